Background: an optimization exercise with open tools, aiming at small area. Do not read the settings as production practice.
RTL that was checked went through simulation tests only; none was proved equivalent to the original.
Runs are listed by start time; runs that overlapped did not see each other's results, and the first one shown may already differ from the original design.
The series may have gaps, and a smaller design here may also do less where the tests do not look.
Function not checked in run 1: the RTL went through the layout flow alone.
No activity file was given, so power comes from the tool's default toggle rates.

===== flow/config.mk =====
export PLATFORM = sky130hd
export DESIGN_NAME = udma_uart
export DESIGN_NICKNAME = udma_uart
export VERILOG_FILES = /design/flow/design.v
export SDC_FILE = /design/flow/constraint.sdc
export NUM_CORES = 4
export LEC_CHECK = 0
export CAP_MARGIN = 20
export CORE_MARGIN = 2
export CORE_UTILIZATION = 40
export SLEW_MARGIN = 20

===== flow/constraint.sdc =====
create_clock -name core_clock -period 12.0 [get_ports {clk}]
set_input_delay 2.4000 -clock core_clock [delete_from_list [all_inputs] [get_ports {clk}]]
set_output_delay 2.4000 -clock core_clock [all_outputs]
set_load 0.01 [all_outputs]

===== flow/design.v =====
module udma_uart (
  input  wire        clk,
  input  wire        rst,
  input  wire        cg,
  input  wire        rx_in,
  output wire        tx_out,
  output reg         evt_rx,
  output reg         evt_tx,
  input  wire        reg_valid,
  input  wire        reg_write,
  input  wire [1:0]  reg_sz,
  input  wire [6:0]  reg_off,
  input  wire [31:0] reg_wdata,
  output reg  [31:0] reg_rdata,
  output reg         reg_err,
  output reg         tx_req_valid,
  output reg  [31:0] tx_req_addr,
  output reg  [2:0]  tx_req_n,
  input  wire        tx_rsp_valid,
  input  wire [31:0] tx_rsp_data,
  output reg         rx_req_valid,
  output reg  [31:0] rx_req_addr,
  output reg  [2:0]  rx_req_n,
  output reg  [31:0] rx_req_data,
  input  wire        rx_rsp_valid
);
  localparam POOL = 4;
  localparam TX_IDLE   = 3'd0;
  localparam TX_START  = 3'd1;
  localparam TX_DATA   = 3'd2;
  localparam TX_PARITY = 3'd3;
  localparam TX_STOP   = 3'd4;
  localparam RX_WAIT_START = 2'd0;
  localparam RX_DATA       = 2'd1;
  localparam RX_PARITY     = 2'd2;
  localparam RX_WAIT_STOP  = 2'd3;
  reg [31:0] rx_saddr, tx_saddr;
  reg [19:0] rx_size,  tx_size;
  reg        rx_cont,  tx_cont;
  reg [1:0]  rx_ds,    tx_ds;
  reg        rx_en,    tx_en;
  reg [2:0]             rx_dcnt,   tx_dcnt;
  reg [POOL-1:0][31:0]  rx_dstart, tx_dstart;
  reg [POOL-1:0][19:0]  rx_dtotal, tx_dtotal;
  reg [POOL-1:0][1:0]   rx_dds,    tx_dds;
  reg [POOL-1:0]        rx_dcont,  tx_dcont;
  reg [POOL-1:0][31:0]  rx_daddr,  tx_daddr;
  reg [POOL-1:0][19:0]  rx_drem,   tx_drem;
  reg [3:0][7:0] rx_stage, tx_stage;
  reg [2:0]      rx_scnt,  tx_scnt;
  reg        rx_out_v,  tx_out_v;
  reg [2:0]  rx_out_n,  tx_out_n;
  reg        rx_out_disc, tx_out_disc;
  reg        rx_rdy_v,  tx_rdy_v;
  reg [31:0] tx_rdy_data;
  reg [1:0]  parity_mode;
  reg        stop2;
  reg [15:0] clkdiv;
  reg [2:0]  tx_state;
  reg [7:0]  tx_shift;
  reg [2:0]  tx_bit;
  reg        tx_stop;
  reg [15:0] tx_cnt;
  reg        tx_line;
  reg [1:0]  rx_state;
  reg [7:0]  rx_shift;
  reg [2:0]  rx_bit;
  reg [16:0] rx_cnt;
  reg        rx_prev;
  assign tx_out = tx_line;
  reg [31:0] n_rx_saddr, n_tx_saddr;
  reg [19:0] n_rx_size,  n_tx_size;
  reg        n_rx_cont,  n_tx_cont;
  reg [1:0]  n_rx_ds,    n_tx_ds;
  reg        n_rx_en,    n_tx_en;
  reg [2:0]             n_rx_dcnt,   n_tx_dcnt;
  reg [POOL-1:0][31:0]  n_rx_dstart, n_tx_dstart;
  reg [POOL-1:0][19:0]  n_rx_dtotal, n_tx_dtotal;
  reg [POOL-1:0][1:0]   n_rx_dds,    n_tx_dds;
  reg [POOL-1:0]        n_rx_dcont,  n_tx_dcont;
  reg [POOL-1:0][31:0]  n_rx_daddr,  n_tx_daddr;
  reg [POOL-1:0][19:0]  n_rx_drem,   n_tx_drem;
  reg [3:0][7:0] n_rx_stage, n_tx_stage;
  reg [2:0]      n_rx_scnt,  n_tx_scnt;
  reg        n_rx_out_v,  n_tx_out_v;
  reg [2:0]  n_rx_out_n,  n_tx_out_n;
  reg        n_rx_out_disc, n_tx_out_disc;
  reg        n_rx_rdy_v,  n_tx_rdy_v;
  reg [31:0] n_tx_rdy_data;
  reg [1:0]  n_parity_mode;
  reg        n_stop2;
  reg [15:0] n_clkdiv;
  reg [2:0]  n_tx_state;
  reg [7:0]  n_tx_shift;
  reg [2:0]  n_tx_bit;
  reg        n_tx_stop;
  reg [15:0] n_tx_cnt;
  reg        n_tx_line;
  reg [1:0]  n_rx_state;
  reg [7:0]  n_rx_shift;
  reg [2:0]  n_rx_bit;
  reg [16:0] n_rx_cnt;
  reg        n_rx_prev;
  reg        n_evt_rx, n_evt_tx;
  reg        n_tx_req_valid, n_rx_req_valid;
  reg [31:0] n_tx_req_addr,  n_rx_req_addr;
  reg [2:0]  n_tx_req_n,     n_rx_req_n;
  reg [31:0] n_rx_req_data;
  reg        acc_ok;
  reg [2:0]  unit;
  reg [2:0]  nn;
  reg        pb;
  integer    i;
  always @* begin
    n_rx_saddr = rx_saddr;   n_tx_saddr = tx_saddr;
    n_rx_size  = rx_size;    n_tx_size  = tx_size;
    n_rx_cont  = rx_cont;    n_tx_cont  = tx_cont;
    n_rx_ds    = rx_ds;      n_tx_ds    = tx_ds;
    n_rx_en    = rx_en;      n_tx_en    = tx_en;
    n_rx_dcnt   = rx_dcnt;   n_tx_dcnt   = tx_dcnt;
    n_rx_dstart = rx_dstart; n_tx_dstart = tx_dstart;
    n_rx_dtotal = rx_dtotal; n_tx_dtotal = tx_dtotal;
    n_rx_dds    = rx_dds;    n_tx_dds    = tx_dds;
    n_rx_dcont  = rx_dcont;  n_tx_dcont  = tx_dcont;
    n_rx_daddr  = rx_daddr;  n_tx_daddr  = tx_daddr;
    n_rx_drem   = rx_drem;   n_tx_drem   = tx_drem;
    n_rx_stage = rx_stage;   n_tx_stage = tx_stage;
    n_rx_scnt  = rx_scnt;    n_tx_scnt  = tx_scnt;
    n_rx_out_v    = rx_out_v;    n_tx_out_v    = tx_out_v;
    n_rx_out_n    = rx_out_n;    n_tx_out_n    = tx_out_n;
    n_rx_out_disc = rx_out_disc; n_tx_out_disc = tx_out_disc;
    n_rx_rdy_v    = rx_rdy_v;    n_tx_rdy_v    = tx_rdy_v;
    n_tx_rdy_data = tx_rdy_data;
    n_parity_mode = parity_mode;
    n_stop2       = stop2;
    n_clkdiv      = clkdiv;
    n_tx_state = tx_state;  n_tx_shift = tx_shift;  n_tx_bit = tx_bit;
    n_tx_stop  = tx_stop;   n_tx_cnt   = tx_cnt;    n_tx_line = tx_line;
    n_rx_state = rx_state;  n_rx_shift = rx_shift;  n_rx_bit = rx_bit;
    n_rx_cnt   = rx_cnt;    n_rx_prev  = rx_prev;
    n_evt_rx = 1'b0;
    n_evt_tx = 1'b0;
    n_tx_req_valid = 1'b0;  n_tx_req_addr = tx_req_addr;  n_tx_req_n = tx_req_n;
    n_rx_req_valid = 1'b0;  n_rx_req_addr = rx_req_addr;  n_rx_req_n = rx_req_n;
    n_rx_req_data  = rx_req_data;
    reg_rdata = 32'd0;
    reg_err   = 1'b0;
    acc_ok    = 1'b0;
    unit      = 3'd0;
    nn        = 3'd0;
    pb        = 1'b0;
    if (n_rx_rdy_v) begin
      if (!n_rx_out_disc) begin
        n_rx_daddr[0] = n_rx_daddr[0] + {29'd0, n_rx_out_n};
        n_rx_drem[0]  = n_rx_drem[0]  - {17'd0, n_rx_out_n};
        if (n_rx_drem[0] == 20'd0) begin
          n_evt_rx = 1'b1;
          if (n_rx_dcont[0]) begin
            n_rx_daddr[0] = n_rx_dstart[0];
            n_rx_drem[0]  = n_rx_dtotal[0];
          end else begin
            for (i = 0; i < POOL-1; i = i + 1) begin
              n_rx_dstart[i] = n_rx_dstart[i+1];
              n_rx_dtotal[i] = n_rx_dtotal[i+1];
              n_rx_dds[i]    = n_rx_dds[i+1];
              n_rx_dcont[i]  = n_rx_dcont[i+1];
              n_rx_daddr[i]  = n_rx_daddr[i+1];
              n_rx_drem[i]   = n_rx_drem[i+1];
            end
            n_rx_dcnt = n_rx_dcnt - 3'd1;
            if (n_rx_dcnt == 3'd0)
              n_rx_scnt = 3'd0;           
          end
        end
      end
      n_rx_out_v = 1'b0;
      n_rx_rdy_v = 1'b0;
    end
    if (n_tx_rdy_v) begin
      if (!n_tx_out_disc) begin
        for (i = 0; i < 4; i = i + 1)
          n_tx_stage[i] = n_tx_rdy_data[8*i +: 8];
        n_tx_scnt = n_tx_out_n;
        n_tx_daddr[0] = n_tx_daddr[0] + {29'd0, n_tx_out_n};
        n_tx_drem[0]  = n_tx_drem[0]  - {17'd0, n_tx_out_n};
        if (n_tx_drem[0] == 20'd0) begin
          n_evt_tx = 1'b1;
          if (n_tx_dcont[0]) begin
            n_tx_daddr[0] = n_tx_dstart[0];
            n_tx_drem[0]  = n_tx_dtotal[0];
          end else begin
            for (i = 0; i < POOL-1; i = i + 1) begin
              n_tx_dstart[i] = n_tx_dstart[i+1];
              n_tx_dtotal[i] = n_tx_dtotal[i+1];
              n_tx_dds[i]    = n_tx_dds[i+1];
              n_tx_dcont[i]  = n_tx_dcont[i+1];
              n_tx_daddr[i]  = n_tx_daddr[i+1];
              n_tx_drem[i]   = n_tx_drem[i+1];
            end
            n_tx_dcnt = n_tx_dcnt - 3'd1;
          end
        end
      end
      n_tx_out_v = 1'b0;
      n_tx_rdy_v = 1'b0;
    end
    if (rx_rsp_valid) n_rx_rdy_v = 1'b1;
    if (tx_rsp_valid) begin
      n_tx_rdy_v    = 1'b1;
      n_tx_rdy_data = tx_rsp_data;
    end
    if (reg_valid) begin
      acc_ok = (reg_sz == 2'b10) && (reg_off[1:0] == 2'b00) &&
               (reg_off == 7'h00 || reg_off == 7'h04 || reg_off == 7'h08 ||
                reg_off == 7'h10 || reg_off == 7'h14 || reg_off == 7'h18 ||
                reg_off == 7'h20 || reg_off == 7'h24);
      if (acc_ok && reg_write) begin
        if ((reg_off == 7'h08 || reg_off == 7'h18) && reg_wdata[2:1] == 2'b11)
          acc_ok = 1'b0;
        if (reg_off == 7'h24 && reg_wdata[1:0] == 2'b11)
          acc_ok = 1'b0;
      end
      if (acc_ok && !reg_write) begin
        case (reg_off)
          7'h00: reg_rdata = n_rx_saddr;
          7'h04: reg_rdata = (n_rx_dcnt != 3'd0) ? {12'd0, n_rx_drem[0]} : 32'd0;
          7'h08: reg_rdata = {26'd0, (n_rx_dcnt != 3'd0), n_rx_en, 1'b0, n_rx_ds, n_rx_cont};
          7'h10: reg_rdata = n_tx_saddr;
          7'h14: reg_rdata = (n_tx_dcnt != 3'd0) ? {12'd0, n_tx_drem[0]} : 32'd0;
          7'h18: reg_rdata = {26'd0, (n_tx_dcnt != 3'd0), n_tx_en, 1'b0, n_tx_ds, n_tx_cont};
          7'h20: reg_rdata = {30'd0, (n_rx_state != RX_WAIT_START),
                              (n_tx_state != TX_IDLE) || (n_tx_scnt != 3'd0)};
          7'h24: reg_rdata = {n_clkdiv, 13'd0, n_stop2, n_parity_mode};
          default: reg_rdata = 32'd0;
        endcase
      end
      if (acc_ok && reg_write) begin
        case (reg_off)
          7'h00: n_rx_saddr = reg_wdata;
          7'h04: begin
            n_rx_size = reg_wdata[19:0];
            if (n_rx_en && n_rx_size != 20'd0 && n_rx_dcnt != POOL) begin
              for (i = 0; i < POOL; i = i + 1) begin
                if (i[2:0] == n_rx_dcnt) begin
                  n_rx_dstart[i] = n_rx_saddr;
                  n_rx_dtotal[i] = n_rx_size;
                  n_rx_dds[i]    = n_rx_ds;
                  n_rx_dcont[i]  = n_rx_cont;
                  n_rx_daddr[i]  = n_rx_saddr;
                  n_rx_drem[i]   = n_rx_size;
                end
              end
              n_rx_dcnt = n_rx_dcnt + 3'd1;
            end
          end
          7'h08: begin
            n_rx_cont = reg_wdata[0];
            n_rx_ds   = reg_wdata[2:1];
            n_rx_en   = reg_wdata[4];
            if (reg_wdata[6]) begin
              n_rx_dcnt = 3'd0;
              n_rx_scnt = 3'd0;
              if (n_rx_out_v) n_rx_out_disc = 1'b1;
            end
          end
          7'h10: n_tx_saddr = reg_wdata;
          7'h14: begin
            n_tx_size = reg_wdata[19:0];
            if (n_tx_en && n_tx_size != 20'd0 && n_tx_dcnt != POOL) begin
              for (i = 0; i < POOL; i = i + 1) begin
                if (i[2:0] == n_tx_dcnt) begin
                  n_tx_dstart[i] = n_tx_saddr;
                  n_tx_dtotal[i] = n_tx_size;
                  n_tx_dds[i]    = n_tx_ds;
                  n_tx_dcont[i]  = n_tx_cont;
                  n_tx_daddr[i]  = n_tx_saddr;
                  n_tx_drem[i]   = n_tx_size;
                end
              end
              n_tx_dcnt = n_tx_dcnt + 3'd1;
            end
          end
          7'h18: begin
            n_tx_cont = reg_wdata[0];
            n_tx_ds   = reg_wdata[2:1];
            n_tx_en   = reg_wdata[4];
            if (reg_wdata[6]) begin
              n_tx_dcnt = 3'd0;
              n_tx_scnt = 3'd0;
              if (n_tx_out_v) n_tx_out_disc = 1'b1;
            end
          end
          7'h24: begin
            n_parity_mode = reg_wdata[1:0];
            n_stop2       = reg_wdata[2];
            n_clkdiv      = reg_wdata[31:16];
          end
          default: ;   
        endcase
      end
      reg_err = !acc_ok;
    end
    if (cg) begin
      if (n_tx_state == TX_IDLE) begin
        if (n_tx_scnt != 3'd0) begin
          n_tx_shift = n_tx_stage[0];
          for (i = 0; i < 3; i = i + 1) n_tx_stage[i] = n_tx_stage[i+1];
          n_tx_stage[3] = 8'd0;
          n_tx_scnt  = n_tx_scnt - 3'd1;
          n_tx_state = TX_START;
          n_tx_line  = 1'b0;
          n_tx_cnt   = n_clkdiv;
        end
      end else if (n_tx_cnt != 16'd0) begin
        n_tx_cnt = n_tx_cnt - 16'd1;
      end else begin
        case (n_tx_state)
          TX_START: begin
            n_tx_state = TX_DATA;
            n_tx_bit   = 3'd0;
            n_tx_line  = n_tx_shift[0];
            n_tx_cnt   = n_clkdiv;
          end
          TX_DATA: begin
            if (n_tx_bit != 3'd7) begin
              n_tx_bit  = n_tx_bit + 3'd1;
              n_tx_line = n_tx_shift[n_tx_bit];
            end else if (n_parity_mode != 2'd0) begin
              n_tx_state = TX_PARITY;
              n_tx_line  = (n_parity_mode == 2'd1) ? ^n_tx_shift : ~^n_tx_shift;
            end else begin
              n_tx_state = TX_STOP;
              n_tx_stop  = 1'b0;
              n_tx_line  = 1'b1;
            end
            n_tx_cnt = n_clkdiv;
          end
          TX_PARITY: begin
            n_tx_state = TX_STOP;
            n_tx_stop  = 1'b0;
            n_tx_line  = 1'b1;
            n_tx_cnt   = n_clkdiv;
          end
          TX_STOP: begin
            if (!n_tx_stop && n_stop2) begin
              n_tx_stop = 1'b1;
              n_tx_line = 1'b1;
              n_tx_cnt  = n_clkdiv;
            end else if (n_tx_scnt != 3'd0) begin
              n_tx_shift = n_tx_stage[0];
              for (i = 0; i < 3; i = i + 1) n_tx_stage[i] = n_tx_stage[i+1];
              n_tx_stage[3] = 8'd0;
              n_tx_scnt  = n_tx_scnt - 3'd1;
              n_tx_state = TX_START;
              n_tx_line  = 1'b0;
              n_tx_cnt   = n_clkdiv;
            end else begin
              n_tx_state = TX_IDLE;
              n_tx_line  = 1'b1;
            end
          end
          default: ;
        endcase
      end
      case (n_rx_state)
        RX_WAIT_START: begin
          if (n_rx_prev && !rx_in) begin
            n_rx_state = RX_DATA;
            n_rx_bit   = 3'd0;
            n_rx_cnt   = {1'b0, n_clkdiv} + {2'b00, n_clkdiv[15:1]} + {16'd0, n_clkdiv[0]};
          end
        end
        RX_DATA: begin
          if (n_rx_cnt != 17'd0) begin
            n_rx_cnt = n_rx_cnt - 17'd1;
          end else begin
            n_rx_shift[n_rx_bit] = rx_in;
            n_rx_cnt = {1'b0, n_clkdiv};
            if (n_rx_bit != 3'd7) begin
              n_rx_bit = n_rx_bit + 3'd1;
            end else if (n_parity_mode != 2'd0) begin
              n_rx_state = RX_PARITY;
            end else begin
              if (n_rx_dcnt != 3'd0 && n_rx_scnt != 3'd4) begin
                n_rx_stage[n_rx_scnt[1:0]] = n_rx_shift;
                n_rx_scnt = n_rx_scnt + 3'd1;
              end
              n_rx_state = RX_WAIT_STOP;
            end
          end
        end
        RX_PARITY: begin
          if (n_rx_cnt != 17'd0) begin
            n_rx_cnt = n_rx_cnt - 17'd1;
          end else begin
            pb = (n_parity_mode == 2'd1) ? ^n_rx_shift : ~^n_rx_shift;
            if (n_parity_mode == 2'd0 || rx_in == pb) begin
              if (n_rx_dcnt != 3'd0 && n_rx_scnt != 3'd4) begin
                n_rx_stage[n_rx_scnt[1:0]] = n_rx_shift;
                n_rx_scnt = n_rx_scnt + 3'd1;
              end
            end
            n_rx_state = RX_WAIT_STOP;
            n_rx_cnt   = {1'b0, n_clkdiv};
          end
        end
        RX_WAIT_STOP: begin
          if (n_rx_cnt != 17'd0) n_rx_cnt = n_rx_cnt - 17'd1;
          else                   n_rx_state = RX_WAIT_START;
        end
        default: ;
      endcase
      n_rx_prev = rx_in;
    end
    if (n_rx_dcnt != 3'd0 && !n_rx_out_v) begin
      unit = 3'd1 << n_rx_dds[0];
      nn   = (n_rx_drem[0] < {17'd0, unit}) ? n_rx_drem[0][2:0] : unit;
      if (n_rx_scnt >= nn) begin
        n_rx_out_v     = 1'b1;
        n_rx_out_n     = nn;
        n_rx_out_disc  = 1'b0;
        n_rx_req_valid = 1'b1;
        n_rx_req_addr  = n_rx_daddr[0];
        n_rx_req_n     = nn;
        for (i = 0; i < 4; i = i + 1)
          n_rx_req_data[8*i +: 8] = (i < nn) ? n_rx_stage[i] : 8'd0;
        n_rx_stage = n_rx_stage >> {nn, 3'b000};
        n_rx_scnt = n_rx_scnt - nn;
      end
    end
    if (n_tx_dcnt != 3'd0 && !n_tx_out_v && n_tx_scnt == 3'd0) begin
      unit = 3'd1 << n_tx_dds[0];
      nn   = (n_tx_drem[0] < {17'd0, unit}) ? n_tx_drem[0][2:0] : unit;
      n_tx_out_v     = 1'b1;
      n_tx_out_n     = nn;
      n_tx_out_disc  = 1'b0;
      n_tx_req_valid = 1'b1;
      n_tx_req_addr  = n_tx_daddr[0];
      n_tx_req_n     = nn;
    end
    if (rst && reg_valid)
      reg_err = 1'b1;
  end
  always @(posedge clk) begin
    if (rst) begin
      rx_saddr <= 32'd0;  tx_saddr <= 32'd0;
      rx_size  <= 20'd0;  tx_size  <= 20'd0;
      rx_cont  <= 1'b0;   tx_cont  <= 1'b0;
      rx_ds    <= 2'd0;   tx_ds    <= 2'd0;
      rx_en    <= 1'b0;   tx_en    <= 1'b0;
      rx_dcnt   <= 3'd0;  tx_dcnt   <= 3'd0;
      rx_dstart <= '0;    tx_dstart <= '0;
      rx_dtotal <= '0;    tx_dtotal <= '0;
      rx_dds    <= '0;    tx_dds    <= '0;
      rx_dcont  <= '0;    tx_dcont  <= '0;
      rx_daddr  <= '0;    tx_daddr  <= '0;
      rx_drem   <= '0;    tx_drem   <= '0;
      rx_stage <= '0;     tx_stage <= '0;
      rx_scnt  <= 3'd0;   tx_scnt  <= 3'd0;
      rx_out_v    <= 1'b0;  tx_out_v    <= 1'b0;
      rx_out_n    <= 3'd0;  tx_out_n    <= 3'd0;
      rx_out_disc <= 1'b0;  tx_out_disc <= 1'b0;
      rx_rdy_v    <= 1'b0;  tx_rdy_v    <= 1'b0;
      tx_rdy_data <= 32'd0;
      parity_mode <= 2'd0;
      stop2       <= 1'b0;
      clkdiv      <= 16'd0;
      tx_state <= TX_IDLE;  tx_shift <= 8'd0;  tx_bit <= 3'd0;
      tx_stop  <= 1'b0;     tx_cnt   <= 16'd0; tx_line <= 1'b1;
      rx_state <= RX_WAIT_START;  rx_shift <= 8'd0;  rx_bit <= 3'd0;
      rx_cnt   <= 17'd0;          rx_prev  <= 1'b1;
      evt_rx <= 1'b0;
      evt_tx <= 1'b0;
      tx_req_valid <= 1'b0;  tx_req_addr <= 32'd0;  tx_req_n <= 3'd0;
      rx_req_valid <= 1'b0;  rx_req_addr <= 32'd0;  rx_req_n <= 3'd0;
      rx_req_data  <= 32'd0;
    end else begin
      rx_saddr <= n_rx_saddr;  tx_saddr <= n_tx_saddr;
      rx_size  <= n_rx_size;   tx_size  <= n_tx_size;
      rx_cont  <= n_rx_cont;   tx_cont  <= n_tx_cont;
      rx_ds    <= n_rx_ds;     tx_ds    <= n_tx_ds;
      rx_en    <= n_rx_en;     tx_en    <= n_tx_en;
      rx_dcnt   <= n_rx_dcnt;    tx_dcnt   <= n_tx_dcnt;
      rx_dstart <= n_rx_dstart;  tx_dstart <= n_tx_dstart;
      rx_dtotal <= n_rx_dtotal;  tx_dtotal <= n_tx_dtotal;
      rx_dds    <= n_rx_dds;     tx_dds    <= n_tx_dds;
      rx_dcont  <= n_rx_dcont;   tx_dcont  <= n_tx_dcont;
      rx_daddr  <= n_rx_daddr;   tx_daddr  <= n_tx_daddr;
      rx_drem   <= n_rx_drem;    tx_drem   <= n_tx_drem;
      rx_stage <= n_rx_stage;  tx_stage <= n_tx_stage;
      rx_scnt  <= n_rx_scnt;   tx_scnt  <= n_tx_scnt;
      rx_out_v    <= n_rx_out_v;     tx_out_v    <= n_tx_out_v;
      rx_out_n    <= n_rx_out_n;     tx_out_n    <= n_tx_out_n;
      rx_out_disc <= n_rx_out_disc;  tx_out_disc <= n_tx_out_disc;
      rx_rdy_v    <= n_rx_rdy_v;     tx_rdy_v    <= n_tx_rdy_v;
      tx_rdy_data <= n_tx_rdy_data;
      parity_mode <= n_parity_mode;
      stop2       <= n_stop2;
      clkdiv      <= n_clkdiv;
      tx_state <= n_tx_state;  tx_shift <= n_tx_shift;  tx_bit  <= n_tx_bit;
      tx_stop  <= n_tx_stop;   tx_cnt   <= n_tx_cnt;    tx_line <= n_tx_line;
      rx_state <= n_rx_state;  rx_shift <= n_rx_shift;  rx_bit <= n_rx_bit;
      rx_cnt   <= n_rx_cnt;    rx_prev  <= n_rx_prev;
      evt_rx <= n_evt_rx;
      evt_tx <= n_evt_tx;
      tx_req_valid <= n_tx_req_valid;  tx_req_addr <= n_tx_req_addr;  tx_req_n <= n_tx_req_n;
      rx_req_valid <= n_rx_req_valid;  rx_req_addr <= n_rx_req_addr;  rx_req_n <= n_rx_req_n;
      rx_req_data  <= n_rx_req_data;
    end
  end
endmodule

===== flow/run.sh =====
#!/bin/bash
# synth_recipe.tcl (not shown) runs the flow's synth.tcl, then flattens the netlist and writes it again
# the make line also repeats each setting of config.mk as NAME=value (left out here)
make -C /OpenROAD-flow-scripts/flow DESIGN_CONFIG=/design/flow/config.mk WORK_HOME=/design/flow/orfs CLKGATE_MAP_FILE= SYNTH_SCRIPT=/design/flow/synth_recipe.tcl finish

==> impl_results.md, run 1 <==
- Tmin final: between 10 and 15 ns
- Post-synth EDFFs: 0
- F_max: approximately 90 MHz
- H-tree lvl count: 3
- Fraction of registers with async set/reset: 0%
- DP Worst Slack: roughly 0.9 ns
- CTS Sinks: 1126
- Worst clock skew: ~0.037 ns
- TritonCTS Buffers: 120
- Post-CTS Hold Fix Bufs: 0
- Post-CTS Setup Bufs: 0
- Die Wd: 371 µm
- Synthesized instance count: 6966
- Fillers: 13200
- Worst path arrival time: 11.61 ns
- Worst Setup Start Kind: register
- TritonCTS clock tree: done
- Pwr/cell area: 200 nW/µm²
- Post-synth top flop: dfxtp_1
- I/O pin total: 221
- Aggregate global routing overflow: 0
- Total Power: 12.3 mW
- Vias per cell: 5.99
- Area growth syn-to-layout: 14.1%
- Minimum hold slack: 0.449 ns
- Global-route wire length before repair: 303 mm
- CP max stage delay: 0.70 ns
- Post_cts resized: 0
- Crit-path max FO: 79
- Synthesis warning total: 1
- Register area share after synthesis: around two fifths
- Dpl cell area: around 57000 µm²
- Worst VDD drop: 151 µV
- Vias in the first global route: 47500
- Mapped cell area: around 54000 µm²
- Final Util: 46.0%
- Via count: roughly 52000
- PnR worst setup slack: 1.01 ns
- DR WL/cell: 23.3 µm
- Final Cell Area: 61400 µm²
- Final setup fails: 0
- Period utilisation layout: 91.6%
- Syn Nets: 7122
- Crit path required time: 12.63 ns
- Cell variety after synth: 94
- Port Buffers: 220
- DRT Pass-1 Iters: 8
- Die ar.: between 100000 and 150000 µm²
- CP dominant cell by count: ha_1
- Total Wirelength: 203 mm
- Crit Path Class: reg2reg
- Root Buffer: clkbuf_16
- Core ar.: 133000 µm²
- Placer's final routability congestion estimate: 0.971
- CTS clk-pin slew, worst paths: 0.06 ns
- CP delay by family, top: simple AND/OR/NAND/NOR gates
- CP endpoint kind: register
- Total GRT Usage: 28.5%
- Least-Margin Pin Slew: about 1.1 ns
- Hold Vio Cnt, Final: 0
- Post-DP HPWL: 136 mm
- Share of cells above drive strength 1: approximately 6.6%
- Setup TNS: 0 ns
- DRC viols: 0
- Site row count: approximately 130
- Largest net degree at the start of global routing: around 160
- Initial Utilization: 40.3%
- Status: no timing/DRC/antenna violations
- Max_cap viols: 0
- Die Y: 371 µm
- Fin cells: 8735
- Detail Route Antenna Nets: 0
- Crit path max-delay cell type: or3_4
- #FFs+latches synth: roughly 1100
- CP bufs+invs: 2
- Initial antenna violation count: 5
- Mean Syn Cell Area: between 7 and 8 µm²
- Iter 0 DRT Violations: 5933
- Fin nets: 7023
- Worst min path class: reg2reg
- Leak pwr: roughly 21 nW
- RSZ-0062 raised after global routing: false
- Inst Count DP: 8513
- Max clock buf depth: 3
- Pins Over Slew Limit: 0
- Relative slew margins: 24.4%
- Clk latency of the worst-skew pair: ~0.76 ns
[Yosys cell counts (36+ instances only)]
| master | n | area, µm² |
|---|---|---|
| clkbuf_1 | 476 | 1790 |
| dfxtp_1 | 1126 | 22500 |
| a211oi_1 | 166 | 1250 |
| a31oi_1 | 255 | 1600 |
| a221oi_1 | 63 | 552 |
| a22oi_1 | 53 | 398 |
| buf_1 | 59 | 221 |
| mux2i_1 | 198 | 1980 |
| a311oi_1 | 40 | 350 |
| nand3_1 | 120 | 601 |
| nand2_1 | 1624 | 6100 |
| a21boi_0 | 62 | 465 |
| o22ai_1 | 49 | 307 |
| nor3_1 | 107 | 536 |
| mux2_2 | 39 | 439 |
| inv_1 | 99 | 372 |
| o21ai_0 | 320 | 1600 |
| and3_1 | 63 | 394 |
| xnor2_1 | 52 | 455 |
| ha_1 | 69 | 863 |
| a21oi_1 | 694 | 3470 |
| a21o_1 | 36 | 270 |
| nor4_1 | 45 | 282 |
| nor2_1 | 575 | 2160 |
[worst paths after layout]
kind	start	end	slack [ns]	cells past startpoint
worst min register to register	tx_dstart[110]	tx_dstart[110]	0.45	2
worst min-delay path	tx_dstart[110]	tx_dstart[110]	0.45	2
worst max-delay path	rx_req_n[0]	rx_stage[2]	1.01	35
worst max register to register	rx_req_n[0]	rx_stage[2]	1.01	35
[sequential cells by signal, indices dropped and copies added, names as in the netlist, 17 cells and up]
signal,count
rx_req_data,32
rx_saddr,32
tx_rdy_data,32
tx_stage,32
rx_req_addr,32
rx_stage,32
rx_dtotal,80
tx_dtotal,60
tx_req_addr,32
rx_daddr,96
tx_saddr,32
tx_dstart,128
rx_dstart,128
rx_drem,60
tx_drem,80
tx_daddr,96
rx_cnt,17
[where the power goes]
part	switching, mW	internal, mW	leakage, nW
logic	2.96	1.27	10.1
registers	0.188	3.94	9.09
clock network	1.61	2.29	2.04
[logic make-up (layout without fill, tap and decap cells)]
kind of cell,Yosys count,in the layout,share of synthesized area [%]
and+or+nand+nor,2775,2775,21.8
xor gates and xnor gates,79,79,1.29
other,0,3,0
adders and majority gates,75,75,1.83
AOI/OAI and AO/OA,2006,2006,23.5
DFF,1126,1126,41.9
buffers and inverters,653,651,4.61
muxes,252,252,5.03
[tightest hold or removal path, cell delays in order (launching register included)]
cell and delay (ns):
dfxtp_1 0.31, nand2_1 0.05, a21oi_1 0.05
[layout by cell type (no fill, tap or decap), drive strengths merged, types with 69 or more instances in the layout]
| cell type | n |
|---|---|
| a21oi | 694 |
| nand2 | 1624 |
| clkbuf | 177 |
| nor2 | 575 |
| dfxtp | 1126 |
| buf | 113 |
| inv | 104 |
| nor3 | 108 |
| o21ai | 326 |
| a211oi | 166 |
| nand3 | 121 |
| a31oi | 255 |
| clkdlybuf4s50 | 218 |
| mux2i | 201 |
| ha | 69 |
[final cells by class]
cell class / instances / area [µm²] / share of cell area (%)
tap: 1768 / 2210 / 3.60
sequential: 1126 / 22500 / 36.7
inverter: 101 / 384 / 0.626
clock inverter: 42 / 500 / 0.816
antenna: 3 / 7.51 / 0.0122
multi-input combinational: 5187 / 29000 / 47.3
clock buffer: 177 / 3620 / 5.90
timing repair buffer: 331 / 3060 / 4.99
[metal layers]
layer  up-vias  GRT usage [%]  part of all wire, %
met4         2           10.1                  3.6
li1      24500              -                    -
met5         -          0.629                0.058
met1     25300           40.9                   45
met2      2136           42.8                   43
met3       372           4.79                  8.1
==> inputs of run 2 (changes only) <==
--- a/flow/design.v
+++ b/flow/design.v
@@ -16,4 +16,4 @@
   output reg         tx_req_valid,
-  output reg  [31:0] tx_req_addr,
-  output reg  [2:0]  tx_req_n,
+  output wire [31:0] tx_req_addr,
+  output wire [2:0]  tx_req_n,
   input  wire        tx_rsp_valid,
@@ -21,5 +21,5 @@
   output reg         rx_req_valid,
-  output reg  [31:0] rx_req_addr,
-  output reg  [2:0]  rx_req_n,
-  output reg  [31:0] rx_req_data,
+  output wire [31:0] rx_req_addr,
+  output wire [2:0]  rx_req_n,
+  output wire [31:0] rx_req_data,
   input  wire        rx_rsp_valid
@@ -37,3 +37,2 @@
   reg [31:0] rx_saddr, tx_saddr;
-  reg [19:0] rx_size,  tx_size;
   reg        rx_cont,  tx_cont;
@@ -46,4 +45,3 @@
   reg [POOL-1:0]        rx_dcont,  tx_dcont;
-  reg [POOL-1:0][31:0]  rx_daddr,  tx_daddr;
-  reg [POOL-1:0][19:0]  rx_drem,   tx_drem;
+  reg [19:0]            rx_off,    tx_off;
   reg [3:0][7:0] rx_stage, tx_stage;
@@ -54,3 +52,2 @@
   reg        rx_rdy_v,  tx_rdy_v;
-  reg [31:0] tx_rdy_data;
   reg [1:0]  parity_mode;
@@ -69,5 +66,9 @@
   reg        rx_prev;
-  assign tx_out = tx_line;
+  assign tx_out      = tx_line;
+  assign tx_req_addr = tx_dstart[0] + {12'd0, tx_off};
+  assign tx_req_n    = tx_out_n;
+  assign rx_req_addr = rx_dstart[0] + {12'd0, rx_off};
+  assign rx_req_n    = rx_out_n;
+  assign rx_req_data = rx_stage;
   reg [31:0] n_rx_saddr, n_tx_saddr;
-  reg [19:0] n_rx_size,  n_tx_size;
   reg        n_rx_cont,  n_tx_cont;
@@ -80,4 +81,3 @@
   reg [POOL-1:0]        n_rx_dcont,  n_tx_dcont;
-  reg [POOL-1:0][31:0]  n_rx_daddr,  n_tx_daddr;
-  reg [POOL-1:0][19:0]  n_rx_drem,   n_tx_drem;
+  reg [19:0]            n_rx_off,    n_tx_off;
   reg [3:0][7:0] n_rx_stage, n_tx_stage;
@@ -88,3 +88,2 @@
   reg        n_rx_rdy_v,  n_tx_rdy_v;
-  reg [31:0] n_tx_rdy_data;
   reg [1:0]  n_parity_mode;
@@ -105,5 +104,2 @@
   reg        n_tx_req_valid, n_rx_req_valid;
-  reg [31:0] n_tx_req_addr,  n_rx_req_addr;
-  reg [2:0]  n_tx_req_n,     n_rx_req_n;
-  reg [31:0] n_rx_req_data;
   reg        acc_ok;
@@ -112,2 +108,5 @@
   reg        pb;
+  reg [19:0] rx_offn, tx_offn;
+  reg [19:0] rx_rem,  tx_rem;
+  reg [1:0]  tx_idx;
   integer    i;
@@ -115,3 +114,2 @@
     n_rx_saddr = rx_saddr;   n_tx_saddr = tx_saddr;
-    n_rx_size  = rx_size;    n_tx_size  = tx_size;
     n_rx_cont  = rx_cont;    n_tx_cont  = tx_cont;
@@ -124,5 +122,5 @@
     n_rx_dcont  = rx_dcont;  n_tx_dcont  = tx_dcont;
-    n_rx_daddr  = rx_daddr;  n_tx_daddr  = tx_daddr;
-    n_rx_drem   = rx_drem;   n_tx_drem   = tx_drem;
-    n_rx_stage = rx_stage;   n_tx_stage = tx_stage;
+    n_rx_off    = rx_off;    n_tx_off    = tx_off;
+    n_rx_stage = rx_req_valid ? (rx_stage >> {rx_out_n, 3'b000}) : rx_stage;
+    n_tx_stage = tx_stage;
     n_rx_scnt  = rx_scnt;    n_tx_scnt  = tx_scnt;
@@ -132,3 +130,2 @@
     n_rx_rdy_v    = rx_rdy_v;    n_tx_rdy_v    = tx_rdy_v;
-    n_tx_rdy_data = tx_rdy_data;
     n_parity_mode = parity_mode;
@@ -142,5 +139,4 @@
     n_evt_tx = 1'b0;
-    n_tx_req_valid = 1'b0;  n_tx_req_addr = tx_req_addr;  n_tx_req_n = tx_req_n;
-    n_rx_req_valid = 1'b0;  n_rx_req_addr = rx_req_addr;  n_rx_req_n = rx_req_n;
-    n_rx_req_data  = rx_req_data;
+    n_tx_req_valid = 1'b0;
+    n_rx_req_valid = 1'b0;
     reg_rdata = 32'd0;
@@ -151,12 +147,11 @@
     pb        = 1'b0;
+    tx_idx    = 2'd0;
+    rx_offn = rx_off + {17'd0, rx_out_n};
     if (n_rx_rdy_v) begin
       if (!n_rx_out_disc) begin
-        n_rx_daddr[0] = n_rx_daddr[0] + {29'd0, n_rx_out_n};
-        n_rx_drem[0]  = n_rx_drem[0]  - {17'd0, n_rx_out_n};
-        if (n_rx_drem[0] == 20'd0) begin
+        n_rx_off = rx_offn;
+        if (rx_offn == rx_dtotal[0]) begin
           n_evt_rx = 1'b1;
-          if (n_rx_dcont[0]) begin
-            n_rx_daddr[0] = n_rx_dstart[0];
-            n_rx_drem[0]  = n_rx_dtotal[0];
-          end else begin
+          n_rx_off = 20'd0;
+          if (!n_rx_dcont[0]) begin
             for (i = 0; i < POOL-1; i = i + 1) begin
@@ -166,4 +161,2 @@
               n_rx_dcont[i]  = n_rx_dcont[i+1];
-              n_rx_daddr[i]  = n_rx_daddr[i+1];
-              n_rx_drem[i]   = n_rx_drem[i+1];
             end
@@ -178,15 +171,11 @@
     end
+    tx_offn = tx_off + {17'd0, tx_out_n};
     if (n_tx_rdy_v) begin
       if (!n_tx_out_disc) begin
-        for (i = 0; i < 4; i = i + 1)
-          n_tx_stage[i] = n_tx_rdy_data[8*i +: 8];
         n_tx_scnt = n_tx_out_n;
-        n_tx_daddr[0] = n_tx_daddr[0] + {29'd0, n_tx_out_n};
-        n_tx_drem[0]  = n_tx_drem[0]  - {17'd0, n_tx_out_n};
-        if (n_tx_drem[0] == 20'd0) begin
+        n_tx_off  = tx_offn;
+        if (tx_offn == tx_dtotal[0]) begin
           n_evt_tx = 1'b1;
-          if (n_tx_dcont[0]) begin
-            n_tx_daddr[0] = n_tx_dstart[0];
-            n_tx_drem[0]  = n_tx_dtotal[0];
-          end else begin
+          n_tx_off = 20'd0;
+          if (!n_tx_dcont[0]) begin
             for (i = 0; i < POOL-1; i = i + 1) begin
@@ -196,4 +185,2 @@
               n_tx_dcont[i]  = n_tx_dcont[i+1];
-              n_tx_daddr[i]  = n_tx_daddr[i+1];
-              n_tx_drem[i]   = n_tx_drem[i+1];
             end
@@ -208,4 +195,4 @@
     if (tx_rsp_valid) begin
-      n_tx_rdy_v    = 1'b1;
-      n_tx_rdy_data = tx_rsp_data;
+      n_tx_rdy_v = 1'b1;
+      n_tx_stage = tx_rsp_data;
     end
@@ -222,16 +209,2 @@
       end
-      if (acc_ok && !reg_write) begin
-        case (reg_off)
-          7'h00: reg_rdata = n_rx_saddr;
-          7'h04: reg_rdata = (n_rx_dcnt != 3'd0) ? {12'd0, n_rx_drem[0]} : 32'd0;
-          7'h08: reg_rdata = {26'd0, (n_rx_dcnt != 3'd0), n_rx_en, 1'b0, n_rx_ds, n_rx_cont};
-          7'h10: reg_rdata = n_tx_saddr;
-          7'h14: reg_rdata = (n_tx_dcnt != 3'd0) ? {12'd0, n_tx_drem[0]} : 32'd0;
-          7'h18: reg_rdata = {26'd0, (n_tx_dcnt != 3'd0), n_tx_en, 1'b0, n_tx_ds, n_tx_cont};
-          7'h20: reg_rdata = {30'd0, (n_rx_state != RX_WAIT_START),
-                              (n_tx_state != TX_IDLE) || (n_tx_scnt != 3'd0)};
-          7'h24: reg_rdata = {n_clkdiv, 13'd0, n_stop2, n_parity_mode};
-          default: reg_rdata = 32'd0;
-        endcase
-      end
       if (acc_ok && reg_write) begin
@@ -240,4 +213,3 @@
           7'h04: begin
-            n_rx_size = reg_wdata[19:0];
-            if (n_rx_en && n_rx_size != 20'd0 && n_rx_dcnt != POOL) begin
+            if (n_rx_en && reg_wdata[19:0] != 20'd0 && n_rx_dcnt != POOL) begin
               for (i = 0; i < POOL; i = i + 1) begin
@@ -245,9 +217,8 @@
                   n_rx_dstart[i] = n_rx_saddr;
-                  n_rx_dtotal[i] = n_rx_size;
+                  n_rx_dtotal[i] = reg_wdata[19:0];
                   n_rx_dds[i]    = n_rx_ds;
                   n_rx_dcont[i]  = n_rx_cont;
-                  n_rx_daddr[i]  = n_rx_saddr;
-                  n_rx_drem[i]   = n_rx_size;
                 end
               end
+              if (n_rx_dcnt == 3'd0) n_rx_off = 20'd0;
               n_rx_dcnt = n_rx_dcnt + 3'd1;
@@ -267,4 +238,3 @@
           7'h14: begin
-            n_tx_size = reg_wdata[19:0];
-            if (n_tx_en && n_tx_size != 20'd0 && n_tx_dcnt != POOL) begin
+            if (n_tx_en && reg_wdata[19:0] != 20'd0 && n_tx_dcnt != POOL) begin
               for (i = 0; i < POOL; i = i + 1) begin
@@ -272,9 +242,8 @@
                   n_tx_dstart[i] = n_tx_saddr;
-                  n_tx_dtotal[i] = n_tx_size;
+                  n_tx_dtotal[i] = reg_wdata[19:0];
                   n_tx_dds[i]    = n_tx_ds;
                   n_tx_dcont[i]  = n_tx_cont;
-                  n_tx_daddr[i]  = n_tx_saddr;
-                  n_tx_drem[i]   = n_tx_size;
                 end
               end
+              if (n_tx_dcnt == 3'd0) n_tx_off = 20'd0;
               n_tx_dcnt = n_tx_dcnt + 3'd1;
@@ -300,2 +269,20 @@
       end
+    end
+    rx_rem = n_rx_dtotal[0] - n_rx_off;
+    tx_rem = n_tx_dtotal[0] - n_tx_off;
+    if (reg_valid) begin
+      if (acc_ok && !reg_write) begin
+        case (reg_off)
+          7'h00: reg_rdata = n_rx_saddr;
+          7'h04: reg_rdata = (n_rx_dcnt != 3'd0) ? {12'd0, rx_rem} : 32'd0;
+          7'h08: reg_rdata = {26'd0, (n_rx_dcnt != 3'd0), n_rx_en, 1'b0, n_rx_ds, n_rx_cont};
+          7'h10: reg_rdata = n_tx_saddr;
+          7'h14: reg_rdata = (n_tx_dcnt != 3'd0) ? {12'd0, tx_rem} : 32'd0;
+          7'h18: reg_rdata = {26'd0, (n_tx_dcnt != 3'd0), n_tx_en, 1'b0, n_tx_ds, n_tx_cont};
+          7'h20: reg_rdata = {30'd0, (n_rx_state != RX_WAIT_START),
+                              (n_tx_state != TX_IDLE) || (n_tx_scnt != 3'd0)};
+          7'h24: reg_rdata = {n_clkdiv, 13'd0, n_stop2, n_parity_mode};
+          default: reg_rdata = 32'd0;
+        endcase
+      end
       reg_err = !acc_ok;
@@ -303,7 +290,6 @@
     if (cg) begin
+      tx_idx = n_tx_out_n[1:0] - n_tx_scnt[1:0];
       if (n_tx_state == TX_IDLE) begin
         if (n_tx_scnt != 3'd0) begin
-          n_tx_shift = n_tx_stage[0];
-          for (i = 0; i < 3; i = i + 1) n_tx_stage[i] = n_tx_stage[i+1];
-          n_tx_stage[3] = 8'd0;
+          n_tx_shift = n_tx_stage[tx_idx];
           n_tx_scnt  = n_tx_scnt - 3'd1;
@@ -349,5 +335,3 @@
             end else if (n_tx_scnt != 3'd0) begin
-              n_tx_shift = n_tx_stage[0];
-              for (i = 0; i < 3; i = i + 1) n_tx_stage[i] = n_tx_stage[i+1];
-              n_tx_stage[3] = 8'd0;
+              n_tx_shift = n_tx_stage[tx_idx];
               n_tx_scnt  = n_tx_scnt - 3'd1;
@@ -376,3 +360,3 @@
           end else begin
-            n_rx_shift[n_rx_bit] = rx_in;
+            n_rx_shift = {rx_in, n_rx_shift[7:1]};
             n_rx_cnt = {1'b0, n_clkdiv};
@@ -416,3 +400,3 @@
       unit = 3'd1 << n_rx_dds[0];
-      nn   = (n_rx_drem[0] < {17'd0, unit}) ? n_rx_drem[0][2:0] : unit;
+      nn   = (rx_rem < {17'd0, unit}) ? rx_rem[2:0] : unit;
       if (n_rx_scnt >= nn) begin
@@ -422,8 +406,3 @@
         n_rx_req_valid = 1'b1;
-        n_rx_req_addr  = n_rx_daddr[0];
-        n_rx_req_n     = nn;
-        for (i = 0; i < 4; i = i + 1)
-          n_rx_req_data[8*i +: 8] = (i < nn) ? n_rx_stage[i] : 8'd0;
-        n_rx_stage = n_rx_stage >> {nn, 3'b000};
-        n_rx_scnt = n_rx_scnt - nn;
+        n_rx_scnt      = n_rx_scnt - nn;
       end
@@ -432,3 +411,3 @@
       unit = 3'd1 << n_tx_dds[0];
-      nn   = (n_tx_drem[0] < {17'd0, unit}) ? n_tx_drem[0][2:0] : unit;
+      nn   = (tx_rem < {17'd0, unit}) ? tx_rem[2:0] : unit;
       n_tx_out_v     = 1'b1;
@@ -437,4 +416,2 @@
       n_tx_req_valid = 1'b1;
-      n_tx_req_addr  = n_tx_daddr[0];
-      n_tx_req_n     = nn;
     end
@@ -446,3 +423,2 @@
       rx_saddr <= 32'd0;  tx_saddr <= 32'd0;
-      rx_size  <= 20'd0;  tx_size  <= 20'd0;
       rx_cont  <= 1'b0;   tx_cont  <= 1'b0;
@@ -450,16 +426,6 @@
       rx_en    <= 1'b0;   tx_en    <= 1'b0;
-      rx_dcnt   <= 3'd0;  tx_dcnt   <= 3'd0;
-      rx_dstart <= '0;    tx_dstart <= '0;
-      rx_dtotal <= '0;    tx_dtotal <= '0;
-      rx_dds    <= '0;    tx_dds    <= '0;
-      rx_dcont  <= '0;    tx_dcont  <= '0;
-      rx_daddr  <= '0;    tx_daddr  <= '0;
-      rx_drem   <= '0;    tx_drem   <= '0;
-      rx_stage <= '0;     tx_stage <= '0;
+      rx_dcnt  <= 3'd0;   tx_dcnt  <= 3'd0;
       rx_scnt  <= 3'd0;   tx_scnt  <= 3'd0;
-      rx_out_v    <= 1'b0;  tx_out_v    <= 1'b0;
-      rx_out_n    <= 3'd0;  tx_out_n    <= 3'd0;
-      rx_out_disc <= 1'b0;  tx_out_disc <= 1'b0;
-      rx_rdy_v    <= 1'b0;  tx_rdy_v    <= 1'b0;
-      tx_rdy_data <= 32'd0;
+      rx_out_v <= 1'b0;   tx_out_v <= 1'b0;
+      rx_rdy_v <= 1'b0;   tx_rdy_v <= 1'b0;
       parity_mode <= 2'd0;
@@ -467,14 +433,12 @@
       clkdiv      <= 16'd0;
-      tx_state <= TX_IDLE;  tx_shift <= 8'd0;  tx_bit <= 3'd0;
-      tx_stop  <= 1'b0;     tx_cnt   <= 16'd0; tx_line <= 1'b1;
-      rx_state <= RX_WAIT_START;  rx_shift <= 8'd0;  rx_bit <= 3'd0;
-      rx_cnt   <= 17'd0;          rx_prev  <= 1'b1;
+      tx_state <= TX_IDLE;
+      tx_line  <= 1'b1;
+      rx_state <= RX_WAIT_START;
+      rx_prev  <= 1'b1;
       evt_rx <= 1'b0;
       evt_tx <= 1'b0;
-      tx_req_valid <= 1'b0;  tx_req_addr <= 32'd0;  tx_req_n <= 3'd0;
-      rx_req_valid <= 1'b0;  rx_req_addr <= 32'd0;  rx_req_n <= 3'd0;
-      rx_req_data  <= 32'd0;
+      tx_req_valid <= 1'b0;
+      rx_req_valid <= 1'b0;
     end else begin
       rx_saddr <= n_rx_saddr;  tx_saddr <= n_tx_saddr;
-      rx_size  <= n_rx_size;   tx_size  <= n_tx_size;
       rx_cont  <= n_rx_cont;   tx_cont  <= n_tx_cont;
@@ -482,16 +446,6 @@
       rx_en    <= n_rx_en;     tx_en    <= n_tx_en;
-      rx_dcnt   <= n_rx_dcnt;    tx_dcnt   <= n_tx_dcnt;
-      rx_dstart <= n_rx_dstart;  tx_dstart <= n_tx_dstart;
-      rx_dtotal <= n_rx_dtotal;  tx_dtotal <= n_tx_dtotal;
-      rx_dds    <= n_rx_dds;     tx_dds    <= n_tx_dds;
-      rx_dcont  <= n_rx_dcont;   tx_dcont  <= n_tx_dcont;
-      rx_daddr  <= n_rx_daddr;   tx_daddr  <= n_tx_daddr;
-      rx_drem   <= n_rx_drem;    tx_drem   <= n_tx_drem;
-      rx_stage <= n_rx_stage;  tx_stage <= n_tx_stage;
+      rx_dcnt  <= n_rx_dcnt;   tx_dcnt  <= n_tx_dcnt;
       rx_scnt  <= n_rx_scnt;   tx_scnt  <= n_tx_scnt;
-      rx_out_v    <= n_rx_out_v;     tx_out_v    <= n_tx_out_v;
-      rx_out_n    <= n_rx_out_n;     tx_out_n    <= n_tx_out_n;
-      rx_out_disc <= n_rx_out_disc;  tx_out_disc <= n_tx_out_disc;
-      rx_rdy_v    <= n_rx_rdy_v;     tx_rdy_v    <= n_tx_rdy_v;
-      tx_rdy_data <= n_tx_rdy_data;
+      rx_out_v <= n_rx_out_v;  tx_out_v <= n_tx_out_v;
+      rx_rdy_v <= n_rx_rdy_v;  tx_rdy_v <= n_tx_rdy_v;
       parity_mode <= n_parity_mode;
@@ -499,13 +453,26 @@
       clkdiv      <= n_clkdiv;
-      tx_state <= n_tx_state;  tx_shift <= n_tx_shift;  tx_bit  <= n_tx_bit;
-      tx_stop  <= n_tx_stop;   tx_cnt   <= n_tx_cnt;    tx_line <= n_tx_line;
-      rx_state <= n_rx_state;  rx_shift <= n_rx_shift;  rx_bit <= n_rx_bit;
-      rx_cnt   <= n_rx_cnt;    rx_prev  <= n_rx_prev;
+      tx_state <= n_tx_state;
+      tx_line  <= n_tx_line;
+      rx_state <= n_rx_state;
+      rx_prev  <= n_rx_prev;
       evt_rx <= n_evt_rx;
       evt_tx <= n_evt_tx;
-      tx_req_valid <= n_tx_req_valid;  tx_req_addr <= n_tx_req_addr;  tx_req_n <= n_tx_req_n;
-      rx_req_valid <= n_rx_req_valid;  rx_req_addr <= n_rx_req_addr;  rx_req_n <= n_rx_req_n;
-      rx_req_data  <= n_rx_req_data;
+      tx_req_valid <= n_tx_req_valid;
+      rx_req_valid <= n_rx_req_valid;
     end
   end
+  always @(posedge clk) begin
+    rx_dstart <= n_rx_dstart;  tx_dstart <= n_tx_dstart;
+    rx_dtotal <= n_rx_dtotal;  tx_dtotal <= n_tx_dtotal;
+    rx_dds    <= n_rx_dds;     tx_dds    <= n_tx_dds;
+    rx_dcont  <= n_rx_dcont;   tx_dcont  <= n_tx_dcont;
+    rx_off    <= n_rx_off;     tx_off    <= n_tx_off;
+    rx_stage <= n_rx_stage;    tx_stage <= n_tx_stage;
+    rx_out_n    <= n_rx_out_n;     tx_out_n    <= n_tx_out_n;
+    rx_out_disc <= n_rx_out_disc;  tx_out_disc <= n_tx_out_disc;
+    tx_shift <= n_tx_shift;  tx_bit <= n_tx_bit;
+    tx_stop  <= n_tx_stop;   tx_cnt <= n_tx_cnt;
+    rx_shift <= n_rx_shift;  rx_bit <= n_rx_bit;
+    rx_cnt   <= n_rx_cnt;
+  end
 endmodule
==> run 2 against run 1 <==
  * Still clean
  * First-iteration DRC count is 42% lower
  * Register-to-register slack better by 0.60 ns
  * Clock skew is 0.0093 ns lower
  * Maximum frequency is 3.9% lower
  * Area after synthesis is 26% lower
  * Count of clock-buffer cells in the layout is 58 lower
  * Combinational power is about 60% lower
  * Power is 44% lower
  * Sequential cell count is 400 lower
  * Worst setup slack worse by 0.44 ns
  * Largest cell class unchanged
  * Largest power group is now registers
==> impl_results.md, run 2 <==
- Status: no timing/DRC/antenna violations
- DRT Pass-1 Iters: 7
- Relative slew margins: between 15 and 20%
- Die Wd: 319 µm
- Post-CTS Hold Fix Bufs: 0
- Area growth syn-to-layout: 16.1%
- CTS Sinks: 726
- I/O pin total: 221
- DR WL/cell: ~21 µm
- Fin nets: 4916
- Iter 0 DRT Violations: 3465
- Worst VDD drop: 89.7 µV
- PnR worst setup slack: 0.568 ns
- Mean Syn Cell Area: 8.68 µm²
- Register area share after synthesis: approximately two fifths
- F_max: 87.5 MHz
- Worst path arrival time: 9.03 ns
- Mapped cell area: 39700 µm²
- Vias per cell: 5.67
- Core ar.: 98300 µm²
- Placer's final routability congestion estimate: 0.926
- Setup TNS: 0 ns
- Fraction of registers with async set/reset: 0%
- Synthesized instance count: 4566
- Initial Utilization: 40.3%
- Crit-path max FO: 7
- Detail Route Antenna Nets: 0
- Initial antenna violation count: 5
- Share of cells above drive strength 1: between 7 and 8%
- Synth cell count leaders: a21oi_1, dfxtp_1, nand2_1
- Worst Setup Start Kind: input pin
- Commonest cells after routing, fill and taps aside: a21oi_1, dfxtp_1, nand2_1, nor2_1, mux2i_1
- Worst clock skew: 0.0276 ns
- Vias in the first global route: around 32000
- Post-synth top area share: between 20% and 30%
- Synthesis warning total: 1
- Cell with the most instances after synthesis: a21oi_1
- Crit path required time: 9.60 ns
- Commonest non-fill, non-tap cell in the layout: a21oi_1
- Pins Over Slew Limit: 0
- Aggregate global routing overflow: 0
- Pwr/cell area: 150 nW/µm²
- CP endpoint kind: output port
- Dpl cell area: 43300 µm²
- Total GRT Usage: 24.5%
- Crit path max-delay cell type: clkdlybuf4s50_1
- Final setup fails: 0
- Least-Margin Pin Slew: ~1.2 ns
- Leak pwr: 18.0 nW
- Cell variety after synth: 92
- Global-route wire length before repair: 196 mm
- CP max stage delay: 0.67 ns
- Die ar.: ~100000 µm²
- #FFs+latches synth: 726
- Period utilisation layout: around 95%
- TritonCTS clock tree: done
- CP dominant cell by count: o21ai_1
- Port Buffers: 220
- Hold Vio Cnt, Final: 0
- Worst min path class: reg2reg
- Area leader, netlist: dfxtp_1
- Post-DP HPWL: around 90 mm
- Largest net degree at the start of global routing: 128
- Total Wirelength: 128 mm
- H-tree lvl count: 3
- Root Buffer: clkbuf_16
- Die Y: around 320 µm
- DP Worst Slack: about 0.18 ns
- Syn Nets: approximately 4800
- Max clock buf depth: 3
- Max_cap viols: 0
- Post-synth top flop: dfxtp_1
- Via count: approximately 34000
- Final Cell Area: approximately 46000 µm²
- Top cells by area, synth: dfxtp_1, edfxtp_1, mux2i_1
- Site row count: 115
- TritonCTS Buffers: 81
- Largest regs: rx_dstart: 128 flops, tx_dstart: 128 flops
- Tmin final: 11.43 ns
- Crit Path Class: in2out
- Clk latency of the worst-skew pair: 0.66 ns
- DRC viols: 0
- Post-synth EDFFs: ~170
- CTS clk-pin slew, worst paths: 0.06 ns
==> run 2: cell count changes in the layout (fill, tap and decap cells not counted), sizes merged, moves of 80 or more <==
| cell | before | now |
|---|---|---|
| nand2 | 1624 | 506 |
| o21ai | 326 | 210 |
| dfxtp | 1126 | 554 |
| edfxtp | 0 | 172 |
| a21oi | 694 | 561 |
| mux2i | 201 | 355 |
| nor2 | 575 | 495 |
| a211oi | 166 | 21 |
| a31oi | 255 | 63 |
==> run 2: final timing paths <==
check              start            end  slack [ns]  cells past startpoint
max           reg_off[3]  reg_rdata[18]        0.57                     30
min          tx_stage[3]    tx_stage[3]        0.47                      1
max reg2reg  rx_out_n[0]     rx_scnt[2]        1.61                     37
min reg2reg  tx_stage[3]    tx_stage[3]        0.47                      1
==> run 2: stage by stage <==
| stage | power, mW | instances | utilization [%] | hold WS (ns) |
|---|---|---|---|---|
| 3_3_place_gp | 4.46 | 5893 | 44.1 | 0.454 |
| 4_1_cts | 6.94 | 6045 | 46.7 | 0.473 |
| 3_5_place_dp | 4.47 | 5893 | 44.1 | 0.461 |
| 2_1_floorplan | 3.75 | 4566 | - | 0.424 |
| 6_report | 6.90 | 6050 | 46.9 | 0.470 |
| 5_1_grt | 7.20 | 6049 | 46.9 | 0.486 |
==> run 2: routing by layer <==
layer	up-vias	GRT usage [%]	share of wire [%]
li1	16600	-	-
met1	16300	34.6	46
met2	1206	37.6	44
met3	194	4.63	7.5
met4	4	7.50	2.9
met5	-	0	0.019
==> run 2: worst max-delay path, delay by kind of cell <==
family	cells	cell delay, ns
XOR/XNOR	1	0.20
adder cells (fa/ha/maj)	2	0.66
AND/OR/NAND/NOR	7	1.40
AO/OA/AOI/OAI	16	2.74
buffers and inverters	4	1.64
==> run 2: area by class of cell <==
cell class	instances	area, µm²
Fill cell	9530	52200
Antenna cell	2	5.00
Clock buffer	119	2310
Multi-Input combinational cell	3388	21900
Tap cell	1287	1610
Timing Repair Buffer	335	3100
Clock inverter	33	313
Inverter	160	601
Sequential cell	726	16300
==> run 2: what timing repair did <==
item                       CTS  global route
gates resized for setup      3            25
pin swaps                    0             2
setup endpoints to repair    3             8
setup buffers                0             2
==> run 2: cell families after synthesis <==
group / Yosys count / share of synthesized area, %
buf+inv: 452 / 4.33
mux: 418 / 11.0
xor+xnor: 179 / 3.95
fa+ha+maj: 144 / 4.67
compound gates: 1260 / 19.3
simple gates: 1387 / 15.7
flops: 726 / 41.0
==> run 2: report_power, final <==
part           internal (mW)  total (mW)  switching [mW]
combinational          0.782        1.69           0.905
sequential              2.62        2.75           0.126
clock                   1.39        2.47            1.08
total                   4.80        6.90            2.11
==> inputs of run 3 (changes only) <==
--- a/flow/design.v
+++ b/flow/design.v
@@ -36,2 +36,48 @@
   localparam RX_WAIT_STOP  = 2'd3;
+  function automatic [31:0] add3_32(input [31:0] a, input [2:0] b);
+    reg c, bk;
+    integer k;
+    begin
+      c = 1'b0;
+      for (k = 0; k < 32; k = k + 1) begin
+        bk = (k < 3) ? b[k] : 1'b0;
+        add3_32[k] = a[k] ^ bk ^ c;
+        c = (a[k] & bk) | (a[k] & c) | (bk & c);
+      end
+    end
+  endfunction
+  function automatic [19:0] sub3_20(input [19:0] a, input [2:0] b);
+    reg w, bk;
+    integer k;
+    begin
+      w = 1'b0;
+      for (k = 0; k < 20; k = k + 1) begin
+        bk = (k < 3) ? b[k] : 1'b0;
+        sub3_20[k] = a[k] ^ bk ^ w;
+        w = (~a[k] & bk) | (~a[k] & w) | (bk & w);
+      end
+    end
+  endfunction
+  function automatic [16:0] dec17(input [16:0] a);
+    reg w;
+    integer k;
+    begin
+      w = 1'b1;
+      for (k = 0; k < 17; k = k + 1) begin
+        dec17[k] = a[k] ^ w;
+        w = ~a[k] & w;
+      end
+    end
+  endfunction
+  function automatic [16:0] add17(input [16:0] a, input [16:0] b, input ci);
+    reg c;
+    integer k;
+    begin
+      c = ci;
+      for (k = 0; k < 17; k = k + 1) begin
+        add17[k] = a[k] ^ b[k] ^ c;
+        c = (a[k] & b[k]) | (a[k] & c) | (b[k] & c);
+      end
+    end
+  endfunction
   reg [31:0] rx_saddr, tx_saddr;
@@ -40,8 +86,11 @@
   reg        rx_en,    tx_en;
-  reg [2:0]             rx_dcnt,   tx_dcnt;
-  reg [POOL-1:0][31:0]  rx_dstart, tx_dstart;
-  reg [POOL-1:0][19:0]  rx_dtotal, tx_dtotal;
-  reg [POOL-1:0][1:0]   rx_dds,    tx_dds;
-  reg [POOL-1:0]        rx_dcont,  tx_dcont;
-  reg [19:0]            rx_off,    tx_off;
+  reg [2:0]               rx_dcnt,   tx_dcnt;
+  reg [POOL-2:0][31:0]    rx_pstart, tx_pstart;
+  reg [POOL-2:0][19:0]    rx_ptotal, tx_ptotal;
+  reg [POOL-2:0][1:0]     rx_pds,    tx_pds;
+  reg [POOL-2:0]          rx_pcont,  tx_pcont;
+  reg [31:0]              rx_daddr,  tx_daddr;
+  reg [19:0]              rx_drem,   tx_drem;
+  reg [1:0]               rx_cds,    tx_cds;
+  reg                     rx_ccont,  tx_ccont;
   reg [3:0][7:0] rx_stage, tx_stage;
@@ -67,5 +116,5 @@
   assign tx_out      = tx_line;
-  assign tx_req_addr = tx_dstart[0] + {12'd0, tx_off};
+  assign tx_req_addr = tx_daddr;
   assign tx_req_n    = tx_out_n;
-  assign rx_req_addr = rx_dstart[0] + {12'd0, rx_off};
+  assign rx_req_addr = rx_daddr;
   assign rx_req_n    = rx_out_n;
@@ -76,8 +125,11 @@
   reg        n_rx_en,    n_tx_en;
-  reg [2:0]             n_rx_dcnt,   n_tx_dcnt;
-  reg [POOL-1:0][31:0]  n_rx_dstart, n_tx_dstart;
-  reg [POOL-1:0][19:0]  n_rx_dtotal, n_tx_dtotal;
-  reg [POOL-1:0][1:0]   n_rx_dds,    n_tx_dds;
-  reg [POOL-1:0]        n_rx_dcont,  n_tx_dcont;
-  reg [19:0]            n_rx_off,    n_tx_off;
+  reg [2:0]               n_rx_dcnt,   n_tx_dcnt;
+  reg [POOL-2:0][31:0]    n_rx_pstart, n_tx_pstart;
+  reg [POOL-2:0][19:0]    n_rx_ptotal, n_tx_ptotal;
+  reg [POOL-2:0][1:0]     n_rx_pds,    n_tx_pds;
+  reg [POOL-2:0]          n_rx_pcont,  n_tx_pcont;
+  reg [31:0]              n_rx_daddr,  n_tx_daddr;
+  reg [19:0]              n_rx_drem,   n_tx_drem;
+  reg [1:0]               n_rx_cds,    n_tx_cds;
+  reg                     n_rx_ccont,  n_tx_ccont;
   reg [3:0][7:0] n_rx_stage, n_tx_stage;
@@ -108,5 +160,4 @@
   reg        pb;
-  reg [19:0] rx_offn, tx_offn;
-  reg [19:0] rx_rem,  tx_rem;
   reg [1:0]  tx_idx;
+  reg [16:0] tx_cnt_dec, rx_cnt_dec;
   integer    i;
@@ -118,7 +169,10 @@
     n_rx_dcnt   = rx_dcnt;   n_tx_dcnt   = tx_dcnt;
-    n_rx_dstart = rx_dstart; n_tx_dstart = tx_dstart;
-    n_rx_dtotal = rx_dtotal; n_tx_dtotal = tx_dtotal;
-    n_rx_dds    = rx_dds;    n_tx_dds    = tx_dds;
-    n_rx_dcont  = rx_dcont;  n_tx_dcont  = tx_dcont;
-    n_rx_off    = rx_off;    n_tx_off    = tx_off;
+    n_rx_pstart = rx_pstart; n_tx_pstart = tx_pstart;
+    n_rx_ptotal = rx_ptotal; n_tx_ptotal = tx_ptotal;
+    n_rx_pds    = rx_pds;    n_tx_pds    = tx_pds;
+    n_rx_pcont  = rx_pcont;  n_tx_pcont  = tx_pcont;
+    n_rx_daddr  = rx_daddr;  n_tx_daddr  = tx_daddr;
+    n_rx_drem   = rx_drem;   n_tx_drem   = tx_drem;
+    n_rx_cds    = rx_cds;    n_tx_cds    = tx_cds;
+    n_rx_ccont  = rx_ccont;  n_tx_ccont  = tx_ccont;
     n_rx_stage = rx_req_valid ? (rx_stage >> {rx_out_n, 3'b000}) : rx_stage;
@@ -148,15 +202,22 @@
     tx_idx    = 2'd0;
-    rx_offn = rx_off + {17'd0, rx_out_n};
+    tx_cnt_dec = dec17({1'b0, tx_cnt});
+    rx_cnt_dec = dec17(rx_cnt);
     if (n_rx_rdy_v) begin
       if (!n_rx_out_disc) begin
-        n_rx_off = rx_offn;
-        if (rx_offn == rx_dtotal[0]) begin
+        n_rx_daddr = add3_32(rx_daddr, rx_out_n);
+        n_rx_drem  = sub3_20(rx_drem, rx_out_n);
+        if (rx_drem == {17'd0, rx_out_n}) begin
           n_evt_rx = 1'b1;
-          n_rx_off = 20'd0;
-          if (!n_rx_dcont[0]) begin
-            for (i = 0; i < POOL-1; i = i + 1) begin
-              n_rx_dstart[i] = n_rx_dstart[i+1];
-              n_rx_dtotal[i] = n_rx_dtotal[i+1];
-              n_rx_dds[i]    = n_rx_dds[i+1];
-              n_rx_dcont[i]  = n_rx_dcont[i+1];
+          n_rx_daddr = rx_pstart[0];
+          n_rx_drem  = rx_ptotal[0];
+          if (!rx_ccont) begin
+            n_rx_cds   = rx_pds[0];
+            n_rx_ccont = rx_pcont[0];
+            if (!rx_pcont[0]) begin
+              for (i = 0; i < POOL-2; i = i + 1) begin
+                n_rx_pstart[i] = rx_pstart[i+1];
+                n_rx_ptotal[i] = rx_ptotal[i+1];
+                n_rx_pds[i]    = rx_pds[i+1];
+                n_rx_pcont[i]  = rx_pcont[i+1];
+              end
             end
@@ -171,16 +232,21 @@
     end
-    tx_offn = tx_off + {17'd0, tx_out_n};
     if (n_tx_rdy_v) begin
       if (!n_tx_out_disc) begin
-        n_tx_scnt = n_tx_out_n;
-        n_tx_off  = tx_offn;
-        if (tx_offn == tx_dtotal[0]) begin
+        n_tx_scnt  = n_tx_out_n;
+        n_tx_daddr = add3_32(tx_daddr, tx_out_n);
+        n_tx_drem  = sub3_20(tx_drem, tx_out_n);
+        if (tx_drem == {17'd0, tx_out_n}) begin
           n_evt_tx = 1'b1;
-          n_tx_off = 20'd0;
-          if (!n_tx_dcont[0]) begin
-            for (i = 0; i < POOL-1; i = i + 1) begin
-              n_tx_dstart[i] = n_tx_dstart[i+1];
-              n_tx_dtotal[i] = n_tx_dtotal[i+1];
-              n_tx_dds[i]    = n_tx_dds[i+1];
-              n_tx_dcont[i]  = n_tx_dcont[i+1];
+          n_tx_daddr = tx_pstart[0];
+          n_tx_drem  = tx_ptotal[0];
+          if (!tx_ccont) begin
+            n_tx_cds   = tx_pds[0];
+            n_tx_ccont = tx_pcont[0];
+            if (!tx_pcont[0]) begin
+              for (i = 0; i < POOL-2; i = i + 1) begin
+                n_tx_pstart[i] = tx_pstart[i+1];
+                n_tx_ptotal[i] = tx_ptotal[i+1];
+                n_tx_pds[i]    = tx_pds[i+1];
+                n_tx_pcont[i]  = tx_pcont[i+1];
+              end
             end
@@ -209,2 +275,16 @@
       end
+      if (acc_ok && !reg_write) begin
+        case (reg_off)
+          7'h00: reg_rdata = n_rx_saddr;
+          7'h04: reg_rdata = (n_rx_dcnt != 3'd0) ? {12'd0, n_rx_drem} : 32'd0;
+          7'h08: reg_rdata = {26'd0, (n_rx_dcnt != 3'd0), n_rx_en, 1'b0, n_rx_ds, n_rx_cont};
+          7'h10: reg_rdata = n_tx_saddr;
+          7'h14: reg_rdata = (n_tx_dcnt != 3'd0) ? {12'd0, n_tx_drem} : 32'd0;
+          7'h18: reg_rdata = {26'd0, (n_tx_dcnt != 3'd0), n_tx_en, 1'b0, n_tx_ds, n_tx_cont};
+          7'h20: reg_rdata = {30'd0, (n_rx_state != RX_WAIT_START),
+                              (n_tx_state != TX_IDLE) || (n_tx_scnt != 3'd0)};
+          7'h24: reg_rdata = {n_clkdiv, 13'd0, n_stop2, n_parity_mode};
+          default: reg_rdata = 32'd0;
+        endcase
+      end
       if (acc_ok && reg_write) begin
@@ -214,11 +294,17 @@
             if (n_rx_en && reg_wdata[19:0] != 20'd0 && n_rx_dcnt != POOL) begin
-              for (i = 0; i < POOL; i = i + 1) begin
-                if (i[2:0] == n_rx_dcnt) begin
-                  n_rx_dstart[i] = n_rx_saddr;
-                  n_rx_dtotal[i] = reg_wdata[19:0];
-                  n_rx_dds[i]    = n_rx_ds;
-                  n_rx_dcont[i]  = n_rx_cont;
+              for (i = 0; i < POOL-1; i = i + 1) begin
+                if ((n_rx_dcnt == 3'd0 && i == 0) ||
+                    (n_rx_dcnt != 3'd0 && !n_rx_ccont && i[2:0] == n_rx_dcnt - 3'd1)) begin
+                  n_rx_pstart[i] = n_rx_saddr;
+                  n_rx_ptotal[i] = reg_wdata[19:0];
+                  n_rx_pds[i]    = n_rx_ds;
+                  n_rx_pcont[i]  = n_rx_cont;
                 end
               end
-              if (n_rx_dcnt == 3'd0) n_rx_off = 20'd0;
+              if (n_rx_dcnt == 3'd0) begin
+                n_rx_daddr = n_rx_saddr;
+                n_rx_drem  = reg_wdata[19:0];
+                n_rx_cds   = n_rx_ds;
+                n_rx_ccont = n_rx_cont;
+              end
               n_rx_dcnt = n_rx_dcnt + 3'd1;
@@ -239,11 +325,17 @@
             if (n_tx_en && reg_wdata[19:0] != 20'd0 && n_tx_dcnt != POOL) begin
-              for (i = 0; i < POOL; i = i + 1) begin
-                if (i[2:0] == n_tx_dcnt) begin
-                  n_tx_dstart[i] = n_tx_saddr;
-                  n_tx_dtotal[i] = reg_wdata[19:0];
-                  n_tx_dds[i]    = n_tx_ds;
-                  n_tx_dcont[i]  = n_tx_cont;
+              for (i = 0; i < POOL-1; i = i + 1) begin
+                if ((n_tx_dcnt == 3'd0 && i == 0) ||
+                    (n_tx_dcnt != 3'd0 && !n_tx_ccont && i[2:0] == n_tx_dcnt - 3'd1)) begin
+                  n_tx_pstart[i] = n_tx_saddr;
+                  n_tx_ptotal[i] = reg_wdata[19:0];
+                  n_tx_pds[i]    = n_tx_ds;
+                  n_tx_pcont[i]  = n_tx_cont;
                 end
               end
-              if (n_tx_dcnt == 3'd0) n_tx_off = 20'd0;
+              if (n_tx_dcnt == 3'd0) begin
+                n_tx_daddr = n_tx_saddr;
+                n_tx_drem  = reg_wdata[19:0];
+                n_tx_cds   = n_tx_ds;
+                n_tx_ccont = n_tx_cont;
+              end
               n_tx_dcnt = n_tx_dcnt + 3'd1;
@@ -269,20 +361,2 @@
       end
-    end
-    rx_rem = n_rx_dtotal[0] - n_rx_off;
-    tx_rem = n_tx_dtotal[0] - n_tx_off;
-    if (reg_valid) begin
-      if (acc_ok && !reg_write) begin
-        case (reg_off)
-          7'h00: reg_rdata = n_rx_saddr;
-          7'h04: reg_rdata = (n_rx_dcnt != 3'd0) ? {12'd0, rx_rem} : 32'd0;
-          7'h08: reg_rdata = {26'd0, (n_rx_dcnt != 3'd0), n_rx_en, 1'b0, n_rx_ds, n_rx_cont};
-          7'h10: reg_rdata = n_tx_saddr;
-          7'h14: reg_rdata = (n_tx_dcnt != 3'd0) ? {12'd0, tx_rem} : 32'd0;
-          7'h18: reg_rdata = {26'd0, (n_tx_dcnt != 3'd0), n_tx_en, 1'b0, n_tx_ds, n_tx_cont};
-          7'h20: reg_rdata = {30'd0, (n_rx_state != RX_WAIT_START),
-                              (n_tx_state != TX_IDLE) || (n_tx_scnt != 3'd0)};
-          7'h24: reg_rdata = {n_clkdiv, 13'd0, n_stop2, n_parity_mode};
-          default: reg_rdata = 32'd0;
-        endcase
-      end
       reg_err = !acc_ok;
@@ -300,3 +374,3 @@
       end else if (n_tx_cnt != 16'd0) begin
-        n_tx_cnt = n_tx_cnt - 16'd1;
+        n_tx_cnt = tx_cnt_dec[15:0];
       end else begin
@@ -353,3 +427,3 @@
             n_rx_bit   = 3'd0;
-            n_rx_cnt   = {1'b0, n_clkdiv} + {2'b00, n_clkdiv[15:1]} + {16'd0, n_clkdiv[0]};
+            n_rx_cnt   = add17({1'b0, n_clkdiv}, {2'b00, n_clkdiv[15:1]}, n_clkdiv[0]);
           end
@@ -358,3 +432,3 @@
           if (n_rx_cnt != 17'd0) begin
-            n_rx_cnt = n_rx_cnt - 17'd1;
+            n_rx_cnt = rx_cnt_dec;
           end else begin
@@ -377,3 +451,3 @@
           if (n_rx_cnt != 17'd0) begin
-            n_rx_cnt = n_rx_cnt - 17'd1;
+            n_rx_cnt = rx_cnt_dec;
           end else begin
@@ -391,3 +465,3 @@
         RX_WAIT_STOP: begin
-          if (n_rx_cnt != 17'd0) n_rx_cnt = n_rx_cnt - 17'd1;
+          if (n_rx_cnt != 17'd0) n_rx_cnt = rx_cnt_dec;
           else                   n_rx_state = RX_WAIT_START;
@@ -399,4 +473,4 @@
     if (n_rx_dcnt != 3'd0 && !n_rx_out_v) begin
-      unit = 3'd1 << n_rx_dds[0];
-      nn   = (rx_rem < {17'd0, unit}) ? rx_rem[2:0] : unit;
+      unit = 3'd1 << n_rx_cds;
+      nn   = (n_rx_drem[19:3] == 17'd0 && n_rx_drem[2:0] < unit) ? n_rx_drem[2:0] : unit;
       if (n_rx_scnt >= nn) begin
@@ -410,4 +484,4 @@
     if (n_tx_dcnt != 3'd0 && !n_tx_out_v && n_tx_scnt == 3'd0) begin
-      unit = 3'd1 << n_tx_dds[0];
-      nn   = (tx_rem < {17'd0, unit}) ? tx_rem[2:0] : unit;
+      unit = 3'd1 << n_tx_cds;
+      nn   = (n_tx_drem[19:3] == 17'd0 && n_tx_drem[2:0] < unit) ? n_tx_drem[2:0] : unit;
       n_tx_out_v     = 1'b1;
@@ -464,7 +538,10 @@
   always @(posedge clk) begin
-    rx_dstart <= n_rx_dstart;  tx_dstart <= n_tx_dstart;
-    rx_dtotal <= n_rx_dtotal;  tx_dtotal <= n_tx_dtotal;
-    rx_dds    <= n_rx_dds;     tx_dds    <= n_tx_dds;
-    rx_dcont  <= n_rx_dcont;   tx_dcont  <= n_tx_dcont;
-    rx_off    <= n_rx_off;     tx_off    <= n_tx_off;
+    rx_pstart <= n_rx_pstart;  tx_pstart <= n_tx_pstart;
+    rx_ptotal <= n_rx_ptotal;  tx_ptotal <= n_tx_ptotal;
+    rx_pds    <= n_rx_pds;     tx_pds    <= n_tx_pds;
+    rx_pcont  <= n_rx_pcont;   tx_pcont  <= n_tx_pcont;
+    rx_cds    <= n_rx_cds;     tx_cds    <= n_tx_cds;
+    rx_ccont  <= n_rx_ccont;   tx_ccont  <= n_tx_ccont;
+    rx_daddr  <= n_rx_daddr;   tx_daddr  <= n_tx_daddr;
+    rx_drem   <= n_rx_drem;    tx_drem   <= n_tx_drem;
     rx_stage <= n_rx_stage;    tx_stage <= n_tx_stage;
==> run 3 against run 2 <==
  * Cell area decreased by 13%
  * Via count decreased by 17%
  * Non-clock buffer count down 47
  * Worst hold slack worse by 0.0012 ns
  * Core utilization is 0.33 points higher
  * Register-to-register slack improved by 1.2 ns
  * Highest routed layer unchanged
==> impl_results.md, run 3 <==
- Origin of the critical flop-to-flop path: rx_out_n[2]
- Vias per cell: 5.60
- Clk latency of the worst-skew pair: 0.63 ns
- Crit path max-delay cell type: nor3b_1
- Relative slew margins: between 20% and 30%
- Iter 0 DRT Violations: 2869
- Largest net degree at the start of global routing: 111
- Share of cells above drive strength 1: 7.59%
- Hold_sp: tx_stage[25]
- Fillers: 8203
- TritonCTS clock tree: done
- DRT Pass-1 Iters: 9
- Leak pwr: 15.0 nW
- F_max: 94.0 MHz
- Total Power: 6.76 mW
- Crit path required time: 12.37 ns
- CP dominant cell by count: fa_1
- Site row count: 107
- Vias in the first global route: 27000
- Worst clock skew: between 0.03 and 0.04 ns
- Die Wd: 297 µm
- Fin nets: 4157
- Post-synth top flop: dfxtp_1
- Aggregate global routing overflow: 0
- Register area share after synthesis: 44.9%
- Syn Nets: 4074
- Area leader, netlist: dfxtp_1
- CTS Sinks: a little under 700
- Pwr/cell area: 168 nW/µm²
- Mean Syn Cell Area: 9.05 µm²
- PnR worst setup slack: 1.36 ns
- Pins Over Slew Limit: 0
- Hold path cells: 1
- Via count: 28600
- Fin cells: 5097
- Fraction of registers with async set/reset: 0%
- Least-Margin Pin Slew: between 1 and 1.5 ns
- Area growth syn-to-layout: 16.8%
- DRC viols: 0
- I/O pin total: 221
- Port Buffers: 220
- Mapped cell area: 34400 µm²
- Post-CTS Hold Fix Bufs: 0
- RSZ-0062 raised after global routing: false
- Synth cell count leaders: nand2_1, dfxtp_1, nor2_1
- Crit Path Class: in2reg
- Synthesized instance count: 3804
- DP Worst Slack: 0.896 ns
- CTS clk-pin slew, worst paths: 0.06 ns
- Max_cap viols: 0
- Die ar.: 88400 µm²
- Final Cell Area: approximately 40000 µm²
- Period utilisation layout: 88.6%
- Placer's final routability congestion estimate: roughly 0.88
- Cell variety after synth: 93
- Top cells by area, synth: dfxtp_1, edfxtp_1, mux2i_1
- Total Wirelength: 106 mm
- Crit-path max FO: 23
- H-tree lvl count: 3
- Global-route wire length before repair: 162 mm
- Core ar.: 85100 µm²
- Synthesis warning total: 1
- CP max stage delay: 0.72 ns
- R2R depth: 29
- Final Util: 47.2%
- Post-synth EDFFs: roughly 170
- Die Y: 297 µm
- Max clock buf depth: 3
- Worst min path class: reg2reg
- Crit Reg-Reg Endpoint: rx_scnt[2]
- Minimum hold slack: 0.469 ns
- Post-synth top area share: 29.9%
- Largest regs: rx_pstart: 96 flops, tx_pstart: 96 flops
- Worst VDD drop: 105 µV
- Post-CTS Setup Bufs: 0
- Setup TNS: 0 ns
- Status: no timing/DRC/antenna violations
- Dpl cell area: ~38000 µm²
- Detail Route Antenna Nets: 0
- Tmin final: 10.64 ns
- Inst Count DP: around 5000
- Root Buffer: clkbuf_16
- Post-DP HPWL: 71.9 mm
- Hold Vio Cnt, Final: 0
- Initial Utilization: between 40% and 50%
- DR WL/cell: approximately 21 µm
- Worst Setup EP: rx_cnt[15]
- Worst Setup Start Kind: input pin
- Cell with the most instances after synthesis: nand2_1
- CP endpoint kind: register
- Post_cts resized: 0
- Total GRT Usage: between 20% and 30%
- Initial antenna violation count: 4
- CP Launch Point: reg_off[5]
- #FFs+latches synth: between 600 and 700
- Worst path arrival time: 11.01 ns
- TritonCTS Buffers: 79
- Commonest cells after routing, fill and taps aside: nand2_1, dfxtp_1, nor2_1, a21oi_1, mux2i_1
- Reg2reg setup slack: 2.77 ns
- Commonest non-fill, non-tap cell in the layout: nand2_1
- Final setup fails: 0
## run 3: changes by cell type in the layout (fill, tap and decap cells not counted), sizes merged, moves of 44 or more
cell | before | now
xnor2 | 115 | 20
buf | 117 | 69
xor2 | 64 | 6
o21ai | 210 | 104
a21oi | 561 | 363
o211ai | 25 | 69
nor2 | 495 | 377
nand3 | 60 | 114
a22oi | 60 | 15
mux2i | 355 | 261
nand2 | 506 | 581
## run 3: critical path: cells and delay by family
kind	cells	cell delay (ns)
buffers and inverters	6	1.34
muxes	2	0.53
and+or+nand+nor	1	0.72
adders and majority gates	14	5.20
AOI/OAI and AO/OA	2	0.82
## run 3: area by class of cell
type / instances / area, µm² / share of cell area (%)
Clock buffer: 126 / 2410 / 6.00
Inverter: 147 / 552 / 1.37
Multi-Input combinational cell: 2685 / 17400 / 43.4
Antenna cell: 1 / 2.50 / 0.00623
Clock inverter: 20 / 174 / 0.433
Timing Repair Buffer: 288 / 2720 / 6.78
Tap cell: 1144 / 1430 / 3.56
Sequential cell: 686 / 15500 / 38.5
## run 3: where the power goes
group / internal [mW] / switching [mW] / total (mW)
clock: 1.42 / 0.989 / 2.41
combinational: 0.728 / 0.779 / 1.51
sequential: 2.62 / 0.226 / 2.84
## run 3: how the worst min path moves through the flow
stage,to
floorplan,rx_shift[0]
finish,tx_stage[25]
global route,tx_stage[30]
CTS,tx_stage[12]
global placement,tx_stage[18]
detailed placement,tx_stage[3]
## run 3: metal layers
layer	vias to the layer above	GRT usage [%]	wire length [µm]
li1	13700	-	-
met1	13600	31.4	45900
met2	1030	37.4	48800
met3	175	4.41	8170
met4	4	7.58	3290
met5	-	0	20
## run 3: kinds of logic after synthesis
| family | Yosys count | synth area share (%) |
|---|---|---|
| multiplexers | 331 | 10.2 |
| flip-flops | 686 | 44.9 |
| adder cells (fa/ha/maj) | 190 | 7.38 |
| XOR/XNOR | 27 | 0.727 |
| AND/OR/NAND/NOR | 1292 | 16.2 |
| buffers and inverters | 433 | 4.82 |
| AO/OA/AOI/OAI | 845 | 15.7 |
==> inputs of run 4 (changes only) <==
--- a/flow/design.v
+++ b/flow/design.v
@@ -111,4 +111,3 @@
   reg [1:0]  rx_state;
-  reg [7:0]  rx_shift;
-  reg [2:0]  rx_bit;
+  reg [7:0]  rx_shift;    
   reg [16:0] rx_cnt;
@@ -151,3 +150,2 @@
   reg [7:0]  n_rx_shift;
-  reg [2:0]  n_rx_bit;
   reg [16:0] n_rx_cnt;
@@ -160,2 +158,3 @@
   reg        pb;
+  reg        rx_last;
   reg [1:0]  tx_idx;
@@ -189,3 +188,3 @@
     n_tx_stop  = tx_stop;   n_tx_cnt   = tx_cnt;    n_tx_line = tx_line;
-    n_rx_state = rx_state;  n_rx_shift = rx_shift;  n_rx_bit = rx_bit;
+    n_rx_state = rx_state;  n_rx_shift = rx_shift;
     n_rx_cnt   = rx_cnt;    n_rx_prev  = rx_prev;
@@ -201,2 +200,3 @@
     pb        = 1'b0;
+    rx_last   = 1'b0;
     tx_idx    = 2'd0;
@@ -426,3 +426,3 @@
             n_rx_state = RX_DATA;
-            n_rx_bit   = 3'd0;
+            n_rx_shift = 8'b1000_0000;
             n_rx_cnt   = add17({1'b0, n_clkdiv}, {2'b00, n_clkdiv[15:1]}, n_clkdiv[0]);
@@ -434,6 +434,6 @@
           end else begin
+            rx_last    = n_rx_shift[0];
             n_rx_shift = {rx_in, n_rx_shift[7:1]};
             n_rx_cnt = {1'b0, n_clkdiv};
-            if (n_rx_bit != 3'd7) begin
-              n_rx_bit = n_rx_bit + 3'd1;
+            if (!rx_last) begin
             end else if (n_parity_mode != 2'd0) begin
@@ -551,3 +551,3 @@
     tx_stop  <= n_tx_stop;   tx_cnt <= n_tx_cnt;
-    rx_shift <= n_rx_shift;  rx_bit <= n_rx_bit;
+    rx_shift <= n_rx_shift;
     rx_cnt   <= n_rx_cnt;
==> run 4 against run 3 <==
  * Maximum frequency increased by 1.1%
  * Clock power is 3% lower
  * Non-clock buffer count up 2
  * Final cell count down 0.53%
  * Worst hold slack got worse by 0.0040 ns
  * Critical path type unchanged
  * Count of clock-buffer cells in the layout down 15
==> impl_results.md, run 4 <==
- Synthesis warning total: 1
- Crit Path Class: in2reg
- RSZ-0062 raised after global routing: false
- I/O pin total: 221
- Psw: 1.92 mW
- F_max: 95.0 MHz
- Worst clock skew: 0.0251 ns
- Global-route wire length before repair: 163 mm
- Commonest cells after routing, fill and taps aside: nand2_1, dfxtp_1, nor2_1, a21oi_1, clkdlybuf4s50_1
- Post-CTS Hold Fix Bufs: 0
- Fin nets: between 4000 and 5000
- CP endpoint kind: register
- Pwr/cell area: between 150 and 200 nW/µm²
- Final Cell Area: 39700 µm²
- Seq pwr share: between 40% and 50%
- Post-synth top area share: 30.3%
- Tmin final: 10.52 ns
- Top cells by area, synth: dfxtp_1, edfxtp_1, nand2_1
- Worst Setup Start Kind: input pin
- Detail Route Antenna Nets: 0
- Die ar.: approximately 87000 µm²
- Commonest non-fill, non-tap cell in the layout: nand2_1
- CTS clk-pin slew, worst paths: 0.06 ns
- Pins Over Slew Limit: 0
- Total GRT Usage: 24.1%
- Root Buffer: clkbuf_16
- Share of cells above drive strength 1: 8.46%
- Status: no timing/DRC/antenna violations
- H-tree lvl count: 3
- Vias in the first global route: ~27000
- Port Buffers: 220
- TritonCTS Buffers: 75
- TritonCTS clock tree: done
- Internal power: 4.58 mW
- Final Util: 47.4%
- CTS Sinks: 683
- DRC viols: 0
- Mean Syn Cell Area: around 9 µm²
- Via count: approximately 28000
- Site row count: 106
- Fraction of registers with async set/reset: 0%
- Mapped cell area: 34000 µm²
- Aggregate global routing overflow: 0
- Core ar.: 83800 µm²
- Cell variety after synth: 83
- Synth cell count leaders: nand2_1, dfxtp_1, nor2_1
- Worst min path class: reg2reg
- Clk latency of the worst-skew pair: 0.62 ns
- Worst VDD drop: 95.2 µV
- Max clock buf depth: 3
- DRT Pass-1 Iters: 10
- Post-synth top flop: dfxtp_1
- Largest net degree at the start of global routing: approximately 110
- Post-CTS Setup Bufs: 0
- Cell with the most instances after synthesis: nand2_1
- Post-DP HPWL: 73.8 mm
- Die Y: 295 µm
- Register area share after synthesis: between 40% and 50%
- Synthesized instance count: 3785
- Least-Margin Pin Slew: 1.13 ns
- Max_cap viols: 0
- Clock network power share: 36.0%
- Leak pwr: 15.8 nW
- Dpl cell area: between 30000 and 40000 µm²
- Post-synth EDFFs: 169
- Crit-path max FO: 17
- Switching share of power: between 20 and 30%
- #FFs+latches synth: approximately 680
- Vias per cell: 5.58
- Worst path arrival time: 10.88 ns
- Combinational share of power: 21.1%
- Area leader, netlist: dfxtp_1
- Initial Utilization: 40.5%
- DR WL/cell: 21.2 µm
- Placer's final routability congestion estimate: 0.903
- Die Wd: 295 µm
- Hold Vio Cnt, Final: 0
- Syn Nets: 4052
- Largest regs: rx_pstart: 96 flops, tx_pstart: 96 flops
- Initial antenna violation count: 6
- Total Wirelength: 108 mm
- Setup TNS: 0 ns
- Final setup fails: 0
- Post_cts resized: 0
- Crit path required time: approximately 12 ns
- Relative slew margins: 24.6%
- Area growth syn-to-layout: 16.8%
- Iter 0 DRT Violations: 2543
- Period utilisation layout: 87.7%
==> run 4: cell types whose count changed in the layout (fill, tap and decap cells not counted), moves of 9 or more <==
| cell | previous run | this run |
|---|---|---|
| a22oi_1 | 15 | 30 |
| mux2i_1 | 261 | 211 |
| nor2_1 | 371 | 326 |
| a21oi_1 | 362 | 325 |
| o21ai_0 | 100 | 141 |
| a31oi_1 | 35 | 76 |
| clkbuf_1 | 28 | 14 |
| nand4_1 | 23 | 11 |
| and3_1 | 4 | 15 |
| nand3_1 | 113 | 85 |
| nand2_1 | 579 | 685 |
| o311ai_0 | 15 | 4 |
| o32ai_1 | 13 | 4 |
| mux2_2 | 60 | 86 |
==> run 4: final cells by class <==
| class | count | area (µm²) |
|---|---|---|
| Fill cell | 8107 | 44100 |
| Sequential cell | 683 | 15400 |
| Clock inverter | 24 | 165 |
| Multi-Input combinational cell | 2683 | 17200 |
| Clock buffer | 111 | 2320 |
| Inverter | 143 | 537 |
| Timing Repair Buffer | 290 | 2730 |
| Antenna cell | 2 | 5.00 |
| Tap cell | 1134 | 1420 |
==> run 4: worst max-delay path, stage by stage <==
cell,delay (ns)
clkdlybuf4s50_1,0.66
nor4b_2,0.71
nand2_1,0.30
nor4_4,0.53
buf_4,0.39
mux2_2,0.41
fa_1,0.37
inv_1,0.09
fa_1,0.17
inv_1,0.05
fa_1,0.38
fa_1,0.39
fa_1,0.39
fa_1,0.38
fa_1,0.39
fa_1,0.39
fa_1,0.38
fa_1,0.40
fa_1,0.39
fa_1,0.40
fa_1,0.37
ha_1,0.27
mux2_2,0.26
==> run 4: cell families (layout without fill, tap and decap cells) <==
kind of cell    after synthesis  count (layout)  share of synthesized area, %
compound gates              864             864                          15.9
other cells                   0               2                             0
simple gates               1297            1297                          16.3
buf+inv                     419             568                          4.69
flops                       683             683                          45.2
fa+ha+maj                   187             187                          7.36
xor+xnor                     26              26                         0.711
mux                         309             309                          9.82
==> run 4: power groups by stage <==
stage	clock [mW]	combinational [mW]	sequential, mW
3_3_place_gp	0	1.35	2.84
3_5_place_dp	0	1.36	2.84
6_report	2.33	1.37	2.79
4_1_cts	2.38	1.37	2.79
5_1_grt	2.46	1.52	2.81
2_1_floorplan	0	0.799	2.81
==> run 4: path summary, 6_finish.rpt <==
kind | from | to | slack, ns | cells past startpoint
setup reg to reg | rx_out_n[1] | rx_scnt[2] | 3.21 | 27
setup / recovery | reg_off[2] | rx_cnt[15] | 1.48 | 23
hold / removal | rx_pstart[31] | rx_pstart[31] | 0.46 | 2
hold reg to reg | rx_pstart[31] | rx_pstart[31] | 0.46 | 2
==> run 4: metrics by stage <==
step | std cells | hold WS [ns] | worst slack [ns] | power [mW]
detailed placement | 4932 | 0.454 | 0.946 | 4.20
finish | 5070 | 0.465 | 1.48 | 6.49
global placement | 4932 | 0.450 | 1.06 | 4.18
global route | 5070 | 0.483 | 1.16 | 6.80
floorplan | 3785 | 0.440 | 1.56 | 3.60
CTS | 5067 | 0.463 | 1.58 | 6.54
==> run 4: per-layer routing <==
metal	wire (µm)	GRT usage, %
met5	35	0
met3	7230	3.72
met4	2760	7.27
met2	49400	38.8
met1	48200	33.4
==> inputs of run 5 (changes only) <==
==> flow/flow/run.sh (new file) <==
#!/bin/bash
# The standard layout (standard.sh: standard synthesis, floorplan,
# placement, CTS, routing), with two changes:
#  - the port buffers are buf_1 cells instead of the flow's default cell;
#  - CTS clusters up to 20 flip-flops within 80 um per leaf buffer and adds
#    no dummy loads.
# make's full output goes to standard.log here; ORFS keeps each step's log
# under orfs/logs/.
set -euo pipefail
export BUFFER_PORTS_ARGS="-buffer_cell sky130_fd_sc_hd__buf_1"
export CTS_ARGS="-sink_clustering_enable -repair_clock_nets -dont_use_dummy_load -sink_clustering_size 20 -sink_clustering_max_diameter 80"
bash standard.sh > standard.log 2>&1
==> flow/standard.sh (new file) <==
#!/bin/bash
# synth_recipe.tcl (not shown) runs the flow's synth.tcl, then flattens the netlist and writes it again
# the make line also repeats each setting of config.mk as NAME=value (left out here)
make -C /OpenROAD-flow-scripts/flow DESIGN_CONFIG=/design/flow/config.mk WORK_HOME=/design/flow/orfs CLKGATE_MAP_FILE= SYNTH_SCRIPT=/design/flow/synth_recipe.tcl "${@:-finish}"
--- a/flow/config.mk
+++ b/flow/config.mk
@@ -9,3 +9,3 @@
 export CORE_MARGIN = 2
-export CORE_UTILIZATION = 40
+export CORE_UTILIZATION = 55
 export SLEW_MARGIN = 20
removed: flow/run.sh
==> run 5 against run 4 <==
  * Still clean on timing, DRC and antenna
  * Sequential power about the same
  * Sequential share of layout area grew 3.4 points
  * Non-clock buffer count is the same
  * Combinational power fell by about 10%
  * Core utilization rose by 12 points
  * Clock power decreased by 39%
  * Area after synthesis did not move
  * Count of clock-buffer cells in the layout decreased by 68
  * Critical path type unchanged
  * Highest routed layer is now met4
==> impl_results.md, run 5 <==
- Simple-Gate Fraction of Synth Area: 16.3%
- Post-CTS Hold Fix Bufs: 0
- Register area share after synthesis: 45.2%
- Port Buffers: 220
- Multi-input logic area: 17200 µm²
- Mux share of post-synthesis cell area: 9.82%
- Worst path arrival time: between 10 and 15 ns
- Largest regs: rx_pstart: 96 flops, tx_pstart: 96 flops
- Area leader, netlist: dfxtp_1
- Fin nets: 4111
- Total GRT Usage: 31.5%
- Via count: 28300
- Worst min path class: reg2reg
- Syn Nets: 4052
- Relative slew margins: around a quarter
- Synthesis warning total: 1
- Fillers: 5410
- Die ar.: ~64000 µm²
- Crit Path Class: in2reg
- Hold Vio Cnt, Final: 0
- Adder-cell area share of the yosys netlist: 7.36%
- Crit-path max FO: 10
- Synthesized instance count: 3785
- Setup TNS: 0 ns
- F_max: 94.0 MHz
- Cell with the most instances after synthesis: nand2_1
- Cell variety after synth: between 80 and 90
- Detail Route Antenna Nets: 0
- Pins Over Slew Limit: 0
- Least-Margin Pin Slew: 1.14 ns
- Largest family of logic cells by synthesized area: simple AND/OR/NAND/NOR gates
- Aggregate global routing overflow: 0
- Top cells by area, synth: dfxtp_1, edfxtp_1, nand2_1
- Mapped cell area: around 34000 µm²
- Initial antenna violation count: 1
- I/O pin total: 221
- Core ar.: between 60000 and 70000 µm²
- Tmin final: 10.64 ns
- Period utilisation layout: between 80 and 90%
- Status: no timing/DRC/antenna violations
- Vias in the first global route: 27100
- Post-synth top flop: dfxtp_1
- Vias per cell: 6.11
- Site row count: 91
- Iter 0 DRT Violations: 2681
- Compound-Gate Fraction of Synth Area: approximately 16%
- Max_cap viols: 0
- Xor and xnor area share after synthesis: 0.711%
- Pwr/cell area: approximately 150 nW/µm²
- RSZ-0062 raised after global routing: false
- Root Buffer: clkbuf_16
- Crit-path cells: buf_1 > nor4b_2 > nand2_1 > nor4_4 > mux2i_1 > maj3_1 > inv_1 > fa_1 > inv_1 > fa_1 > inv_1 > fa_1 > fa_1 > fa_1 > fa_1 > fa_1 > fa_1 > fa_1 > fa_1 > fa_1 > fa_1 > fa_1 > ha_1 > mux2_2
- CP endpoint kind: register
- Initial Utilization: between 50% and 60%
- Total Wirelength: 102 mm
- Worst clock skew: 0.0520 ns
- H-tree lvl count: 2
- Commonest non-fill, non-tap cell in the layout: nand2_1
- Commonest cells after routing, fill and taps aside: nand2_1, dfxtp_1, nor2_1, a21oi_1, buf_1
- Worst VDD drop: 130 µV
- Crit path max-delay cell type: nor4_4
- Die Y: 253 µm
- Share of cells above drive strength 1: 6.79%
- Seq. cell area: 15400 µm²
- Largest net degree at the start of global routing: roughly 110
- DR WL/cell: 22.1 µm
- Global-route wire length before repair: 158 mm
- Worst Setup Start Kind: input pin
- Mean Syn Cell Area: 8.98 µm²
- # diodes: 0
- Total Power: between 5 and 6 mW
- Die Wd: 253 µm
- Post-CTS Setup Bufs: 0
- #FFs+latches synth: 683
- Post-DP HPWL: 71.6 mm
- Crit path required time: 12.31 ns
- Fraction of registers with async set/reset: 0%
- DRT Pass-1 Iters: 10
- Placer's final routability congestion estimate: 0.931
- Max clock buf depth: 3
- CP max stage delay: 0.84 ns
- Post-synth EDFFs: 169
- DRC viols: 0
- Area growth syn-to-layout: 7.49%
- Synth cell count leaders: nand2_1, dfxtp_1, nor2_1
- Final setup fails: 0
- CP dominant cell by count: fa_1
- Leak pwr: ~15 nW
- TritonCTS clock tree: done
- Post_cts resized: 0
- TritonCTS Buffers: 43
- Post-synth top area share: 30.3%
- CTS Sinks: 683
- Clk latency of the worst-skew pair: 0.60 ns
- CTS clk-pin slew, worst paths: 0.08 ns
-- run 5: cell counts after synthesis --
No cell type changed its count.
-- run 5: cell families after synthesis --
| group | Yosys count |
|---|---|
| and+or+nand+nor | 1297 |
| DFF | 683 |
| muxes | 309 |
| buffers and inverters | 419 |
| xor gates and xnor gates | 26 |
| adders and majority gates | 187 |
| AOI/OAI and AO/OA | 864 |
-- run 5: worst paths after layout --
kind         cells past startpoint  slack (ns)            to           from
max                             24        1.36    rx_cnt[15]     reg_off[2]
min                              2        0.45  rx_pstart[1]  rx_pstart[33]
max reg2reg                     26        3.29    rx_scnt[2]    rx_out_n[1]
min reg2reg                      2        0.45  rx_pstart[1]  rx_pstart[33]
-- run 5: cell type report --
type | instances | share of cell area [%]
Multi-Input combinational cell | 2683 | 47.0
Sequential cell | 683 | 42.1
Timing Repair Buffer | 290 | 3.79
Clock buffer | 43 | 2.95
Tap cell | 790 | 2.71
Inverter | 143 | 1.47
-- run 5: layer usage --
metal	part of all wire (%)	up-vias	global-route usage, %
met1	44	13800	43.3
met4	2.9	0	9.48
met2	47	946	51.8
li1	-	13500	-
met3	6.5	143	3.91
met5	0	-	0
-- run 5: per-stage QoR --
stage / hold slack, ns / cells / setup slack, ns / util [%] / area (µm²)
final: 0.454 / 4632 / 1.36 / 59.5 / 36500
after global routing: 0.487 / 4632 / 0.972 / 59.5 / 36500
after CTS: 0.449 / 4630 / 1.44 / 59.4 / 36500
after detailed placement: 0.460 / 4587 / 0.847 / 57.7 / 35400
after global placement: 0.452 / 4587 / 1.03 / 57.7 / 35400
after floorplan: 0.440 / 3785 / 1.56 / - / 34000
-- run 5: power by group --
part	switching (mW)	internal [mW]	leakage (nW)	total, mW
sequential	0.194	2.57	5.91	2.77
combinational	0.743	0.489	8.09	1.23
clock	0.769	0.637	0.530	1.41
-- run 5: worst max-delay path: cells and delay by family --
kind                     cells  cell delay (ns)
buffers and inverters        4             0.44
multiplexers                 2             0.91
AND/OR/NAND/NOR              3             1.82
adder cells (fa/ha/maj)     15             5.38
==> inputs of run 6 (changes only) <==
==> flow/flow/run.sh (replaced) <==
#!/bin/bash
# The standard layout (standard.sh: standard synthesis, floorplan,
# placement, CTS, routing), with two changes:
#  - the port buffers are buf_1 cells instead of the flow's default cell;
#  - CTS builds the tree from clkbuf_8 cells under a clkbuf_16 root,
#    clustering up to 16 flip-flops within 60 um per leaf buffer, and adds
#    no dummy loads.
# make's full output goes to standard.log here; ORFS keeps each step's log
# under orfs/logs/.
set -euo pipefail
export BUFFER_PORTS_ARGS="-buffer_cell sky130_fd_sc_hd__buf_1"
export CTS_ARGS="-sink_clustering_enable -repair_clock_nets -dont_use_dummy_load -sink_clustering_size 16 -sink_clustering_max_diameter 60 -buf_list sky130_fd_sc_hd__clkbuf_8 -root_buf sky130_fd_sc_hd__clkbuf_16"
bash standard.sh > standard.log 2>&1
==> run 6 against run 5 <==
  * Clock power is 14% lower
  * Maximum frequency grew 0.12%
  * Synthesized cell count unchanged
  * Critical endpoint unchanged
  * Critical path depth unchanged
  * Sequential cell count stayed put
  * Still clean
==> impl_results.md, run 6 <==
- Status: no timing/DRC/antenna violations
- Inst Count DP: 4587
- Reg2reg setup slack: 3.23 ns
- Fin nets: 4123
- Adder-cell area share of the yosys netlist: under 10%
- Cell with the most instances after synthesis: nand2_1
- Synthesized instance count: 3785
- Setup TNS: 0 ns
- Die Wd: 253 µm
- H-tree lvl count: 2
- Port Buffers: 220
- DRT Pass-1 Iters: 10
- Fillers: 5453
- Switching share of power: ~32%
- Fin cells: 4644
- M3 GR Usage: 3.78%
- Relative slew margins: 22.7%
- CTS clk-pin slew, worst paths: 0.10 ns
- Aggregate global routing overflow: 0
- Synth cell count leaders: nand2_1, dfxtp_1, nor2_1
- Crit path required time: 12.31 ns
- Leak pwr: roughly 14 nW
- Die ar.: approximately 64000 µm²
- Worst VDD drop: 100 µV
- Fraction of registers with async set/reset: 0%
- Initial antenna violation count: 1
- R2R depth: 26
- Global-route wire length before repair: 158 mm
- CTS Sinks: 683
- TritonCTS clock tree: done
- Largest regs: rx_pstart: 96 flops, tx_pstart: 96 flops
- Pwr/cell area: 144 nW/µm²
- Worst Setup Start Kind: input pin
- Pins Over Slew Limit: 0
- Placer's final routability congestion estimate: a little over 0.9
- # diodes: 0
- Syn Nets: around 4100
- Hold endpoint: rx_pstart[1]
- Die Y: approximately 250 µm
- Core ar.: 61400 µm²
- Tmin final: approximately 11 ns
- Total GRT Usage: about a third
- Post_cts resized: 0
- Post-DP HPWL: slightly above 70 mm
- Simple-Gate Fraction of Synth Area: 16.3%
- Compound-Gate Fraction of Synth Area: around 16%
- Xor and xnor area share after synthesis: 0.711%
- Synthesis warning total: 1
- Mean Syn Cell Area: 8.98 µm²
- Clock network power share: about 23%
- Worst min path class: reg2reg
- Max_cap viols: 0
- DR WL/cell: 22.1 µm
- Post-synth EDFFs: 169
- Share of cells above drive strength 1: 7.08%
- Iter 0 DRT Violations: 2552
- TritonCTS Buffers: between 50 and 60
- Combinational share of power: 23.6%
- I/O pin total: ~220
- Mux share of post-synthesis cell area: 9.82%
- Worst clock skew: 0.0490 ns
- Detail Route Antenna Nets: 0
- Top cells by area, synth: dfxtp_1, edfxtp_1, nand2_1
- Commonest cells after routing, fill and taps aside: nand2_1, dfxtp_1, nor2_1, a21oi_1, buf_1
- Period utilisation layout: 88.5%
- Busiest grt layer: met2
- Via count: 28400
- F_max: ~94 MHz
- Register area share after synthesis: a little under half
- Final setup fails: 0
- Vias per cell: about 6.1
- Post-CTS Hold Fix Bufs: 0
- Max clock buf depth: 3
- Worst path arrival time: 10.93 ns
- Post-synth top flop: dfxtp_1
- Least-Margin Pin Slew: roughly 1.2 ns
- Total Wirelength: 103 mm
- Post-CTS Setup Bufs: 0
- Mapped cell area: 34000 µm²
- Internal power: 3.52 mW
- Vias in the first global route: 27200
- Initial Utilization: 55.4%
- Met1 Track Usage GR: 43.5%
- Cell variety after synth: between 80 and 90
- Largest family of logic cells by synthesized area: simple AND/OR/NAND/NOR gates
- Seq pwr share: between 50% and 60%
- Area growth syn-to-layout: 6.73%
- Crit-path max FO: 10
- Grt met2 use: 51.4%
- Origin of the critical flop-to-flop path: rx_out_n[1]
- DRC viols: 0
- #FFs+latches synth: 683
- Crit Reg-Reg Endpoint: rx_scnt[2]
- Hold Vio Cnt, Final: 0
- CP endpoint kind: register
- Root Buffer: clkbuf_16
- Area leader, netlist: dfxtp_1
- Clk latency of the worst-skew pair: 0.60 ns
- Commonest non-fill, non-tap cell in the layout: nand2_1
- Post-synth top area share: 30.3%
- RSZ-0062 raised after global routing: false
- Hold path cells: 2
- Crit Path Class: in2reg
- Psw: 1.69 mW
- Hold_sp: rx_pstart[33]
- Site row count: 91
- Largest net degree at the start of global routing: 111
[run 6: cell counts after synthesis]
Identical to the previous run, type by type.
[run 6: area by class of cell]
| cell class | instances | area, µm² | share of cell area [%] |
|---|---|---|---|
| timing repair buffer | 289 | 1380 | 3.79 |
| inverter | 143 | 537 | 1.48 |
| sequential | 683 | 15400 | 42.4 |
| multi-input combinational | 2683 | 17200 | 47.4 |
| clock buffer | 56 | 827 | 2.28 |
| tap | 790 | 988 | 2.73 |
[run 6: per-stage QoR]
stage	setup WS, ns	util (%)	hold slack, ns	instance area (µm²)	power [mW]
2_1_floorplan	1.56	-	0.440	34000	3.60
3_3_place_gp	1.03	57.7	0.452	35400	3.99
3_5_place_dp	0.847	57.7	0.460	35400	4.04
4_1_cts	1.44	59.0	0.448	36200	5.23
5_1_grt	0.987	59.1	0.483	36300	5.48
6_report	1.38	59.1	0.446	36300	5.21
[run 6: worst max-delay path, stage by stage]
cell	delay [ns]
buf_1	0.25
nor4b_2	0.72
nand2_1	0.29
nor4_4	0.82
mux2i_1	0.64
maj3_1	0.26
inv_1	0.05
fa_1	0.41
inv_1	0.08
fa_1	0.16
inv_1	0.05
fa_1	0.37
fa_1	0.40
fa_1	0.40
fa_1	0.39
fa_1	0.39
fa_1	0.39
fa_1	0.39
fa_1	0.39
fa_1	0.38
fa_1	0.40
fa_1	0.37
ha_1	0.27
mux2_2	0.26
[run 6: cell families after synthesis]
kind of cell / count (synthesis)
AOI/OAI and AO/OA: 864
buffers and inverters: 419
DFF: 683
muxes: 309
xor gates and xnor gates: 26
and+or+nand+nor: 1297
adders and majority gates: 187
[run 6: how the worst max path moves through the flow]
| stage | endpoint | from | slack (ns) | depth (start not counted) |
|---|---|---|---|---|
| final | rx_cnt[15] | reg_off[2] | 1.38 | 24 |
| after global routing | rx_cnt[15] | reg_off[2] | 0.99 | 24 |
| after CTS | rx_cnt[15] | reg_off[2] | 1.44 | 24 |
| after detailed placement | rx_cnt[15] | reg_off[2] | 0.85 | 24 |
| after global placement | rx_cnt[15] | reg_off[2] | 1.03 | 24 |
| after floorplan | rx_cnt[15] | reg_off[2] | 1.56 | 25 |
[run 6: routing by layer]
metal	wire length [µm]	share of wire [%]
met1	45300	44
met5	0	0
met2	47600	46
met4	3350	3.3
met3	6350	6.2
[run 6: power by group through the flow]
stage,clock network (mW),logic [mW],registers [mW]
6_report,1.21,1.23,2.77
4_1_cts,1.24,1.23,2.77
5_1_grt,1.31,1.38,2.79
3_3_place_gp,0,1.19,2.81
3_5_place_dp,0,1.22,2.82
2_1_floorplan,0,0.799,2.81
==> inputs of run 7 (changes only) <==
--- a/flow/design.v
+++ b/flow/design.v
@@ -161,2 +161,3 @@
   reg [16:0] tx_cnt_dec, rx_cnt_dec;
+  reg        tx_ld, tx_dc, rx_ld1, rx_ld, rx_dc;
   integer    i;
@@ -203,2 +204,4 @@
     tx_cnt_dec = dec17({1'b0, tx_cnt});
+    tx_ld = 1'b0;  tx_dc = 1'b0;
+    rx_ld1 = 1'b0; rx_ld = 1'b0; rx_dc = 1'b0;
     rx_cnt_dec = dec17(rx_cnt);
@@ -371,6 +374,6 @@
           n_tx_line  = 1'b0;
-          n_tx_cnt   = n_clkdiv;
+          tx_ld = 1'b1;
         end
       end else if (n_tx_cnt != 16'd0) begin
-        n_tx_cnt = tx_cnt_dec[15:0];
+        tx_dc = 1'b1;
       end else begin
@@ -381,3 +384,3 @@
             n_tx_line  = n_tx_shift[0];
-            n_tx_cnt   = n_clkdiv;
+            tx_ld = 1'b1;
           end
@@ -395,3 +398,3 @@
             end
-            n_tx_cnt = n_clkdiv;
+            tx_ld = 1'b1;
           end
@@ -401,3 +404,3 @@
             n_tx_line  = 1'b1;
-            n_tx_cnt   = n_clkdiv;
+            tx_ld = 1'b1;
           end
@@ -407,3 +410,3 @@
               n_tx_line = 1'b1;
-              n_tx_cnt  = n_clkdiv;
+              tx_ld = 1'b1;
             end else if (n_tx_scnt != 3'd0) begin
@@ -413,3 +416,3 @@
               n_tx_line  = 1'b0;
-              n_tx_cnt   = n_clkdiv;
+              tx_ld = 1'b1;
             end else begin
@@ -427,3 +430,3 @@
             n_rx_shift = 8'b1000_0000;
-            n_rx_cnt   = add17({1'b0, n_clkdiv}, {2'b00, n_clkdiv[15:1]}, n_clkdiv[0]);
+            rx_ld1 = 1'b1;
           end
@@ -432,3 +435,3 @@
           if (n_rx_cnt != 17'd0) begin
-            n_rx_cnt = rx_cnt_dec;
+            rx_dc = 1'b1;
           end else begin
@@ -436,3 +439,3 @@
             n_rx_shift = {rx_in, n_rx_shift[7:1]};
-            n_rx_cnt = {1'b0, n_clkdiv};
+            rx_ld = 1'b1;
             if (!rx_last) begin
@@ -451,3 +454,3 @@
           if (n_rx_cnt != 17'd0) begin
-            n_rx_cnt = rx_cnt_dec;
+            rx_dc = 1'b1;
           end else begin
@@ -461,3 +464,3 @@
             n_rx_state = RX_WAIT_STOP;
-            n_rx_cnt   = {1'b0, n_clkdiv};
+            rx_ld = 1'b1;
           end
@@ -465,3 +468,3 @@
         RX_WAIT_STOP: begin
-          if (n_rx_cnt != 17'd0) n_rx_cnt = rx_cnt_dec;
+          if (n_rx_cnt != 17'd0) rx_dc = 1'b1;
           else                   n_rx_state = RX_WAIT_START;
@@ -472,2 +475,7 @@
     end
+    if (tx_ld)      n_tx_cnt = n_clkdiv;
+    else if (tx_dc) n_tx_cnt = tx_cnt_dec[15:0];
+    if (rx_ld1)     n_rx_cnt = add17({1'b0, n_clkdiv}, {2'b00, n_clkdiv[15:1]}, n_clkdiv[0]);
+    else if (rx_ld) n_rx_cnt = {1'b0, n_clkdiv};
+    else if (rx_dc) n_rx_cnt = rx_cnt_dec;
     if (n_rx_dcnt != 3'd0 && !n_rx_out_v) begin
==> flow/flow/run.sh (replaced) <==
#!/bin/bash
# The standard layout (standard.sh: standard synthesis, floorplan,
# placement, CTS, routing), with two changes:
#  - the port buffers are buf_1 cells instead of the flow's default cell;
#  - CTS clusters up to 20 flip-flops within 80 um per leaf buffer and adds
#    no dummy loads.
# make's full output goes to standard.log here; ORFS keeps each step's log
# under orfs/logs/.
set -euo pipefail
export BUFFER_PORTS_ARGS="-buffer_cell sky130_fd_sc_hd__buf_1"
export CTS_ARGS="-sink_clustering_enable -repair_clock_nets -dont_use_dummy_load -sink_clustering_size 20 -sink_clustering_max_diameter 80"
bash standard.sh > standard.log 2>&1
==> run 7 against run 6 <==
  * Critical path depth is 2 higher
  * Worst hold slack better by 0.027 ns
  * Combinational power down 5%
  * Sequential cell count is the same
  * Power is 2.3% higher
  * Worst setup slack better by 0.42 ns
  * Highest routed layer is now met5
  * Critical path type unchanged
  * Register-to-register slack better by 0.18 ns
  * Core utilization increased by 0.79 points
  * Wire length up 2.7%
==> impl_results.md, run 7 <==
- Status: no timing/DRC/antenna violations
- Hold endpoint: rx_pstart[36]
- Origin of the critical flop-to-flop path: rx_out_n[0]
- Vias per cell: ~6.2
- Least-Margin Pin Slew: 1.12 ns
- Iter 0 DRT Violations: 2900
- Largest net degree at the start of global routing: 111
- PnR worst setup slack: 1.80 ns
- Max clock buf depth: 3
- Post-CTS Hold Fix Bufs: 0
- Clk latency of the worst-skew pair: 0.60 ns
- F_max: 98.0 MHz
- Worst VDD drop: 132 µV
- Crit-path max FO: 18
- Register area share after synthesis: 45.3%
- DP Worst Slack: around 1.2 ns
- Multi-input logic area: ~17000 µm²
- Site row count: 90
- Core ar.: 60600 µm²
- Crit Path Class: in2reg
- Pins Over Slew Limit: 0
- Post-synth top flop: dfxtp_1
- Period utilisation layout: 85.0%
- DRC viols: 0
- Final setup fails: 0
- Minimum hold slack: approximately 0.47 ns
- Commonest cells after routing, fill and taps aside: nand2_1, dfxtp_1, a21oi_1, nor2_1, o21ai_0
- WL met1: roughly 45 mm
- Die Y: roughly 250 µm
- Dpl cell area: 35200 µm²
- Worst min path class: reg2reg
- Aggregate global routing overflow: 0
- Global-route wire length before repair: 162 mm
- Post-synth top area share: 30.4%
- Syn Nets: 4054
- Crit path required time: 12.29 ns
- TritonCTS clock tree: done
- Cell variety after synth: 92
- Initial antenna violation count: 4
- Detail Route Antenna Nets: 0
- Root Buffer: clkbuf_16
- Synthesized instance count: ~3800
- Setup TNS: 0 ns
- RSZ-0062 raised after global routing: false
- Total GRT Usage: 32.7%
- Initial Utilization: 55.9%
- Max_cap viols: 0
- Placer's final routability congestion estimate: 0.987
- I/O pin total: between 200 and 250
- Inst Count DP: ~4600
- Cell with the most instances after synthesis: nand2_1
- Post-CTS Setup Bufs: 0
- Mapped cell area: 33900 µm²
- Synth cell count leaders: nand2_1, dfxtp_1, a21oi_1
- DR WL met2: slightly below 50 mm
- Seq. cell area: 15400 µm²
- CTS Sinks: roughly 680
- DRT Pass-1 Iters: 9
- Hold_sp: rx_pstart[36]
- Commonest non-fill, non-tap cell in the layout: nand2_1
- Worst path arrival time: about 10 ns
- Met3 WL: 7.77 mm
- Post-DP HPWL: 73.8 mm
- Synthesis warning total: 1
- Top cells by area, synth: dfxtp_1, edfxtp_1, nand2_1
- Hold path cells: 2
- Post_cts resized: 0
- Leak pwr: ~14 nW
- Hold Vio Cnt, Final: 0
- Largest regs: rx_pstart: 96 flops, tx_pstart: 96 flops
- Share of cells above drive strength 1: 6.24%
- Worst clock skew: 0.0328 ns
- Die ar.: between 60000 and 70000 µm²
- Area leader, netlist: dfxtp_1
- Post-synth EDFFs: 169
- Fin cells: 4626
- DR WL/cell: about 23 µm
- H-tree lvl count: 2
- #FFs+latches synth: 683
- Die Wd: 252 µm
- Port Buffers: 220
- R2R depth: 37
- Reg2reg setup slack: 3.41 ns
- Pwr/cell area: 147 nW/µm²
- Via count: 28600
- Worst Setup Start Kind: input pin
- Relative slew margins: 25.1%
- CTS clk-pin slew, worst paths: 0.07 ns
- # diodes: 0
- CP Launch Point: reg_off[3]
- Crit Reg-Reg Endpoint: rx_scnt[0]
- CP endpoint kind: register
- Area growth syn-to-layout: 7.07%
- Mean Syn Cell Area: 8.95 µm²
- Fin nets: 4113
- Fillers: 5392
- Fraction of registers with async set/reset: 0%
- Tmin final: 10.20 ns
- Final Cell Area: 36300 µm²
- Total Wirelength: 105 mm
- Vias in the first global route: 27300
- Top sig layer: met5
- TritonCTS Buffers: 42
run 7: changes by cell type after synthesis, sizes merged, moves of 17 or more:
cell / previous run / this run
o22ai: 36 / 13
clkbuf: 243 / 216
o211ai: 71 / 17
nor2: 333 / 316
o21ai: 141 / 232
a21oi: 328 / 360
nand3: 86 / 42
buf: 33 / 58
run 7: routing by layer:
metal	GRT usage, %	vias to the layer above
li1	-	13500
met1	45.5	13800
met2	53.2	1136
met3	4.07	187
met4	10.4	2
met5	0	-
run 7: cell type report:
cell class | count | share of cell area (%)
multi-input combinational | 2683 | 46.8
sequential | 683 | 42.3
timing repair buffer | 289 | 3.72
clock buffer | 42 | 2.90
tap | 782 | 2.70
inverter | 147 | 1.52
run 7: cells by family after synthesis:
family / after synthesis / share of synthesized area [%]
AO/OA/AOI/OAI: 918 / 16.5
AND/OR/NAND/NOR: 1249 / 15.7
flip-flops: 683 / 45.3
buffers and inverters: 421 / 4.85
XOR/XNOR: 25 / 0.646
adder cells (fa/ha/maj): 187 / 7.38
multiplexers: 304 / 9.66
run 7: metrics by stage:
stage / power [mW] / utilization (%)
after floorplan: 3.55 / -
after global routing: 5.60 / 59.9
after global placement: 3.94 / 58.1
after detailed placement: 3.98 / 58.1
final: 5.33 / 59.9
after CTS: 5.34 / 59.9
run 7: how the worst max path moves through the flow:
stage | cells after the start | slack (ns) | endpoint
finish | 26 | 1.80 | rx_cnt[15]
floorplan | 26 | 2.06 | rx_cnt[15]
CTS | 26 | 1.85 | rx_cnt[15]
detailed placement | 26 | 1.21 | rx_cnt[15]
global route | 26 | 1.38 | rx_cnt[15]
global placement | 26 | 1.42 | rx_cnt[15]
run 7: where the power goes:
| part | leakage (nW) | internal, mW | switching, mW |
|---|---|---|---|
| Combinational | 7.78 | 0.462 | 0.710 |
| Clock | 0.518 | 0.624 | 0.767 |
| Sequential | 5.93 | 2.58 | 0.188 |
| Total | 14.2 | 3.66 | 1.66 |
run 7: worst max-delay path, cell delays in order:
cell	delay [ns]
buf_1	0.20
nor4b_1	0.79
a41o_1	0.57
nor2_2	0.07
buf_4	0.23
mux2i_1	0.45
maj3_1	0.24
inv_1	0.05
fa_1	0.41
inv_1	0.08
fa_1	0.16
inv_1	0.05
fa_1	0.37
fa_1	0.41
fa_1	0.40
fa_1	0.39
fa_1	0.38
fa_1	0.38
fa_1	0.40
fa_1	0.40
fa_1	0.40
fa_1	0.41
fa_1	0.38
ha_1	0.28
nor2_1	0.10
a21oi_1	0.06
==> inputs of run 8 (changes only) <==
==> flow/flow/run.sh (replaced) <==
#!/bin/bash
# The standard layout (standard.sh: standard synthesis, floorplan,
# placement, CTS, routing), with two changes:
#  - the port buffers are buf_1 cells instead of the flow's default cell;
#  - CTS builds the tree from clkbuf_8 cells under a clkbuf_16 root,
#    clustering up to 16 flip-flops within 60 um per leaf buffer, and adds
#    no dummy loads.
# make's full output goes to standard.log here; ORFS keeps each step's log
# under orfs/logs/.
set -euo pipefail
export BUFFER_PORTS_ARGS="-buffer_cell sky130_fd_sc_hd__buf_1"
export CTS_ARGS="-sink_clustering_enable -repair_clock_nets -dont_use_dummy_load -sink_clustering_size 16 -sink_clustering_max_diameter 60 -buf_list sky130_fd_sc_hd__clkbuf_8 -root_buf sky130_fd_sc_hd__clkbuf_16"
bash standard.sh > standard.log 2>&1
==> run 8 against run 7 <==
  * Sequential power about the same
  * Die area unchanged
  * Maximum frequency up 0.46%
  * Register-to-register slack better by 0.02 ns
  * Global-route usage about the same
  * Core utilization down 0.39 points
  * Sequential cell count unchanged
  * Wire length up 0.16%
  * Final cell count up 0.28%
  * Clock power down 14%
  * Largest cell class unchanged
  * Highest routed layer unchanged
==> impl_results.md, run 8 <==
- Synth cell count leaders: nand2_1, dfxtp_1, a21oi_1
- DR WL/cell: 22.7 µm
- Die ar.: 63600 µm²
- Fin cells: roughly 4600
- TritonCTS Buffers: 55
- Total Wirelength: 105 mm
- Setup TNS: 0 ns
- H-tree lvl count: 2
- Post-synth top flop: dfxtp_1
- Synthesis warning total: 1
- Initial Utilization: a little under three fifths
- CTS Sinks: a little under 700
- Area leader, netlist: dfxtp_1
- Worst clock skew: 0.0480 ns
- Aggregate global routing overflow: 0
- DRC viols: 0
- Fraction of registers with async set/reset: 0%
- Port Buffers: between 200 and 250
- Post-synth top area share: 30.4%
- Inst Count DP: 4584
- Worst VDD drop: 128 µV
- Hold Vio Cnt, Final: 0
- Share of cells above drive strength 1: approximately 6.6%
- Pins Over Slew Limit: 0
- Post-synth EDFFs: 169
- Status: no timing/DRC/antenna violations
- Detail Route Antenna Nets: 0
- Site row count: 90
- Vias per cell: 6.17
- Worst path arrival time: 10.46 ns
- Fillers: 5423
- Fin nets: about 4100
- Total GRT Usage: 32.8%
- Root Buffer: clkbuf_16
- Total Power: 5.14 mW
- Crit path required time: roughly 12 ns
- Placer's final routability congestion estimate: just under 1
- CP endpoint kind: register
- Core ar.: a little over 60000 µm²
- Top cells by area, synth: dfxtp_1, edfxtp_1, nand2_1
- Relative slew margins: 25.9%
- Hold_sp: rx_pstart[36]
- Post-CTS Hold Fix Bufs: 0
- Largest regs: rx_pstart: 96 flops, tx_pstart: 96 flops
- Area growth syn-to-layout: 6.37%
- Reg2reg setup slack: ~3.4 ns
- Crit path max-delay cell type: nor4b_1
- Die Wd: 252 µm
- Final Util: 59.5%
- Mean Syn Cell Area: 8.95 µm²
- Tmin final: ~10 ns
- Leak pwr: 14.1 nW
- #FFs+latches synth: 683
- Cell with the most instances after synthesis: nand2_1
- TritonCTS clock tree: done
- CP max stage delay: 0.76 ns
- Synthesized instance count: 3787
- # diodes: 0
- Max_cap viols: 0
- Post-DP HPWL: roughly 74 mm
- Crit Reg-Reg Endpoint: rx_scnt[0]
- Hold path cells: 2
- R2R depth: 37
- Largest net degree at the start of global routing: 111
- PnR worst setup slack: about 1.8 ns
- Mapped cell area: 33900 µm²
- CTS clk-pin slew, worst paths: approximately 0.090 ns
- DP Worst Slack: 1.21 ns
- Post-CTS Setup Bufs: 0
- Commonest cells after routing, fill and taps aside: nand2_1, dfxtp_1, a21oi_1, nor2_1, o21ai_0
- Origin of the critical flop-to-flop path: rx_out_n[0]
- Commonest non-fill, non-tap cell in the layout: nand2_1
- Via count: 28600
- Pwr/cell area: between 100 and 150 nW/µm²
- Post_cts resized: 0
- Hold endpoint: rx_pstart[36]
- Iter 0 DRT Violations: ~3000
- Clk latency of the worst-skew pair: slightly above 0.6 ns
- Vias in the first global route: 27300
- Final setup fails: 0
- Crit Path Class: in2reg
- Worst min path class: reg2reg
- F_max: between 90 and 100 MHz
- Least-Margin Pin Slew: 1.11 ns
- Dpl cell area: 35200 µm²
- I/O pin total: between 200 and 250
- Initial antenna violation count: 3
- Minimum hold slack: ~0.47 ns
- Syn Nets: around 4000
- Worst Setup Start Kind: input pin
- Period utilisation layout: 84.6%
- CP dominant cell by count: fa_1
- Register area share after synthesis: about 45%
- Die Y: 252 µm
- DRT Pass-1 Iters: 10
- Global-route wire length before repair: 162 mm
- Cell variety after synth: 92
- Crit-path max FO: 18
- Final Cell Area: 36000 µm²
- RSZ-0062 raised after global routing: false
- Max clock buf depth: 3
[run 8: worst max-delay path by stage]
stage	cells after the start	slack, ns	endpoint	startpoint
floorplan	26	2.06	rx_cnt[15]	reg_off[3]
global placement	26	1.42	rx_cnt[15]	reg_off[1]
detailed placement	26	1.21	rx_cnt[15]	reg_off[3]
CTS	26	1.86	rx_cnt[15]	reg_off[3]
global route	26	1.40	rx_cnt[15]	reg_off[3]
finish	26	1.85	rx_cnt[15]	reg_off[3]
[run 8: cell families after synthesis]
family	Yosys count	synth area share (%)
flops	683	45.3
fa+ha+maj	187	7.38
buf+inv	421	4.85
simple gates	1249	15.7
xor+xnor	25	0.646
mux	304	9.66
compound gates	918	16.5
[run 8: worst max-delay path, delay by kind of cell]
family	cells	cell delay, ns
AO/OA/AOI/OAI	2	0.63
buffers and inverters	5	0.61
AND/OR/NAND/NOR	3	0.93
multiplexers	1	0.45
adder cells (fa/ha/maj)	15	5.41
[run 8: metal layers]
layer	global-route usage (%)	wire length, µm	vias to the layer above
li1	-	-	13500
met1	45.3	45900	13900
met2	53.4	48000	1125
met3	4.27	7900	185
met4	10.6	3630	2
met5	0	14	-
[run 8: area by class of cell]
| type | count | area, µm² | share of cell area [%] |
|---|---|---|---|
| Multi-Input combinational cell | 2683 | 17000 | 47.1 |
| Inverter | 147 | 552 | 1.53 |
| Timing Repair Buffer | 289 | 1350 | 3.75 |
| Sequential cell | 683 | 15400 | 42.6 |
| Tap cell | 782 | 978 | 2.71 |
| Clock buffer | 55 | 813 | 2.26 |
[run 8: power breakdown]
group          leakage [nW]  total, mW  switching, mW  internal [mW]
Sequential             5.93       2.77          0.189           2.58
Combinational          7.78       1.17          0.712          0.462
Clock                 0.421       1.20          0.752          0.451
==> inputs of run 9 (changes only) <==
--- a/flow/design.v
+++ b/flow/design.v
@@ -97,2 +97,3 @@
   reg [2:0]      rx_scnt,  tx_scnt;
+  reg [1:0]      rx_rd;               
   reg        rx_out_v,  tx_out_v;
@@ -119,3 +120,7 @@
   assign rx_req_n    = rx_out_n;
-  assign rx_req_data = rx_stage;
+  wire [1:0] rx_rd1 = rx_rd + 2'd1;
+  wire [1:0] rx_rd2 = rx_rd + 2'd2;
+  wire [1:0] rx_rd3 = rx_rd + 2'd3;
+  assign rx_req_data = {rx_stage[rx_rd3], rx_stage[rx_rd2],
+                        rx_stage[rx_rd1], rx_stage[rx_rd]};
   reg [31:0] n_rx_saddr, n_tx_saddr;
@@ -135,2 +140,3 @@
   reg [2:0]      n_rx_scnt,  n_tx_scnt;
+  reg [1:0]      n_rx_rd;
   reg        n_rx_out_v,  n_tx_out_v;
@@ -160,2 +166,3 @@
   reg [1:0]  tx_idx;
+  reg [1:0]  rx_wr;
   reg [16:0] tx_cnt_dec, rx_cnt_dec;
@@ -177,3 +184,4 @@
     n_rx_ccont  = rx_ccont;  n_tx_ccont  = tx_ccont;
-    n_rx_stage = rx_req_valid ? (rx_stage >> {rx_out_n, 3'b000}) : rx_stage;
+    n_rx_stage = rx_stage;
+    n_rx_rd    = rx_req_valid ? rx_rd + rx_out_n[1:0] : rx_rd;
     n_tx_stage = tx_stage;
@@ -203,2 +211,3 @@
     tx_idx    = 2'd0;
+    rx_wr     = 2'd0;
     tx_cnt_dec = dec17({1'b0, tx_cnt});
@@ -425,2 +434,3 @@
       end
+      rx_wr = n_rx_rd + n_rx_scnt[1:0];    
       case (n_rx_state)
@@ -445,3 +455,3 @@
               if (n_rx_dcnt != 3'd0 && n_rx_scnt != 3'd4) begin
-                n_rx_stage[n_rx_scnt[1:0]] = n_rx_shift;
+                n_rx_stage[rx_wr] = n_rx_shift;
                 n_rx_scnt = n_rx_scnt + 3'd1;
@@ -459,3 +469,3 @@
               if (n_rx_dcnt != 3'd0 && n_rx_scnt != 3'd4) begin
-                n_rx_stage[n_rx_scnt[1:0]] = n_rx_shift;
+                n_rx_stage[rx_wr] = n_rx_shift;
                 n_rx_scnt = n_rx_scnt + 3'd1;
@@ -504,2 +514,3 @@
     if (rst) begin
+      rx_rd    <= 2'd0;
       rx_saddr <= 32'd0;  tx_saddr <= 32'd0;
@@ -524,2 +535,3 @@
     end else begin
+      rx_rd    <= n_rx_rd;
       rx_saddr <= n_rx_saddr;  tx_saddr <= n_tx_saddr;
==> run 9 against run 8 <==
  * Final cell count fell by 3.6%
  * Combinational power shrank 6%
  * Wire length is 6.0% lower
  * First-iteration DRC count is 29% lower
  * Sequential cell count grew 2
  * Synthesized cell count fell by 5.1%
  * Power is 1.8% lower
  * Maximum frequency grew 0.82%
  * Cell area is 0.47% higher
  * Critical endpoint unchanged
==> impl_results.md, run 9 <==
- TritonCTS Buffers: 54
- Area leader, netlist: dfxtp_1
- Commonest cells after routing, fill and taps aside: nand2_1, dfxtp_1, nor2_1, a21oi_1, mux2i_1
- Hold_sp: tx_line
- Area growth syn-to-layout: 6.41%
- Worst VDD drop: 110 µV
- Cell variety after synth: 84
- Compound-Gate Fraction of Synth Area: 12.0%
- Post-CTS Setup Bufs: 0
- Least-Margin Pin Slew: 1.11 ns
- Simple-Gate Fraction of Synth Area: 15.9%
- Global-route wire length before repair: 152 mm
- Status: no timing/DRC/antenna violations
- Total Wirelength: 99.2 mm
- CTS Sinks: 685
- Post-CTS Hold Fix Bufs: 0
- Crit-path max FO: 21
- Leak pwr: approximately 14 nW
- TritonCTS clock tree: done
- Pins Over Slew Limit: 0
- Relative slew margins: 25.9%
- Max clock buf depth: 3
- Tmin final: 10.07 ns
- Minimum hold slack: 0.472 ns
- Final setup fails: 0
- Mean Syn Cell Area: 9.47 µm²
- Largest family of logic cells by synthesized area: simple AND/OR/NAND/NOR gates
- Die ar.: 63900 µm²
- Top cells by area, synth: dfxtp_1, edfxtp_1, mux2i_1
- Post-synth top area share: 28.5%
- Multi-input logic area: approximately 17000 µm²
- DRT Pass-1 Iters: 8
- DR WL/cell: 22.2 µm
- Iter 0 DRT Violations: roughly 2200
- R2R depth: 26
- Fillers: 5543
- Crit Reg-Reg Endpoint: rx_scnt[2]
- Commonest non-fill, non-tap cell in the layout: nand2_1
- Largest net degree at the start of global routing: 95
- Port Buffers: 220
- Placer's final routability congestion estimate: 0.891
- Post_cts resized: 0
- Synthesis warning total: 1
- Worst Setup Start Kind: input pin
- PnR worst setup slack: 1.93 ns
- H-tree lvl count: 2
- Die Y: 253 µm
- Post-synth EDFFs: approximately 200
- Hold endpoint: tx_line
- Max_cap viols: 0
- Via count: 26800
- Fin nets: about 4000
- Vias in the first global route: 26200
- RSZ-0062 raised after global routing: false
- Post-synth top flop: dfxtp_1
- Share of cells above drive strength 1: 6.57%
- Worst path arrival time: 10.41 ns
- Mux share of post-synthesis cell area: 12.9%
- Reg2reg setup slack: 3.82 ns
- Post-DP HPWL: between 60 and 70 mm
- Vias per cell: roughly 6
- Worst clock skew: 0.0566 ns
- Largest regs: rx_pstart: 96 flops, tx_pstart: 96 flops
- Crit path required time: 12.34 ns
- Total GRT Usage: 30.7%
- Hold Vio Cnt, Final: 0
- Detail Route Antenna Nets: 0
- Worst min path class: reg2reg
- I/O pin total: 221
- Crit Path Class: in2reg
- Aggregate global routing overflow: 0
- DRC viols: 0
- Seq. cell area: 15700 µm²
- Initial antenna violation count: 2
- Pwr/cell area: 139 nW/µm²
- Core ar.: 61500 µm²
- Origin of the critical flop-to-flop path: rx_out_n[0]
- Initial Utilization: between 50% and 60%
- Adder-cell area share of the yosys netlist: 7.54%
- Register area share after synthesis: between 40 and 50%
- Setup TNS: 0 ns
- Period utilisation layout: 83.9%
- CP endpoint kind: register
- Synth cell count leaders: nand2_1, dfxtp_1, nor2_1
- Synthesized instance count: 3594
- # diodes: 0
- Root Buffer: clkbuf_16
- Clk latency of the worst-skew pair: 0.61 ns
- F_max: 99.3 MHz
- #FFs+latches synth: 685
- Cell with the most instances after synthesis: nand2_1
- Xor and xnor area share after synthesis: 0.813%
- Hold path cells: 1
- Site row count: 91
- DP Worst Slack: 1.38 ns
- CTS clk-pin slew, worst paths: around 0.11 ns
- Die Wd: 253 µm
- Syn Nets: a little under 4000
- Fraction of registers with async set/reset: 0%
- Mapped cell area: about 34000 µm²
run 9: worst max path at each step:
| stage | startpoint | end | slack [ns] |
|---|---|---|---|
| floorplan | reg_off[3] | rx_cnt[15] | 2.37 |
| global placement | reg_off[2] | rx_cnt[15] | 1.48 |
| detailed placement | reg_off[1] | rx_cnt[15] | 1.38 |
| CTS | reg_off[1] | rx_cnt[15] | 2.00 |
| global route | reg_off[2] | rx_cnt[15] | 1.62 |
| finish | reg_off[2] | rx_cnt[15] | 1.93 |
run 9: worst max-delay path, stage by stage:
cell and delay [ns]:
buf_1 0.25, or4b_2 0.66, nor2_1 0.15, buf_4 0.32
nand4_1 0.14, buf_4 0.28, mux2i_1 0.47, maj3_1 0.27
inv_1 0.05, fa_1 0.36, inv_1 0.08, fa_1 0.16
inv_1 0.05, fa_1 0.37, fa_1 0.39, fa_1 0.40
fa_1 0.39, fa_1 0.40, fa_1 0.39, fa_1 0.40
fa_1 0.39, fa_1 0.39, fa_1 0.39, fa_1 0.38
ha_1 0.28, nor2_1 0.10, a21oi_1 0.05
run 9: metal layers:
metal / global-route usage, % / routed length (µm) / vias up
met3: 6.70 / 7020 / 190
met5: 0 / 21 / -
met4: 11.5 / 3680 / 4
li1: - / - / 12800
met2: 51.8 / 47500 / 792
met1: 38.7 / 41000 / 13100
run 9: where the power goes:
| part | total, mW | internal, mW | leakage, nW | switching (mW) |
|---|---|---|---|---|
| clock network | 1.19 | 0.444 | 0.414 | 0.749 |
| registers | 2.76 | 2.59 | 5.98 | 0.170 |
| logic | 1.10 | 0.434 | 7.43 | 0.665 |
run 9: cell families (layout without fill, tap and decap cells):
kind of cell / count (synthesis) / after routing
xor gates and xnor gates: 30 / 30
and+or+nand+nor: 1233 / 1233
DFF: 685 / 685
adders and majority gates: 192 / 192
buffers and inverters: 410 / 497
muxes: 377 / 377
AOI/OAI and AO/OA: 667 / 667
run 9: metrics by stage:
step / util [%] / instances / total power, mW / cell area [µm²]
after detailed placement: 57.6 / 4417 / 3.91 / 35400
final: 58.9 / 4471 / 5.05 / 36200
after floorplan: - / 3594 / 3.51 / 34000
after global routing: 58.9 / 4471 / 5.31 / 36200
after global placement: 57.6 / 4416 / 3.86 / 35400
after CTS: 58.9 / 4471 / 5.08 / 36200
run 9: area by class of cell:
class	instances	area share, %
inverter	165	1.71
multi-input combinational	2499	46.4
tap	790	2.73
sequential	685	43.4
timing repair buffer	278	3.50
clock buffer	54	2.21

[separate check: timing with driven ports]
How much do the figures lean on ideal ports? The routed layouts below were timed once more, with nothing changed but the port constraints.
Step 1 assumes that a clkbuf_16 drives the clock port and a buf_2 every other input.
Step 2, shift: input delay + t, output delay - t, t = (earliest + latest rising clock arrival at the registers) / 2. This alone moves slack from input paths to output paths.
Slacks: ideal ports / drivers / drivers and shift; pairs: ideal ports / drivers.
run	t, ns	setup slack, ns	worst register clock-pin slew, ns	worst data-port slew with drivers (ns)
run 1	0.817	1.013 / 1.013 / 0.687	0.07 / 0.07	0.15
run 2	0.716	0.568 / 0.546 / 0.546	0.07 / 0.07	0.13
run 3	0.684	1.363 / 1.403 / 0.718	0.07 / 0.07	0.10
run 4	0.682	1.479 / 1.459 / 0.777	0.07 / 0.07	0.13
run 5	0.638	1.365 / 1.405 / 0.767	0.09 / 0.09	0.07
run 6	0.640	1.378 / 1.420 / 0.780	0.10 / 0.10	0.07
run 7	0.653	1.799 / 1.846 / 1.194	0.09 / 0.09	0.11
run 8	0.653	1.846 / 1.896 / 1.243	0.11 / 0.11	0.10
run 9	0.647	1.929 / 1.972 / 1.324	0.11 / 0.11	0.06
After both steps setup and hold are still met in every run listed. For run 4, which loses most, drivers alone change the setup slack by -0.020 ns; drivers and shift together by -0.702 ns.
